This is an optimization exercise on Yosys and OpenROAD, whose aim is small area, not a production implementation. Where RTL was checked, it was by simulation tests only, not by an equivalence proof against the original. Order is by start time. A run may have started before the one above it ended, and the first run may already hold edits. The series may have gaps, and a smaller design here may also do less where the tests do not look. For run 1, only the layout was checked, not whether the RTL still works. No driver is modelled on the clock port, so clocking that relies on it looks cheaper here than on a real chip. Power is estimated from default activity; no workload was simulated.

==> design/flow/design.v <==
module elo_frame_decoder (
    input  wire        clk,
    input  wire        rst,                 
    input  wire        cfg_edge_triggered,  
    input  wire        in_valid,
    input  wire [7:0]  in_data,
    output reg         evt_valid,
    output reg         evt_touch,
    output reg  [15:0] evt_x,
    output reg  [15:0] evt_y,
    output reg  [15:0] evt_z,
    output reg  [7:0]  evt_status,
    output reg  [1:0]  diag_kind,
    output reg  [7:0]  diag_expected,
    output reg  [7:0]  diag_received
);
    localparam [7:0] LEAD       = 8'h55;
    localparam [7:0] TYPE_TOUCH = 8'h54;
    localparam [7:0] SEED       = 8'hAA;
    localparam [7:0] TOUCH_MASK = 8'h03;
    localparam [3:0] CHK_OFF    = 4'd9;
    localparam [1:0] DIAG_NONE    = 2'd0;
    localparam [1:0] DIAG_DESYNC  = 2'd1;
    localparam [1:0] DIAG_CHKFAIL = 2'd2;
    reg [3:0] cnt;           
    reg [7:0] fbuf [0:8];    
    reg [7:0] acc;           
    reg       last_valid;    
    reg       last_touch;
    reg       edge_mode;     
    wire [7:0]  f_type   = fbuf[1];
    wire [7:0]  f_status = fbuf[2];
    wire [15:0] f_x      = {fbuf[4], fbuf[3]};
    wire [15:0] f_y      = {fbuf[6], fbuf[5]};
    wire [15:0] f_z      = {fbuf[8], fbuf[7]};
    wire        f_touch  = (f_status & TOUCH_MASK) != 8'd0;
    wire step_byte  = !rst && in_valid;
    wire is_idle    = (cnt == 4'd0);
    wire is_final   = (cnt == CHK_OFF);
    wire op_desync  = step_byte && is_idle && (in_data != LEAD);
    wire op_start   = step_byte && is_idle && (in_data == LEAD);
    wire op_collect = step_byte && !is_idle && !is_final;
    wire op_final   = step_byte && is_final;
    wire chk_ok     = (in_data == acc);
    wire op_chkfail = op_final && !chk_ok;
    wire op_touch   = op_final && chk_ok && (f_type == TYPE_TOUCH);
    wire op_emit    = op_touch &&
                      (!edge_mode || !last_valid || (last_touch != f_touch));
    always @(*) begin
        evt_valid     = 1'b0;
        evt_touch     = 1'b0;
        evt_x         = 16'd0;
        evt_y         = 16'd0;
        evt_z         = 16'd0;
        evt_status    = 8'd0;
        diag_kind     = DIAG_NONE;
        diag_expected = 8'd0;
        diag_received = 8'd0;
        if (op_emit) begin
            evt_valid  = 1'b1;
            evt_touch  = f_touch;
            evt_x      = f_x;
            evt_y      = f_y;
            evt_z      = f_z;
            evt_status = f_status;
        end
        if (op_desync) begin
            diag_kind     = DIAG_DESYNC;
            diag_expected = LEAD;
            diag_received = in_data;
        end
        if (op_chkfail) begin
            diag_kind     = DIAG_CHKFAIL;
            diag_expected = acc;
            diag_received = in_data;
        end
    end
    always @(posedge clk) begin
        if (rst) begin
            cnt        <= 4'd0;
            acc        <= SEED;
            last_valid <= 1'b0;
            last_touch <= 1'b0;
            edge_mode  <= cfg_edge_triggered;
        end else begin
            if (op_start) begin
                cnt <= 4'd1;
                acc <= SEED + in_data;
            end
            if (op_collect) begin
                cnt <= cnt + 4'd1;
                acc <= acc + in_data;
            end
            if (op_final)
                cnt <= 4'd0;
            if (op_emit) begin
                last_valid <= 1'b1;
                last_touch <= f_touch;
            end
        end
    end
    genvar i;
    generate
        for (i = 0; i < 9; i = i + 1) begin : g_buf
            always @(posedge clk) begin
                if ((op_start || op_collect) && cnt == i)
                    fbuf[i] <= in_data;
            end
        end
    endgenerate
endmodule
==> design/flow/run.sh <==
#!/bin/bash
# synth_recipe.tcl (not shown) runs the flow's synth.tcl, then flattens the netlist and writes it again
# the make line also repeats each setting of config.mk as NAME=value (left out here)
make -C /OpenROAD-flow-scripts/flow DESIGN_CONFIG=/design/flow/config.mk WORK_HOME=/design/flow/orfs CLKGATE_MAP_FILE= SYNTH_SCRIPT=/design/flow/synth_recipe.tcl finish
==> design/flow/config.mk <==
export PLATFORM = sky130hd
export DESIGN_NAME = elo_frame_decoder
export DESIGN_NICKNAME = elo_frame_decoder
export VERILOG_FILES = /design/flow/design.v
export SDC_FILE = /design/flow/constraint.sdc
export NUM_CORES = 4
export LEC_CHECK = 0
export CAP_MARGIN = 20
export CORE_MARGIN = 2
export CORE_UTILIZATION = 40
export PLACE_DENSITY = 0.6
export SLEW_MARGIN = 20
==> design/flow/constraint.sdc <==
create_clock -name core_clock -period 10.0 [get_ports {clk}]
set_input_delay 2.0000 -clock core_clock [delete_from_list [all_inputs] [get_ports {clk}]]
set_output_delay 2.0000 -clock core_clock [all_outputs]
set_load 0.01 [all_outputs]
==> flow_summary.ini, run 1 <==
[worst_hold_path]
hold_class = reg -> reg

[logic_synthesis]
synth_edf_count = 65
syn-instance-count = 295
synth_top_area_share_pct = 53.46
yosys_register_bits = 79
synth_ff_type = edfxtp_1
synth.top_cells.by_count = 72 x and2_1, 65 x edfxtp_1, 16 x nor2_1, 14 x dfxtp_1, 13 x nand2_1
syn_nets = 320
async_flop_share_pct = 0
synthDistinctLibCells = 42
avgSynthCellArea_um2 = 12.38
synth_area_leaders = edfxtp_1 53%, and2_1 12%, dfxtp_1 7.7%
synth.most_common_cell = and2_1
seq_area_frac_synth_pct = 61.14
synth_area_mm2 = 0.003651
yosys_warnings = 2
yosys.area.top_type = edfxtp_1

[setup_path]
crit_buf_inv = 3
critPathKind = in -> out
path_common_cell = clkdlybuf4s50_1
worstPathRequired_ps = 8000
cp_slowest_cell = clkdlybuf4s50_1
endpoint_kind = output port
startpoint_type = input port
cpPeakStageDelay_ps = 850
crit_chain = clkdlybuf4s50_1 > ha_1 > nor4_1 > nand3_1 > nor4_4 > buf_4 > and2_1 > clkdlybuf4s50_1
cp_max_fo = 35
cp_top_family = buffers and inverters
cp.arrival_ps = 5210

[die]
die_area_mm2 = 0.009907
core-area_mm2 = 0.008806
start_util_pct = 41.46
dieHeight_um = 99.54
io_pins = 88
num_rows = 34
die_w_um = 99.54

[global_routing]
antenna_found_initial = 0
grtUsageTotal_pct = 16.91
grt_max_degree = 36
grt_pass1_wl_um = 12590
overflow = 0
grt_pass1_vias = 2313

[cts]
hold_buffers = 0
cts_buffer_depth = 2
postCtsSetupBuffers = 0
cts_buffers = 9
cts_tree = built
path_clk_slew_ps = 80
insertion_delay_ps = 350
clock-sinks = 79
cts_resized = 0
cts_root_buffer = clkbuf_8
htreeDepth = 3

[placed_design]
place_congestion = 0.8640
hpwlAfterDp_um = 5657
io_buffers = 87

[pwr]
power_w = 0.0006366
pwr-share-comb_pct = 5.5
p_int_w = 0.0004918
power_frac_clock_pct = 38.7
ir_worst_vdd_mv = 0.06389
p_sw_w = 0.0001448
power.density_mw_per_mm2 = 131.5
swShare_pct = 22.75
seqPwrFrac_pct = 55.8
p_leak_nw = 1.731

[sta]
worstMarginPinSlew_ps = 676.5
setup_violations = 0
relSlewSlack_pct = 54.43
report.final.slew_viol_count = 0
max_freq_ghz = 0.1388
finalHoldViolations = 0
fin_worst_skew_ps = 7.471
finalCritPeriodShare_pct = 72.07
rsz0062_at_grt = no
layout_min_cycle_time_ps = 7207
tns_ps = 0

[final_layout]
area_delta_synth_final_pct = 32.62
fin_nets = 410
drive_gt1_share_pct = 6.923
n_antenna_cell = 0
utilization_pct = 54.99

[detailed_routing]
drtIter0Drc = 106
totalWireLength_um = 8155
ant_nets = 0
viasPerCell = 4.954
drt_first_pass_iters = 4
wl_per_cell_um = 16.38
vias = 2467
drcViolationCount = 0

[run_status]
status = complete, no violations

[flow_run]
drv_cap = 0
## layout by cell type, fill, tap and decap left out, types with 3 or more instances in the layout
| cell type | instances |
|---|---|
| clkbuf_8 | 10 |
| and3_1 | 5 |
| a21oi_1 | 8 |
| nor2_1 | 16 |
| o21ai_0 | 9 |
| a21o_1 | 6 |
| xor2_1 | 4 |
| inv_1 | 7 |
| nor3_1 | 4 |
| nor2b_1 | 4 |
| dfxtp_1 | 14 |
| nor4_1 | 3 |
| nand2b_1 | 5 |
| clkdlybuf4s50_1 | 87 |
| nand2_1 | 13 |
| a32oi_1 | 3 |
| inv_8 | 3 |
| buf_4 | 4 |
| and2_1 | 72 |
| ha_1 | 12 |
| a211oi_1 | 3 |
| edfxtp_1 | 65 |
## sequential cells by signal, summed over array words and instances, names as in the netlist
signal      count
acc             8
cnt             4
fbuf           64
edge_mode       1
last_valid      1
last_touch      1
## kinds of logic after synthesis
| family | after synthesis | share of synthesized area [%] |
|---|---|---|
| flip-flops | 79 | 61.14 |
| XOR/XNOR | 6 | 1.439 |
| AND/OR/NAND/NOR | 138 | 23.00 |
| multiplexers | 2 | 0.5483 |
| AO/OA/AOI/OAI | 37 | 6.580 |
| adder cells (fa/ha/maj) | 13 | 4.661 |
| buffers and inverters | 20 | 2.639 |
## worst paths after layout
kind                            cells after the start  slack [ps]          to       start
worst max-delay path                                8        2790    evt_z[8]  in_data[1]
worst min-delay path                                2         480  last_valid  last_valid
worst max register to register                      7        7300  fbuf[6][4]      cnt[0]
worst min register to register                      2         480  last_valid  last_valid
## area by class of cell
type | instances | area, µm²
Multi-Input combinational cell | 196 | 1323
Inverter | 7 | 26.28
Timing Repair Buffer | 92 | 914.6
Clock buffer | 9 | 123.9
Tap cell | 108 | 135.1
Sequential cell | 79 | 2232
Fill cell | 763 | 3964
Clock inverter | 7 | 87.58
## through the flow
step                hold WS (ps)  setup WS, ps  std cells  cell area [µm²]
finish                     477.7          2793        498             4842
global route               513.9          2569        498             4842
CTS                        481.5          2184        497             4828
detailed placement         461.2          2191        481             4617
global placement           450.3          2254        481             4617
floorplan                  440.2          4469        295             3651
## layer usage
metal,vias to the layer above,global-route usage (%),wire (µm)
li1,1229,-,-
met5,-,0,0
met2,80,27.29,3968
met3,0,3.654,464
met4,0,4.742,0
met1,1158,23.20,3722
## power by group through the flow
stage / registers, W / clock network, W / logic (W)
3_3_place_gp: 0.000363 / 0 / 0.0000352
5_1_grt: 0.000356 / 0.000267 / 0.0000380
2_1_floorplan: 0.000363 / 0 / 0.0000149
3_5_place_dp: 0.000363 / 0 / 0.0000350
6_report: 0.000355 / 0.000246 / 0.0000347
4_1_cts: 0.000355 / 0.000254 / 0.0000352
## worst reg2reg max path, cell delays in order, from the launching register on
cell and delay [ps]:
dfxtp_1 430, inv_1 90, ha_1 270, mux2i_1 180, o21a_1 460, nor2_1 170
nor3b_2 290, and2_1 460
==> run 2, diff against run 1 <==
==> design/flow/design.v (replaced) <==
module elo_frame_decoder (
    input  wire        clk,
    input  wire        rst,                 
    input  wire        cfg_edge_triggered,  
    input  wire        in_valid,
    input  wire [7:0]  in_data,
    output wire        evt_valid,
    output wire        evt_touch,
    output wire [15:0] evt_x,
    output wire [15:0] evt_y,
    output wire [15:0] evt_z,
    output wire [7:0]  evt_status,
    output wire [1:0]  diag_kind,
    output wire [7:0]  diag_expected,
    output wire [7:0]  diag_received
);
    reg [3:0]  cnt;          
    reg [55:0] sh_n;         
    reg        type_ok;      
    reg [7:0]  acc;          
    reg        arm;          
    reg        val;          
    wire is_idle  = (cnt == 4'd0);
    wire is_final = (cnt == 4'd9);
    wire step     = !rst && in_valid;
    wire is_lead  = (in_data == 8'h55);
    wire chk_ok   = (in_data == acc);
    wire [7:0] st_n = sh_n[55:48];
    wire       touch = ~(st_n[0] & st_n[1]);
    wire op_desync  = step && is_idle && !is_lead;
    wire op_final   = step && is_final;
    wire op_chkfail = op_final && !chk_ok;
    wire op_emit    = op_final && chk_ok && type_ok && !(arm && (touch == val));
    assign evt_valid     = op_emit;
    assign evt_touch     = op_emit & touch;
    assign evt_status    = {8{op_emit}} & ~st_n;
    assign evt_x         = {16{op_emit}} & ~{sh_n[39:32], sh_n[47:40]};
    assign evt_y         = {16{op_emit}} & ~{sh_n[23:16], sh_n[31:24]};
    assign evt_z         = {16{op_emit}} & ~{sh_n[7:0],   sh_n[15:8]};
    assign diag_kind     = {op_chkfail, op_desync};
    assign diag_expected = ({8{op_chkfail}} & acc) | ({8{op_desync}} & 8'h55);
    assign diag_received = {8{op_chkfail | op_desync}} & in_data;
    always @(posedge clk) begin
        if (in_valid)
            sh_n <= {sh_n[47:0], ~in_data};
    end
    always @(posedge clk) begin
        if (is_idle)
            acc <= 8'hFF;
        else if (in_valid)
            acc <= acc + in_data;
    end
    always @(posedge clk) begin
        if (in_valid && cnt == 4'd1)
            type_ok <= (in_data == 8'h54);
    end
    always @(posedge clk) begin
        if (rst) begin
            cnt <= 4'd0;
            arm <= 1'b0;
            val <= cfg_edge_triggered;
        end else begin
            if (in_valid) begin
                if (is_idle)
                    cnt <= is_lead ? 4'd1 : 4'd0;
                else if (is_final)
                    cnt <= 4'd0;
                else
                    cnt <= cnt + 4'd1;
            end
            if (op_emit) begin
                arm <= arm | val;
                val <= (arm | val) & touch;
            end
        end
    end
endmodule
==> flow_summary.ini, run 2 <==
[placed_design]
place_congestion = 0.7951
hpwlAfterDp_um = 4451
io_buffers = 87
pre_cts_ws_ps = 2983
placed_area_mm2 = 0.004195

[pwr]
p_int_w = 0.0005045
swShare_pct = 22.82
p_leak_nw = 1.630
ir_worst_vdd_mv = 0.06531
seqPwrFrac_pct = 53.5
power_w = 0.0006537
power_frac_clock_pct = 38.2
power.density_mw_per_mm2 = 148.1
pwr-share-comb_pct = 8.3
p_sw_w = 0.0001492

[run_status]
status = complete, no violations

[sta]
finalHoldViolations = 0
tns_ps = 0
relSlewSlack_pct = 42.07
fin_worst_skew_ps = 8.264
setup_ws_ps = 2985
max_freq_ghz = 0.1425
worstMarginPinSlew_ps = 869.0
finalCritPeriodShare_pct = 70.15
report.final.slew_viol_count = 0
rsz0062_at_grt = no
layout_min_cycle_time_ps = 7015
setup_violations = 0

[global_routing]
grt_pass1_wl_um = 10350
antenna_found_initial = 0
overflow = 0
grt_max_degree = 72
grt_pass1_vias = 2178
grtUsageTotal_pct = 15.12

[final_layout]
area_delta_synth_final_pct = 34.97
fin_nets = 380
drive_gt1_share_pct = 12.71
final_cell_mix = 86 x clkdlybuf4s50_1, 58 x edfxtp_1, 48 x nor2_1
utilization_pct = 56.54
regMostFlops = sh_n
layout_commonest_cell = clkdlybuf4s50_1
stdcell_area_mm2 = 0.004414
n_antenna_cell = 0
largest_register_ffs = 56
largest_registers = sh_n (56), acc (8), cnt (4)

[logic_synthesis]
seq_area_frac_synth_pct = 61.21
synth_xor_area_share_pct = 2.410
yosys.area_share.simple_pct = 19.82
yosys_register_bits = 71
synth_comb_area_leader = simple AND/OR/NAND/NOR gates
async_flop_share_pct = 0
synthDistinctLibCells = 43
synth_edf_count = 58
synth.top_cells.by_count = 58 x edfxtp_1, 48 x nor2_1, 17 x nand2_1, 15 x inv_1
synth-adder-area-share_pct = 4.438
synth_mux_area_share_pct = 1.224
synth.most_common_cell = edfxtp_1
synth_top_area_share_pct = 53.25
syn_nets = 293
synth_area_leaders = edfxtp_1 53%, dfxtp_1 8.0%, nor2_1 5.5%
yosys.area.top_type = edfxtp_1
syn-instance-count = 270
synth-compound-area-share_pct = 6.427
synth_ff_type = edfxtp_1
synth_area_mm2 = 0.003271
yosys_warnings = 1
avgSynthCellArea_um2 = 12.11

[worst_hold_path]
min_path_cells = 0
worstHoldStart = sh_n[28]
hold_end = sh_n[36]
hold_class = reg -> reg

[cts]
clock-sinks = 71
insertion_delay_ps = 340
cts_resized = 0
htreeDepth = 3
cts_buffer_depth = 2
path_clk_slew_ps = 80
cts_tree = built
cts_root_buffer = clkbuf_8
cts_buffers = 9
hold_buffers = 0
postCtsSetupBuffers = 0

[die]
start_util_pct = 41.89
core-area_mm2 = 0.007807
num_rows = 32
die_area_mm2 = 0.008916
io_pins = 88
die_w_um = 94.43
dieHeight_um = 94.43

[detailed_routing]
drcViolationCount = 0
drt_first_pass_iters = 4
vias = 2184
viasPerCell = 4.707
drtIter0Drc = 119
totalWireLength_um = 6409
ant_nets = 0
wl_per_cell_um = 13.81

[setup_path]
cp_max_fo = 59
critPathKind = in -> out
cp.arrival_ps = 5020
r2r-end = val
rr_startpoint = acc[5]
endpoint_kind = output port
startpoint_type = input port
r2r_cells = 6
worst-r2r-setup-slack_ps = 7600
worstPathRequired_ps = 8000

[flow_run]
drv_cap = 0
==> run 2: worst max path at each step <==
stage,startpoint,to,slack (ps)
floorplan,in_data[3],diag_received[0],4570
global placement,in_data[6],evt_y[6],3030
detailed placement,in_data[6],evt_y[6],2980
CTS,in_data[6],evt_y[6],2990
global route,in_data[3],evt_x[11],2770
finish,in_data[6],evt_y[6],2980
==> run 2: routing by layer <==
metal,wire [µm],track usage (%),up-vias
met5,0,0,-
met2,2839,24.40,73
li1,-,-,1099
met4,68,5.797,0
met1,3059,20.01,1004
met3,441,3.352,8
==> run 2: worst max-delay path: stages <==
cell	delay (ps)
clkdlybuf4s50_1	500
ha_1	400
nor3_1	290
nand3_1	170
nor3_2	280
nand2_4	470
nor2_1	310
clkdlybuf4s50_1	580
==> run 2: cell type report <==
class / count / area, µm²
fill: 690 / 3393
sequential: 71 / 2002
multi-input combinational: 171 / 1127
timing repair buffer: 88 / 875.8
tap: 102 / 127.6
clock buffer: 9 / 123.9
clock inverter: 7 / 95.09
inverter: 16 / 62.56
==> run 2: cells by family (layout without fill, tap and decap cells) <==
family | Yosys count | in the layout
compound gates | 30 | 30
xor+xnor | 9 | 9
fa+ha+maj | 11 | 11
buf+inv | 28 | 120
flops | 71 | 71
mux | 4 | 4
simple gates | 117 | 117
==> run 2: power by group through the flow <==
stage	logic, W	clock network (W)	registers [W]
final	0.0000543	0.000250	0.000350
after global routing	0.0000607	0.000267	0.000352
after CTS	0.0000548	0.000253	0.000350
after detailed placement	0.0000543	0	0.000357
after global placement	0.0000538	0	0.000356
after floorplan	0.0000327	0	0.000354
==> run 2: stage by stage <==
| step | std cells | hold WS, ps |
|---|---|---|
| 3_5_place_dp | 448 | 433.6 |
| 6_report | 464 | 452.5 |
| 2_1_floorplan | 270 | 427.2 |
| 5_1_grt | 464 | 467.5 |
| 4_1_cts | 464 | 453.0 |
| 3_3_place_gp | 448 | 428.8 |
==> run 3, diff against run 2 <==
==> design/flow/flow/run.sh (new file) <==
#!/bin/bash
# Own layout flow: the standard synthesis, its combinational logic re-mapped
# for area (flip-flops untouched), then the standard ORFS layout with the
# port buffers made of the smallest buffer cell.
set -euo pipefail
W=$PWD
R=$W/orfs/results/$FLOW_PLATFORM/elo_frame_decoder/base
YOSYS=$FLOW_HOME/../tools/install/yosys/bin/yosys

bash standard.sh synth > $W/log_1_std_synth.log 2>&1
cp $R/1_2_yosys.v $W/std_1_2_yosys.v

LIBERTY=$FLOW_HOME/platforms/$FLOW_PLATFORM/lib/sky130_fd_sc_hd__tt_025C_1v80.lib \
NETLIST_IN=$W/std_1_2_yosys.v NETLIST_OUT=$W/resynth.v TOP=$FLOW_TOP \
ABC_SCRIPT=$W/flow/area.abc \
  $YOSYS -c $W/flow/resynth.tcl > $W/log_2_resynth.log 2>&1

cp $W/resynth.v $R/1_2_yosys.v
rm -f $R/1_synth.odb $R/1_synth.sdc
bash standard.sh synth > $W/log_3_synth_odb.log 2>&1
bash standard.sh "BUFFER_PORTS_ARGS=-buffer_cell sky130_fd_sc_hd__buf_1" finish > $W/log_4_finish.log 2>&1
==> design/flow/flow/area.abc (new file) <==
strash
dch
map -a
topo
==> design/flow/flow/resynth.tcl (new file) <==
# Re-map the combinational logic of the standard synthesis netlist for area.
# Every flip-flop instance keeps its name and its cell; only the logic between
# them is re-mapped (ABC, area-oriented script), with the platform's
# don't-use cells excluded.
set lib $::env(LIBERTY)
set fh [open $lib r]
set dont_use {}
foreach line [split [read $fh] "\n"] {
  if { [regexp {^\s*cell\s*\(\s*"?(sky130_fd_sc_hd__\w+)"?\s*\)} $line -> c] } {
    if { [regexp {lpflow|probe} $c] } { lappend dont_use -dont_use $c }
  }
}
close $fh
yosys read_liberty -ignore_miss_func $lib
yosys read_verilog -defer $::env(NETLIST_IN)
yosys hierarchy -top $::env(TOP)
# sequential cells and tie cells stay as they are
foreach m {dfxtp_1 dfxtp_2 dfxtp_4 edfxtp_1 dfrtp_1 dfstp_1 sdfxtp_1 conb_1} {
  yosys blackbox sky130_fd_sc_hd__$m
}
yosys flatten
yosys opt_clean
yosys abc -liberty $lib {*}$dont_use -script $::env(ABC_SCRIPT)
yosys opt_clean
yosys hilomap -singleton -hicell sky130_fd_sc_hd__conb_1 HI -locell sky130_fd_sc_hd__conb_1 LO
yosys splitnets
yosys opt_clean
yosys rename -hide w:*.*
yosys opt_clean
yosys stat -liberty $lib
yosys write_verilog -noattr -noexpr -nohex -nodec $::env(NETLIST_OUT)
==> design/flow/standard.sh (new file) <==
#!/bin/bash
# synth_recipe.tcl (not shown) runs the flow's synth.tcl, then flattens the netlist and writes it again
# the make line also repeats each setting of config.mk as NAME=value (left out here)
make -C /OpenROAD-flow-scripts/flow DESIGN_CONFIG=/design/flow/config.mk WORK_HOME=/design/flow/orfs CLKGATE_MAP_FILE= SYNTH_SCRIPT=/design/flow/synth_recipe.tcl "${@:-finish}"
removed: design/flow/run.sh
==> flow_summary.ini, run 3 <==
[placed_design]
io_buffers = 87
hpwlAfterDp_um = 4236
dpl.cell_count = 472
place_congestion = 0.8543

[cts]
cts_buffer_depth = 2
clock-sinks = 71
cts_resized = 0
hold_buffers = 0
path_clk_slew_ps = 80
postCtsSetupBuffers = 0
htreeDepth = 3
cts_root_buffer = clkbuf_8
cts_buffers = 9
insertion_delay_ps = 340
cts_tree = built

[global_routing]
grt_max_degree = 69
grt_pass1_wl_um = 8970
grt_pass1_vias = 1902
grtUsageTotal_pct = 15.10
antenna_found_initial = 0
overflow = 0

[final_layout]
area_delta_synth_final_pct = 24.58
layout_commonest_cell = nor2_1
final_cell_mix = 105 x nor2_1, 86 x buf_1, 58 x edfxtp_1
regMostFlops = sh_n
instances_no_fill = 488
drive_gt1_share_pct = 4.884
largest_register_ffs = 56
largest_registers = sh_n (56), acc (8), cnt (4)
fin_nets = 396
n_antenna_cell = 0

[detailed_routing]
totalWireLength_um = 5952
ant_nets = 0
wl_per_cell_um = 12.20
drt_first_pass_iters = 4
viasPerCell = 4.740
vias = 2313
drtIter0Drc = 123
drcViolationCount = 0

[sta]
tns_ps = 0
layout_min_cycle_time_ps = 6986
worstMarginPinSlew_ps = 814.2
max_freq_ghz = 0.1431
report.final.slew_viol_count = 0
rsz0062_at_grt = no
relSlewSlack_pct = 45.72
setup_violations = 0
finalCritPeriodShare_pct = 69.86
fin_worst_skew_ps = 4.512
finalHoldViolations = 0

[setup_path]
cp_top_family = buffers and inverters
worstPathRequired_ps = 8000
rr_startpoint = acc[6]
path_common_cell = nor2_1
endpoint_kind = output port
cp_max_fo = 68
cpPeakStageDelay_ps = 630
critPathKind = in -> out
critPathLaunch = in_valid
crit_buf_inv = 7
crit_chain = buf_2 > buf_4 > clkinv_1 > nor2_1 > clkinv_1 > nor2_1 > nand3_1 > nor2_1 > clkinv_1 > buf_4 > nor2_1 > buf_1
cp.arrival_ps = 4990
cp_slowest_cell = buf_4
startpoint_type = input port

[die]
dieHeight_um = 89.32
die_area_mm2 = 0.007977
start_util_pct = 40.80
die_w_um = 89.32
num_rows = 31
core-area_mm2 = 0.007137
io_pins = 88

[pwr]
ir_worst_vdd_mv = 0.06928
power.density_mw_per_mm2 = 182.7
p_leak_nw = 1.303

[logic_synthesis]
yosys_warnings = 1
synth_area_mm2 = 0.002912
syn_nets = 296
syn-instance-count = 284
avgSynthCellArea_um2 = 10.25

[worst_hold_path]
worstHoldStart = sh_n[21]
hold_class = reg -> reg

[run_status]
status = complete, no violations

[flow_run]
drv_cap = 0
## run 3: final timing paths
kind	endpoint	slack (ps)	cells past startpoint
worst min-delay path	sh_n[29]	450	0
worst max register to register	val	7630	10
worst min register to register	sh_n[29]	450	0
worst max-delay path	evt_z[3]	3010	12
## run 3: layer usage
layer / up-vias / global-route usage (%) / wire [µm]
met5: - / 0 / 0
met4: 0 / 7.327 / 104
met3: 10 / 3.047 / 348
met2: 87 / 23.03 / 2666
met1: 1049 / 20.67 / 2833
li1: 1167 / - / -
## run 3: area by class of cell
cell class | count | area, µm²
timing repair buffer | 89 | 342.8
clock buffer | 9 | 123.9
sequential | 71 | 2002
clock inverter | 7 | 118.9
fill | 677 | 3510
multi-input combinational | 176 | 777.0
tap | 99 | 123.9
inverter | 37 | 138.9
## run 3: worst reg2reg max path, stage by stage, from the launching register on
cell and delay [ps]:
dfxtp_1 350, clkinv_1 140, nor2_1 170, nor2_1 90
clkinv_1 60, nand4_1 60, nor4_1 320, nand3_1 150
nor2_1 170, clkinv_1 390, nand2_1 180
## run 3: power breakdown
| part | internal [W] | switching, W |
|---|---|---|
| Clock | 0.000167 | 0.000109 |
| Sequential | 0.000339 | 0.00000892 |
| Combinational | 0.0000108 | 0.0000278 |
| Total | 0.000517 | 0.000146 |
## run 3: stage by stage
step | total power (W) | worst slack [ps] | utilization [%] | hold slack, ps | cell area [µm²]
global route | 0.0006902 | 2594 | 50.82 | 461.9 | 3627
global placement | 0.0003921 | 3044 | 47.34 | 428.9 | 3378
CTS | 0.0006702 | 2941 | 50.74 | 448.6 | 3621
floorplan | 0.0003747 | 3721 | - | 427.2 | 2912
detailed placement | 0.0003933 | 2948 | 47.34 | 433.0 | 3378
finish | 0.0006628 | 3014 | 50.82 | 451.3 | 3627
==> run 4, diff against run 3 <==
--- a/design/flow/flow/run.sh
+++ b/design/flow/flow/run.sh
@@ -20,2 +20,4 @@
 bash standard.sh synth > $W/log_3_synth_odb.log 2>&1
-bash standard.sh "BUFFER_PORTS_ARGS=-buffer_cell sky130_fd_sc_hd__buf_1" finish > $W/log_4_finish.log 2>&1
+# extra make settings for the layout, one per line
+mapfile -t EXTRA < <(grep -v '^#' $W/flow/layout.args | sed '/^$/d')
+bash standard.sh "${EXTRA[@]}" finish > $W/log_4_finish.log 2>&1
==> design/flow/flow/layout.args (new file) <==
# port buffers of the smallest buffer cell
BUFFER_PORTS_ARGS=-buffer_cell sky130_fd_sc_hd__buf_1
# clock tree: no dummy loads, small buffers
CTS_ARGS=-sink_clustering_enable -repair_clock_nets -dont_use_dummy_load -buf_list sky130_fd_sc_hd__clkbuf_4
==> flow_summary.ini, run 4 <==
[sta]
fin_worst_skew_ps = 25.72
tns_ps = 0
relSlewSlack_pct = 45.04
rsz0062_at_grt = no
layout_min_cycle_time_ps = 7023
worstMarginPinSlew_ps = 824.5
finalHoldViolations = 0
setup_violations = 0
max_freq_ghz = 0.1424
report.final.slew_viol_count = 0
finalCritPeriodShare_pct = 70.23

[pwr]
ir_worst_vdd_mv = 0.05635
p_int_w = 0.0003919
power_frac_clock_pct = 24.2
p_leak_nw = 1.227
seqPwrFrac_pct = 68.2
power.density_mw_per_mm2 = 147.9
pwr-share-comb_pct = 7.6
swShare_pct = 23.23
p_sw_w = 0.0001186

[final_layout]
n_antenna_cell = 0
drive_gt1_share_pct = 3.403
num-fill-cells = 703
fin_nets = 396
layout_commonest_cell = nor2_1
final_cell_mix = 105 x nor2_1, 86 x buf_1, 58 x edfxtp_1
area_delta_synth_final_pct = 18.56
largest_registers = sh_n (56), acc (8), cnt (4)
largest_register_ffs = 56
regMostFlops = sh_n
utilization_pct = 48.37

[cts]
cts_buffer_depth = 2
path_clk_slew_ps = 120
htreeDepth = 3
cts_tree = built
cts_buffers = 9
insertion_delay_ps = 400
cts_root_buffer = clkbuf_4
hold_buffers = 0
postCtsSetupBuffers = 0
clock-sinks = 71
cts_resized = 0

[setup_path]
worstPathRequired_ps = 8000
worst-r2r-setup-slack_ps = 7610
r2r_cells = 10
r2r-end = val
cp.arrival_ps = 5020
critPathLaunch = in_valid
endpoint_kind = output port
rr_startpoint = acc[6]
startpoint_type = input port
cp_max_fo = 68
critPathKind = in -> out

[die]
die_area_mm2 = 0.007977
dieHeight_um = 89.32
core-area_mm2 = 0.007137
start_util_pct = 40.80
io_pins = 88
die_w_um = 89.32
num_rows = 31

[worst_hold_path]
min_path_cells = 0
hold_end = sh_n[29]
worstHoldStart = sh_n[21]
hold_class = reg -> reg

[logic_synthesis]
yosys_warnings = 1
syn_nets = 296
syn-instance-count = 284
synth_area_mm2 = 0.002912
avgSynthCellArea_um2 = 10.25

[placed_design]
io_buffers = 87
place_congestion = 0.8543
hpwlAfterDp_um = 4236

[global_routing]
overflow = 0
grt_pass1_vias = 1907
grt_pass1_wl_um = 9011
grtUsageTotal_pct = 15.15
grt_max_degree = 69
antenna_found_initial = 0

[run_status]
status = complete, no violations

[detailed_routing]
drtIter0Drc = 102
totalWireLength_um = 5996
wl_per_cell_um = 12.47
viasPerCell = 4.771
drcViolationCount = 0
ant_nets = 0
vias = 2295
drt_first_pass_iters = 4

[flow_run]
drv_cap = 0
[run 4: per-layer routing]
layer	vias to the layer above	global-route usage (%)	wire length, µm
met1	1038	20.67	2864
met4	0	7.327	53
met3	8	3.047	321
met2	82	23.23	2756
met5	-	0	0
li1	1167	-	-
[run 4: metrics by stage]
step	hold slack [ps]	cell area (µm²)	power (W)	std cells	setup WS, ps
CTS	431.6	3446	0.0005191	481	2938
detailed placement	433.0	3378	0.0003933	472	2948
global route	452.9	3452	0.0005377	481	2586
finish	433.8	3452	0.0005105	481	2977
global placement	428.9	3378	0.0003921	472	3044
floorplan	427.2	2912	0.0003747	284	3721
[run 4: worst max-delay path, cell delays in order]
cell and delay [ps]:
buf_2 80, buf_4 620, clkinv_1 460, nor2_1 190
clkinv_1 110, nor2_1 90, nand3_1 100, nor2_1 170
clkinv_1 390, buf_4 420, nor2_1 170, buf_1 170
[run 4: how the worst max path moves through the flow]
stage / endpoint / cells after the start
final: evt_z[3] / 12
after global routing: evt_status[6] / 12
after CTS: evt_z[3] / 12
after detailed placement: evt_z[3] / 12
after global placement: evt_z[3] / 12
after floorplan: evt_status[0] / 10
[run 4: cell type report]
cell class	instances	area, µm²	area share (%)
tap	99	123.9	3.588
timing repair buffer	89	342.8	9.931
inverter	37	138.9	4.023
sequential	71	2002	57.99
clock buffer	9	67.56	1.957
multi-input combinational	176	777.0	22.51
[run 4: power by group through the flow]
stage               Combinational [W]  Sequential (W)  Clock, W
floorplan                   0.0000231        0.000352         0
global placement            0.0000381        0.000354         0
detailed placement          0.0000385        0.000355         0
CTS                         0.0000389        0.000348  0.000132
global route                0.0000441        0.000350  0.000143
finish                      0.0000387        0.000348  0.000124
==> run 5, diff against run 4 <==
--- a/design/flow/design.v
+++ b/design/flow/design.v
@@ -19,5 +19,6 @@
     reg        type_ok;      
-    reg [7:0]  acc;          
+    reg [7:0]  nacc;         
     reg        arm;          
     reg        val;          
+    wire [7:0] acc = ~nacc;
     wire is_idle  = (cnt == 4'd0);
@@ -48,5 +49,5 @@
         if (is_idle)
-            acc <= 8'hFF;
+            nacc <= 8'h00;
         else if (in_valid)
-            acc <= acc + in_data;
+            nacc <= ~(acc + in_data);
     end
@@ -55,2 +56,18 @@
             type_ok <= (in_data == 8'h54);
+    end
+    reg [3:0] cnt_inc;       
+    always @(*) begin
+        case (cnt)
+            4'd0: cnt_inc = 4'd1;
+            4'd1: cnt_inc = 4'd2;
+            4'd2: cnt_inc = 4'd3;
+            4'd3: cnt_inc = 4'd4;
+            4'd4: cnt_inc = 4'd5;
+            4'd5: cnt_inc = 4'd6;
+            4'd6: cnt_inc = 4'd7;
+            4'd7: cnt_inc = 4'd8;
+            4'd8: cnt_inc = 4'd9;
+            4'd9: cnt_inc = 4'd0;
+            default: cnt_inc = 4'd0;
+        endcase
     end
@@ -63,8 +80,4 @@
             if (in_valid) begin
-                if (is_idle)
-                    cnt <= is_lead ? 4'd1 : 4'd0;
-                else if (is_final)
-                    cnt <= 4'd0;
-                else
-                    cnt <= cnt + 4'd1;
+                if (!is_idle || is_lead)
+                    cnt <= cnt_inc;
             end
==> design/flow/flow/run.sh (replaced) <==
#!/bin/bash
# Own layout flow: the standard synthesis, its combinational logic re-mapped
# for area (flip-flops untouched, proved equivalent), then the standard ORFS
# layout with the settings in flow/layout.args.
set -euo pipefail
W=$PWD
R=$W/orfs/results/$FLOW_PLATFORM/elo_frame_decoder/base
YOSYS=$FLOW_HOME/../tools/install/yosys/bin/yosys
export LIBERTY=$FLOW_HOME/platforms/$FLOW_PLATFORM/lib/sky130_fd_sc_hd__tt_025C_1v80.lib
export TOP=$FLOW_TOP

bash standard.sh synth > $W/log_1_std_synth.log 2>&1
cp $R/1_2_yosys.v $W/std_1_2_yosys.v

# re-map with each ABC script in flow/, keep the smallest proven netlist
best=$W/std_1_2_yosys.v
best_area=$(sed -n "s/.*Chip area for module.*: //p" $W/orfs/reports/$FLOW_PLATFORM/elo_frame_decoder/base/synth_stat.txt | tail -1)
best_area=${best_area:-1000000000}
echo "standard synthesis: $best_area" > $W/resynth_summary.txt
for s in $W/flow/area*.abc; do
  n=$(basename $s .abc)
  if NETLIST_IN=$W/std_1_2_yosys.v NETLIST_OUT=$W/resynth_$n.v ABC_SCRIPT=$s \
       $YOSYS -c $W/flow/resynth.tcl > $W/log_2_resynth_$n.log 2>&1 &&
     GOLD=$W/std_1_2_yosys.v GATE=$W/resynth_$n.v \
       $YOSYS -c $W/flow/eqcheck.tcl > $W/log_2_eqcheck_$n.log 2>&1; then
    a=$(sed -n 's/.*Chip area for module.*: //p' $W/log_2_resynth_$n.log | tail -1)
    echo "$n: $a (proved)" >> $W/resynth_summary.txt
    if awk -v a="$a" -v b="$best_area" 'BEGIN{exit !(a < b)}'; then
      best=$W/resynth_$n.v; best_area=$a
    fi
  else
    echo "$n: failed" >> $W/resynth_summary.txt
  fi
done
echo "using $best" >> $W/resynth_summary.txt

cp $best $R/1_2_yosys.v
rm -f $R/1_synth.odb $R/1_synth.sdc
bash standard.sh synth > $W/log_3_synth_odb.log 2>&1
# extra make settings for the layout, one per line
mapfile -t EXTRA < <(grep -v '^#' $W/flow/layout.args | sed '/^$/d')
bash standard.sh "${EXTRA[@]}" finish > $W/log_4_finish.log 2>&1
==> design/flow/flow/area1.abc (new file) <==
strash
&get -n
&deepsyn -T 30
&put
dch -f
amap
topo
==> design/flow/flow/area2.abc (new file) <==
strash
dch -f
amap
topo
==> design/flow/flow/area3.abc (new file) <==
strash
dch
map -a
topo
==> design/flow/flow/eqcheck.tcl (new file) <==
# Prove that the re-mapped netlist does what the standard synthesis netlist
# does: same registers (paired by name), equivalent logic.
set lib $::env(LIBERTY)
yosys read_liberty -ignore_miss_func $lib
yosys read_verilog $::env(GOLD)
yosys rename $::env(TOP) gold
yosys read_verilog $::env(GATE)
yosys rename $::env(TOP) gate
yosys hierarchy -check
yosys flatten gold gate
yosys opt_clean
yosys equiv_make gold gate equiv
yosys equiv_simple -seq 2
yosys equiv_induct
yosys equiv_status -assert
removed: design/flow/flow/area.abc
==> flow_summary.ini, run 5 <==
[run_status]
status = complete, no violations

[die]
die_area_mm2 = 0.007728
start_util_pct = 41.45
num_rows = 30
core-area_mm2 = 0.006794
io_pins = 88
die_w_um = 87.91
dieHeight_um = 87.91

[sta]
setup_violations = 0
tns_ps = 0
fin_worst_skew_ps = 23.20
report.final.slew_viol_count = 0
layout_min_cycle_time_ps = 7227
rsz0062_at_grt = no
relSlewSlack_pct = 47.38
max_freq_ghz = 0.1384
finalHoldViolations = 0
worstMarginPinSlew_ps = 789.2
fin_hold_ws_ps = 434.9
finalCritPeriodShare_pct = 72.27

[placed_design]
io_buffers = 87
place_congestion = 0.8763
hpwlAfterDp_um = 3846

[detailed_routing]
viasPerCell = 4.720
wl_per_cell_um = 12.41
drtIter0Drc = 134
vias = 2110
totalWireLength_um = 5549
ant_nets = 0
drcViolationCount = 0
drt_first_pass_iters = 4

[final_layout]
largest_register_ffs = 56
num-fill-cells = 619
layout_commonest_cell = nor2_1
fin_nets = 365
largest_registers = sh_n (56), nacc (8), cnt (4)
regMostFlops = sh_n
n_antenna_cell = 0
drive_gt1_share_pct = 3.704
area_delta_synth_final_pct = 19.10
final_cell_mix = 100 x nor2_1, 86 x buf_1, 58 x edfxtp_1

[pwr]
power.density_mw_per_mm2 = 146.4
power_w = 0.0004912
seqPwrFrac_pct = 69.9
p_int_w = 0.0003854
ir_worst_vdd_mv = 0.06063
p_leak_nw = 1.151
power_frac_clock_pct = 25.0
p_sw_w = 0.0001059
swShare_pct = 21.55
pwr-share-comb_pct = 5.1

[cts]
htreeDepth = 3
hold_buffers = 0
clock-sinks = 71
path_clk_slew_ps = 90
cts_resized = 0
cts_tree = built
insertion_delay_ps = 380
cts_root_buffer = clkbuf_4
cts_buffer_depth = 2
postCtsSetupBuffers = 0
cts_buffers = 9

[setup_path]
cp_slowest_cell = buf_4
worstPathRequired_ps = 8000
path_common_cell = nor2_1
crit_chain = buf_2 > buf_4 > clkinv_1 > nor2_1 > nand2_1 > nor2_1 > o21ai_0 > or2_0 > nand4b_1 > nor2_1 > clkinv_1 > buf_4 > nor2_1 > buf_1
cp_max_fo = 65
critPathKind = in -> out
startpoint_type = input port
cp.arrival_ps = 5230
cpPeakStageDelay_ps = 610
endpoint_kind = output port

[logic_synthesis]
yosys_warnings = 1
syn_nets = 264
syn-instance-count = 252
synth_area_mm2 = 0.002816
avgSynthCellArea_um2 = 11.18

[global_routing]
grt_pass1_vias = 1810
antenna_found_initial = 0
overflow = 0
grt_max_degree = 66
grt_pass1_wl_um = 8514
grtUsageTotal_pct = 14.66

[worst_hold_path]
hold_class = reg -> reg

[flow_run]
drv_cap = 0
## run 5: path summary, 6_finish.rpt
| path | depth (start not counted) | endpoint | start | slack [ps] |
|---|---|---|---|---|
| worst min register to register | 0 | sh_n[21] | sh_n[13] | 430 |
| worst max register to register | 14 | nacc[7] | nacc[0] | 7540 |
| worst min-delay path | 0 | sh_n[21] | sh_n[13] | 430 |
| worst max-delay path | 14 | evt_y[13] | in_valid | 2770 |
## run 5: per-stage QoR
step / area (µm²) / setup slack (ps) / util, % / instances
5_1_grt: 3354 / 2422 / 49.37 / 447
3_3_place_gp: 3287 / 2859 / 48.38 / 438
4_1_cts: 3354 / 2752 / 49.37 / 447
3_5_place_dp: 3287 / 2768 / 48.38 / 438
2_1_floorplan: 2816 / 3335 / - / 252
6_report: 3354 / 2773 / 49.37 / 447
## run 5: cell type report
type / instances / area (µm²) / share of cell area [%]
multi-input combinational: 161 / 739.5 / 22.04
timing repair buffer: 90 / 350.3 / 10.44
inverter: 20 / 75.07 / 2.238
clock buffer: 9 / 67.56 / 2.014
tap: 96 / 120.1 / 3.581
sequential: 71 / 2002 / 59.68
## run 5: power by group through the flow
stage | clock, W | sequential, W | combinational [W]
after floorplan | 0 | 0.000348 | 0.0000132
after global routing | 0.000141 | 0.000345 | 0.0000285
after detailed placement | 0 | 0.000350 | 0.0000250
final | 0.000123 | 0.000343 | 0.0000250
after global placement | 0 | 0.000349 | 0.0000248
after CTS | 0.000128 | 0.000343 | 0.0000251
## run 5: per-layer routing
layer / vias up / GRT usage, % / share of wire, %
met3: 6 / 3.582 / 8.0
met5: - / 0 / 0
li1: 1091 / - / -
met2: 87 / 20.87 / 43
met1: 926 / 20.78 / 48
met4: 0 / 7.692 / 1.2
## run 5: critical path, delay by kind of cell
family                 cells  cell delay, ps
AOI/OAI and AO/OA          1             100
buffers and inverters      6            1680
and+or+nand+nor            7            1390
==> run 6, diff against run 5 <==
--- a/design/flow/design.v
+++ b/design/flow/design.v
@@ -22,8 +22,13 @@
     reg        val;          
-    wire [7:0] acc = ~nacc;
+    wire [7:0] inb = ~(in_data & {8{in_valid}});
+    wire [7:0] in_g = ~inb;
     wire is_idle  = (cnt == 4'd0);
-    wire is_final = (cnt == 4'd9);
+    wire is_final = cnt[3] & cnt[0];           
+    wire is_one   = (cnt == 4'd1);
     wire step     = !rst && in_valid;
-    wire is_lead  = (in_data == 8'h55);
-    wire chk_ok   = (in_data == acc);
+    wire hi7      = (in_data[7:1] == 7'b0101010);
+    wire is_lead  = hi7 & in_data[0];
+    wire [7:0] x  = nacc ^ in_g;               
+    wire       chk_ok = &x;                    
+    wire [7:0] sum = ~nacc + in_g;
     wire [7:0] st_n = sh_n[55:48];
@@ -34,2 +39,3 @@
     wire op_emit    = op_final && chk_ok && type_ok && !(arm && (touch == val));
+    wire op_diag    = op_desync | op_chkfail;
     assign evt_valid     = op_emit;
@@ -41,33 +47,14 @@
     assign diag_kind     = {op_chkfail, op_desync};
-    assign diag_expected = ({8{op_chkfail}} & acc) | ({8{op_desync}} & 8'h55);
-    assign diag_received = {8{op_chkfail | op_desync}} & in_data;
+    assign diag_expected = ({8{op_chkfail}} & ~nacc) | ({8{op_desync}} & 8'h55);
+    assign diag_received = {8{op_diag}} & in_g;
     always @(posedge clk) begin
         if (in_valid)
-            sh_n <= {sh_n[47:0], ~in_data};
+            sh_n <= {sh_n[47:0], inb};
     end
     always @(posedge clk) begin
-        if (is_idle)
-            nacc <= 8'h00;
-        else if (in_valid)
-            nacc <= ~(acc + in_data);
+        nacc <= is_idle ? 8'h00 : ~sum;
     end
     always @(posedge clk) begin
-        if (in_valid && cnt == 4'd1)
-            type_ok <= (in_data == 8'h54);
-    end
-    reg [3:0] cnt_inc;       
-    always @(*) begin
-        case (cnt)
-            4'd0: cnt_inc = 4'd1;
-            4'd1: cnt_inc = 4'd2;
-            4'd2: cnt_inc = 4'd3;
-            4'd3: cnt_inc = 4'd4;
-            4'd4: cnt_inc = 4'd5;
-            4'd5: cnt_inc = 4'd6;
-            4'd6: cnt_inc = 4'd7;
-            4'd7: cnt_inc = 4'd8;
-            4'd8: cnt_inc = 4'd9;
-            4'd9: cnt_inc = 4'd0;
-            default: cnt_inc = 4'd0;
-        endcase
+        if (in_valid && is_one)
+            type_ok <= hi7 & ~in_data[0];
     end
@@ -80,4 +67,8 @@
             if (in_valid) begin
-                if (!is_idle || is_lead)
-                    cnt <= cnt_inc;
+                if (is_idle)
+                    cnt <= {3'd0, is_lead};
+                else if (is_final)
+                    cnt <= 4'd0;
+                else
+                    cnt <= cnt + 4'd1;
             end
==> flow_summary.ini, run 6 <==
[run_status]
status = complete, no violations

[final_layout]
instances_no_fill = 420
layout_commonest_cell = nor2_1
final_cell_mix = 95 x nor2_1, 86 x buf_1, 58 x edfxtp_1
regMostFlops = sh_n
drive_gt1_share_pct = 3.529
largest_register_ffs = 56
area_delta_synth_final_pct = 18.57
largest_registers = sh_n (56), nacc (8), cnt (4)
fin_nets = 354
utilization_pct = 48.51
n_antenna_cell = 0

[logic_synthesis]
yosys_warnings = 1
synth_area_mm2 = 0.002749
avgSynthCellArea_um2 = 11.36
syn_nets = 254
syn-instance-count = 242

[setup_path]
worstPathRequired_ps = 8000
cp_max_fo = 32
cp_slowest_cell = clkinv_1
crit_buf_inv = 4
startpoint_type = input port
path_common_cell = nor2_1
critPathKind = in -> out
cp.arrival_ps = 5120
cp_top_family = buffers and inverters
crit_chain = buf_2 > nand2_1 > o21ai_0 > nor4bb_1 > nand4b_1 > nor2_1 > clkinv_1 > buf_4 > nor2_1 > buf_1
endpoint_kind = output port
cpPeakStageDelay_ps = 570

[placed_design]
dpl.cell_count = 411
io_buffers = 87
hpwlAfterDp_um = 3921
place_congestion = 0.8164

[sta]
finalHoldViolations = 0
report.final.slew_viol_count = 0
fin_worst_skew_ps = 34.63
layout_min_cycle_time_ps = 7123
finalCritPeriodShare_pct = 71.23
fin_hold_ws_ps = 418.8
tns_ps = 0
setup_violations = 0
max_freq_ghz = 0.1404
rsz0062_at_grt = no
relSlewSlack_pct = 54.00
worstMarginPinSlew_ps = 685.7

[die]
core-area_mm2 = 0.006719
num_rows = 30
dieHeight_um = 86.90
io_pins = 88
die_area_mm2 = 0.007552
die_w_um = 86.90
start_util_pct = 40.91

[cts]
cts_buffer_depth = 2
postCtsSetupBuffers = 0
hold_buffers = 0
cts_tree = built
cts_resized = 0
htreeDepth = 3
path_clk_slew_ps = 120
clock-sinks = 71
cts_buffers = 9
insertion_delay_ps = 400
cts_root_buffer = clkbuf_4

[global_routing]
grt_pass1_wl_um = 8355
grt_pass1_vias = 1757
grt_max_degree = 43
overflow = 0
antenna_found_initial = 0
grtUsageTotal_pct = 14.65

[detailed_routing]
drtIter0Drc = 123
totalWireLength_um = 5552
ant_nets = 0
highest_layer = met4
vias = 2070
wl_per_cell_um = 13.22
met3_length_um = 437
wl_met2_um = 2510
drt-met1-wl_um = 2579
viasPerCell = 4.929
drt_first_pass_iters = 4
drcViolationCount = 0

[pwr]
p_leak_nw = 1.151
power_w = 0.0004932
power.density_mw_per_mm2 = 151.3
ir_worst_vdd_mv = 0.04593

[worst_hold_path]
hold_class = reg -> reg

[flow_run]
drv_cap = 0
## run 6: worst paths after layout
check                               from  endpoint  slack (ps)  depth (start not counted)
worst max-delay path            in_valid  evt_y[6]        2880                         10
worst min-delay path            sh_n[14]  sh_n[22]         420                          0
worst max register to register   nacc[5]       val        7470                          6
worst min register to register  sh_n[14]  sh_n[22]         420                          0
## run 6: metal layers
layer  up-vias  GRT usage [%]
li1       1042              -
met1       943          20.16
met2        83          21.10
met3         2          4.739
met4         0          6.818
met5         -              0
## run 6: area by class of cell
class	count	area, µm²
timing repair buffer	89	342.8
clock buffer	9	67.56
inverter	13	48.80
fill	653	3460
multi-input combinational	158	698.2
sequential	71	2002
tap	80	100.1
## run 6: power breakdown
| part | total, W | switching, W | internal (W) |
|---|---|---|---|
| registers | 0.000344 | 0.00000688 | 0.000337 |
| clock network | 0.000124 | 0.0000824 | 0.0000419 |
| logic | 0.0000254 | 0.0000181 | 0.00000732 |
| total | 0.000493 | 0.000107 | 0.000386 |
## run 6: stage by stage
stage	worst slack (ps)	cell area [µm²]
2_1_floorplan	3625	2749
3_5_place_dp	2831	3192
5_1_grt	2417	3259
3_3_place_gp	2977	3192
4_1_cts	2819	3259
6_report	2877	3259
==> run 7, diff against run 6 <==
--- a/design/flow/flow/run.sh
+++ b/design/flow/flow/run.sh
@@ -14,3 +14,17 @@
 
-# re-map with each ABC script in flow/, keep the smallest proven netlist
+# re-map with each ABC script in flow/ (in parallel), then keep the smallest
+# netlist that is proved equivalent to the standard one
+resynth() {
+  local s=$1 n
+  n=$(basename $s .abc)
+  if NETLIST_IN=$W/std_1_2_yosys.v NETLIST_OUT=$W/resynth_$n.v ABC_SCRIPT=$s \
+       $YOSYS -c $W/flow/resynth.tcl > $W/log_2_resynth_$n.log 2>&1 &&
+     GOLD=$W/std_1_2_yosys.v GATE=$W/resynth_$n.v \
+       $YOSYS -c $W/flow/eqcheck.tcl > $W/log_2_eqcheck_$n.log 2>&1; then
+    sed -n 's/.*Chip area for module.*: //p' $W/log_2_resynth_$n.log | tail -1 > $W/resynth_$n.area
+  fi
+}
+for s in $W/flow/area*.abc; do resynth $s & done
+wait
+
 best=$W/std_1_2_yosys.v
@@ -21,7 +35,4 @@
   n=$(basename $s .abc)
-  if NETLIST_IN=$W/std_1_2_yosys.v NETLIST_OUT=$W/resynth_$n.v ABC_SCRIPT=$s \
-       $YOSYS -c $W/flow/resynth.tcl > $W/log_2_resynth_$n.log 2>&1 &&
-     GOLD=$W/std_1_2_yosys.v GATE=$W/resynth_$n.v \
-       $YOSYS -c $W/flow/eqcheck.tcl > $W/log_2_eqcheck_$n.log 2>&1; then
-    a=$(sed -n 's/.*Chip area for module.*: //p' $W/log_2_resynth_$n.log | tail -1)
+  if [[ -s $W/resynth_$n.area ]]; then
+    a=$(cat $W/resynth_$n.area)
     echo "$n: $a (proved)" >> $W/resynth_summary.txt
@@ -40,3 +51,3 @@
 # extra make settings for the layout, one per line
-mapfile -t EXTRA < <(grep -v '^#' $W/flow/layout.args | sed '/^$/d')
+mapfile -t EXTRA < <(grep -v '^#' $W/flow/layout.args | sed '/^$/d' | sed "s#@FLOW@#$W/flow#g")
 bash standard.sh "${EXTRA[@]}" finish > $W/log_4_finish.log 2>&1
==> design/flow/flow/area_amap.abc (new file) <==
strash
dch -f
amap
topo
==> design/flow/flow/area_ds1.abc (new file) <==
strash
&get -n
&deepsyn -T 30 -S 1
&put
dch -f
amap
topo
==> design/flow/flow/area_ds2.abc (new file) <==
strash
&get -n
&deepsyn -T 30 -S 2
&put
dch -f
amap
topo
==> design/flow/flow/area_ds3.abc (new file) <==
strash
&get -n
&deepsyn -T 30 -S 3
&put
dch -f
amap
topo
--- a/design/flow/flow/layout.args
+++ b/design/flow/flow/layout.args
@@ -4 +4,4 @@
 CTS_ARGS=-sink_clustering_enable -repair_clock_nets -dont_use_dummy_load -buf_list sky130_fd_sc_hd__clkbuf_4
+# then upsize a clock buffer whose register clock pins see over 120 ps
+POST_CTS_TCL=@FLOW@/post_cts.tcl
+CLOCK_SLEW_TARGET=0.120
==> design/flow/flow/post_cts.tcl (new file) <==
estimate_parasitics -placement
set target $::env(CLOCK_SLEW_TARGET)
set changed 0
set worst_all 0
foreach inst [[ord::get_db_block] getInsts] {
  set m [[$inst getMaster] getName]
  if {![string match sky130_fd_sc_hd__clkbuf_* $m]} { continue }
  set out [$inst findITerm X]
  set net [$out getNet]
  if {$net == "NULL"} { continue }
  set worst 0
  foreach it [$net getITerms] {
    if {[$it isOutputSignal]} { continue }
    if {![string match *df* [[[$it getInst] getMaster] getName]]} { continue }
    set pin [get_pins "[[$it getInst] getName]/[[$it getMTerm] getName]"]
    set s [get_property $pin slew_max]
    if {$s > $worst} { set worst $s }
  }
  if {$worst > $target} {
    regexp {clkbuf_(\d+)$} $m -> size
    set next [expr {$size * 2}]
    if {$next <= 16} {
      puts "clock buffer [$inst getName] ($m): slew $worst, resized to clkbuf_$next"
      replace_cell [$inst getName] sky130_fd_sc_hd__clkbuf_$next
      incr changed
    }
  }
}
if {$changed > 0} {
  detailed_placement
  estimate_parasitics -placement
}
removed: design/flow/flow/area1.abc
removed: design/flow/flow/area2.abc
removed: design/flow/flow/area3.abc
==> flow_summary.ini, run 7 <==
[sta]
setup_violations = 0
finalCritPeriodShare_pct = 65.09
report.final.slew_viol_count = 0
layout_min_cycle_time_ps = 6509
worstMarginPinSlew_ps = 896.9
relSlewSlack_pct = 40.12
tns_ps = 0
rsz0062_at_grt = no
max_freq_ghz = 0.1536
finalHoldViolations = 0
fin_worst_skew_ps = 27.03

[setup_path]
cp_max_fo = 58
path_depth = 11
startpoint_type = input port
r2r-end = val
crit_chain = buf_2 > nand2_1 > nor2_1 > a21oi_1 > nor4_1 > nand4_1 > nand4b_1 > nor2_1 > inv_2 > nor2_1 > buf_1
critPathKind = in -> out
endpoint_kind = output port
rr_startpoint = nacc[0]
cp_top_family = simple AND/OR/NAND/NOR gates
path_common_cell = nor2_1
critPathLaunch = in_valid
cp.arrival_ps = 4510
crit_buf_inv = 3
cpPeakStageDelay_ps = 360
cp_slowest_cell = buf_2
setup.worst_path.end = evt_z[3]
worstPathRequired_ps = 8000
worst-r2r-setup-slack_ps = 7720
r2r_cells = 8

[die]
io_pins = 88
start_util_pct = 40.84
dieHeight_um = 86.60
die_area_mm2 = 0.007499
core-area_mm2 = 0.006681
die_w_um = 86.60
num_rows = 30

[pwr]
p_leak_nw = 1.143
power_frac_clock_pct = 25.2
pwr-share-comb_pct = 4.9
p_int_w = 0.0003853
power.density_mw_per_mm2 = 151.9
p_sw_w = 0.0001055
swShare_pct = 21.50
seqPwrFrac_pct = 69.9
ir_worst_vdd_mv = 0.04619

[final_layout]
fin_nets = 349
regMostFlops = sh_n
final_cell_mix = 97 x nor2_1, 86 x buf_1, 58 x edfxtp_1
largest_register_ffs = 56
largest_registers = sh_n (56), nacc (8), cnt (4)
layout_commonest_cell = nor2_1
area_delta_synth_final_pct = 18.43
drive_gt1_share_pct = 3.582
n_antenna_cell = 0
utilization_pct = 48.37

[detailed_routing]
drt_first_pass_iters = 4
drcViolationCount = 0
viasPerCell = 4.928
totalWireLength_um = 5360
vias = 2045
drtIter0Drc = 106
ant_nets = 0
wl_per_cell_um = 12.92

[global_routing]
antenna_found_initial = 0
grt_pass1_vias = 1837
overflow = 0
grt_pass1_wl_um = 8604
grt_max_degree = 59
grtUsageTotal_pct = 15.06

[cts]
path_clk_slew_ps = 100
clock-sinks = 71
insertion_delay_ps = 380
cts_tree = built

[logic_synthesis]
yosys_warnings = 1
syn-instance-count = 238
avgSynthCellArea_um2 = 11.47
synth_area_mm2 = 0.002729
syn_nets = 250

[placed_design]
place_congestion = 0.7912
io_buffers = 87
hpwlAfterDp_um = 3707

[run_status]
status = complete, no violations

[flow_run]
drv_cap = 0

[worst_hold_path]
hold_class = reg -> reg
[run 7: per-stage QoR]
stage | setup slack, ps | instance area (µm²) | cells | power [W] | hold WS (ps)
global placement | 3574 | 3164 | 406 | 0.0003732 | 428.8
finish | 3491 | 3232 | 415 | 0.0004909 | 423.4
floorplan | 3579 | 2729 | 238 | 0.0003608 | 427.2
global route | 3174 | 3232 | 415 | 0.0005147 | 435.0
detailed placement | 3465 | 3164 | 406 | 0.0003744 | 435.2
[run 7: routing by layer]
| layer | part of all wire [%] | global-route usage, % |
|---|---|---|
| met3 | 6.9 | 3.143 |
| met1 | 48 | 20.51 |
| met5 | 0 | 0 |
| met4 | 1.5 | 8.665 |
| met2 | 44 | 22.45 |
[run 7: worst min-delay path by stage]
stage,from,endpoint,cells past startpoint
after floorplan,sh_n[2],sh_n[10],0
after global routing,sh_n[5],sh_n[13],0
after global placement,sh_n[30],sh_n[38],0
after detailed placement,sh_n[45],sh_n[53],0
final,sh_n[15],sh_n[23],0
[run 7: area by class of cell]
class | instances | area, µm²
multi-input cells | 157 | 689.4
inverters | 10 | 37.54
repair buffers | 88 | 335.3
fillers | 644 | 3450
flip-flops and latches | 71 | 2002
well taps | 80 | 100.1
clock buffers | 9 | 67.56
[run 7: power groups by stage]
| stage | clock [W] | combinational, W | sequential, W |
|---|---|---|---|
| 2_1_floorplan | 0 | 0.0000130 | 0.000348 |
| 3_3_place_gp | 0 | 0.0000237 | 0.000349 |
| 3_5_place_dp | 0 | 0.0000241 | 0.000350 |
| 5_1_grt | 0.000142 | 0.0000275 | 0.000346 |
| 6_report | 0.000123 | 0.0000241 | 0.000343 |
[run 7: worst register-to-register path: stages, from the launching register on]
cell and delay, ps:
dfxtp_1 350, nor2_1 180, a21oi_1 80, nor4_1 280, nand4_1 160, nand4b_1 240
nor2_1 180, inv_2 350, nand2_1 200
==> run 8, diff against run 7 <==
--- a/design/flow/flow/post_cts.tcl
+++ b/design/flow/flow/post_cts.tcl
@@ -1,3 +1,4 @@
 estimate_parasitics -placement
-set target $::env(CLOCK_SLEW_TARGET)
+set target 0.120
+if {[info exists ::env(CLOCK_SLEW_TARGET)]} { set target $::env(CLOCK_SLEW_TARGET) }
 set changed 0
==> flow_summary.ini, run 8 <==
[final_layout]
area_delta_synth_final_pct = 18.43
num-fill-cells = 644
largest_register_ffs = 56
largest_registers = sh_n (56), nacc (8), cnt (4)
seqCellArea_mm2 = 0.002002
final_cell_mix = 97 x nor2_1, 86 x buf_1, 58 x edfxtp_1
regMostFlops = sh_n
fin_nets = 349
layout_commonest_cell = nor2_1
drive_gt1_share_pct = 3.582
n_antenna_cell = 0
multi_input_area_um2 = 689.4

[pwr]
p_leak_nw = 1.143
p_sw_w = 0.0001055
p_int_w = 0.0003853
power_frac_clock_pct = 25.2
power.density_mw_per_mm2 = 151.9
ir_worst_vdd_mv = 0.04619
pwr-share-comb_pct = 4.9
seqPwrFrac_pct = 69.9
power_w = 0.0004909
swShare_pct = 21.50

[sta]
tns_ps = 0
finalCritPeriodShare_pct = 65.09
relSlewSlack_pct = 40.12
report.final.slew_viol_count = 0
rsz0062_at_grt = no
fin_worst_skew_ps = 27.03
fin_hold_ws_ps = 423.4
max_freq_ghz = 0.1536
finalHoldViolations = 0
worstMarginPinSlew_ps = 896.9
setup_violations = 0
layout_min_cycle_time_ps = 6509

[detailed_routing]
wl_per_cell_um = 12.92
ant_nets = 0
drt_first_pass_iters = 4
drcViolationCount = 0
viasPerCell = 4.928
totalWireLength_um = 5360
drtIter0Drc = 106
vias = 2045

[global_routing]
overflow = 0
grt_max_degree = 59
antenna_found_initial = 0
grt_pass1_vias = 1837
grt_pass1_wl_um = 8604
grtUsageTotal_pct = 15.06

[setup_path]
startpoint_type = input port
worstPathRequired_ps = 8000
endpoint_kind = output port
r2r_cells = 8
critPathKind = in -> out
cp_max_fo = 58
cp.arrival_ps = 4510
rr_startpoint = nacc[0]
worst-r2r-setup-slack_ps = 7720
r2r-end = val

[die]
dieHeight_um = 86.60
die_area_mm2 = 0.007499
start_util_pct = 40.84
io_pins = 88
core-area_mm2 = 0.006681
die_w_um = 86.60
num_rows = 30

[logic_synthesis]
yosys_warnings = 1
synth_area_mm2 = 0.002729
syn_nets = 250
avgSynthCellArea_um2 = 11.47
syn-instance-count = 238

[worst_hold_path]
worstHoldStart = sh_n[15]
hold_class = reg -> reg
min_path_cells = 0
hold_end = sh_n[23]

[placed_design]
place_congestion = 0.7912
hpwlAfterDp_um = 3707
io_buffers = 87

[flow_run]
drv_cap = 0

[cts]
clock-sinks = 71
insertion_delay_ps = 380
cts_tree = built
path_clk_slew_ps = 100

[run_status]
status = complete, no violations
## run 8: power groups by stage
stage / combinational, W / sequential [W] / clock [W]
after global placement: 0.0000237 / 0.000349 / 0
after floorplan: 0.0000130 / 0.000348 / 0
after global routing: 0.0000275 / 0.000346 / 0.000142
final: 0.0000241 / 0.000343 / 0.000123
after detailed placement: 0.0000241 / 0.000350 / 0
## run 8: metrics by stage
step | utilization (%) | cell area, µm² | std cells | setup slack [ps]
after floorplan | - | 2729 | 238 | 3579
after global placement | 47.36 | 3164 | 406 | 3574
after detailed placement | 47.36 | 3164 | 406 | 3465
after global routing | 48.37 | 3232 | 415 | 3174
final | 48.37 | 3232 | 415 | 3491
## run 8: worst max-delay path, cell delays in order
cell and delay, ps:
buf_2 360, nand2_1 200, nor2_1 200, a21oi_1 80, nor4_1 280, nand4_1 160
nand4b_1 240, nor2_1 180, inv_2 350, nor2_1 270, buf_1 180
## run 8: how the worst max path moves through the flow
stage	end	startpoint	cells past startpoint	slack, ps
detailed placement	evt_z[3]	in_valid	11	3470
global placement	evt_y[15]	in_valid	11	3570
floorplan	evt_status[0]	in_data[0]	9	3580
global route	evt_y[10]	in_valid	11	3170
finish	evt_z[3]	in_valid	11	3490
## run 8: cell type report
class | instances | share of cell area (%)
well taps | 80 | 3.097
repair buffers | 88 | 10.38
inverters | 10 | 1.161
clock buffers | 9 | 2.091
multi-input cells | 157 | 21.33
flip-flops and latches | 71 | 61.94
## run 8: per-layer routing
| layer | up-vias | track usage, % | part of all wire, % |
|---|---|---|---|
| li1 | 1032 | - | - |
| met1 | 927 | 20.51 | 48 |
| met2 | 79 | 22.45 | 44 |
| met3 | 7 | 3.143 | 6.9 |
| met4 | 0 | 8.665 | 1.5 |
| met5 | - | 0 | 0 |
==> run 9, diff against run 8 <==
--- a/design/flow/config.mk
+++ b/design/flow/config.mk
@@ -9,4 +9,4 @@
 export CORE_MARGIN = 2
-export CORE_UTILIZATION = 40
-export PLACE_DENSITY = 0.6
+export CORE_UTILIZATION = 65
+export PLACE_DENSITY = 0.8
 export SLEW_MARGIN = 20
==> flow_summary.ini, run 9 <==
[detailed_routing]
drtIter0Drc = 164
viasPerCell = 5.313
ant_nets = 0
drt_first_pass_iters = 4
wl_per_cell_um = 13.35
vias = 2051
drcViolationCount = 0
totalWireLength_um = 5153

[final_layout]
regMostFlops = sh_n
seqCellArea_mm2 = 0.002002
final_cell_mix = 97 x nor2_1, 86 x buf_1, 58 x edfxtp_1
multi_input_area_um2 = 689.4
area_delta_synth_final_pct = 17.33
largest_registers = sh_n (56), nacc (8), cnt (4)
largest_register_ffs = 56
stdcell_area_mm2 = 0.003202
n_antenna_cell = 0
drive_gt1_share_pct = 3.571
num-fill-cells = 266
layout_commonest_cell = nor2_1
fin_nets = 350

[global_routing]
antenna_found_initial = 0
grt_pass1_vias = 1759
grtUsageTotal_pct = 22.98
grt_pass1_wl_um = 7672
overflow = 0
grt_max_degree = 67

[logic_synthesis]
synth_area_mm2 = 0.002729
syn-instance-count = 238
avgSynthCellArea_um2 = 11.47
syn_nets = 250
yosys_warnings = 1

[setup_path]
worst-r2r-setup-slack_ps = 7640
cp_max_fo = 66
critPathLaunch = in_valid
cp.arrival_ps = 4830
endpoint_kind = output port
r2r-end = nacc[7]
startpoint_type = input port
worstPathRequired_ps = 8000
rr_startpoint = nacc[1]
critPathKind = in -> out
r2r_cells = 14

[placed_design]
hpwlAfterDp_um = 3546
pre_cts_ws_ps = 3193
place_congestion = 0.8636
io_buffers = 87
placed_area_mm2 = 0.003134

[pwr]
p_sw_w = 0.0001024
power_frac_clock_pct = 24.6
ir_worst_vdd_mv = 0.09476
swShare_pct = 20.99
p_int_w = 0.0003855
pwr-share-comb_pct = 4.9
seqPwrFrac_pct = 70.5
p_leak_nw = 1.147
power.density_mw_per_mm2 = 152.4

[die]
core-area_mm2 = 0.004029
die_w_um = 68.80
die_area_mm2 = 0.004733
start_util_pct = 67.73
num_rows = 23
io_pins = 88
dieHeight_um = 68.80

[sta]
fin_hold_ws_ps = 430.8
tns_ps = 0
layout_min_cycle_time_ps = 6829
report.final.slew_viol_count = 0
worstMarginPinSlew_ps = 750.3
setup_violations = 0
fin_worst_skew_ps = 30.11
max_freq_ghz = 0.1464
relSlewSlack_pct = 49.98
rsz0062_at_grt = no
finalHoldViolations = 0
setup_ws_ps = 3171
finalCritPeriodShare_pct = 68.29

[run_status]
status = complete, no violations

[cts]
clock-sinks = 71
path_clk_slew_ps = 110
cts_tree = built
insertion_delay_ps = 380

[worst_hold_path]
hold_end = sh_n[16]
hold_class = reg -> reg
worstHoldStart = sh_n[8]
min_path_cells = 0

[flow_run]
drv_cap = 0
-- run 9: changes by cell type in the layout (fill, tap and decap cells not counted), sizes merged --
cell,delta
inv,-1
clkbuf,+1
clkinv,+1
-- run 9: power groups by stage --
stage / registers, W / logic, W / clock network [W]
global placement: 0.000349 / 0.0000233 / 0
finish: 0.000344 / 0.0000238 / 0.000120
detailed placement: 0.000350 / 0.0000237 / 0
global route: 0.000346 / 0.0000268 / 0.000138
floorplan: 0.000348 / 0.0000130 / 0
-- run 9: critical path: stages --
cell      delay [ps]
clkbuf_2          70
buf_4            600
nand2_1          230
nor2_1           230
a21oi_1           80
nor4_1           290
nand4_1          150
nand4b_1         240
nor2_1           170
clkinv_1          80
buf_4            290
nor2_1           200
buf_1            180
-- run 9: through the flow --
stage / power, W / utilization, % / std cells
final: 0.0004879 / 79.47 / 386
after global routing: 0.0005108 / 79.47 / 386
after detailed placement: 0.0003742 / 77.80 / 377
after global placement: 0.0003727 / 77.80 / 377
after floorplan: 0.0003608 / - / 238
-- run 9: final cells by class --
| type | count | share of cell area, % |
|---|---|---|
| Sequential cell | 71 | 62.52 |
| Inverter | 10 | 1.172 |
| Clock buffer | 9 | 2.110 |
| Timing Repair Buffer | 89 | 10.71 |
| Multi-Input combinational cell | 157 | 21.53 |
| Tap cell | 50 | 1.954 |
-- run 9: metal layers --
metal  vias up  wire (µm)  track usage (%)
met5         -          0                0
met4         0         87            10.29
met3         8        445            8.929
met2        98       2410            35.70
met1       912       2209            28.70
li1       1033          -                -
-- run 9: how the worst max path moves through the flow --
stage | end | cells after the start
finish | evt_z[5] | 13
global route | diag_received[2] | 12
detailed placement | evt_z[5] | 13
global placement | evt_z[5] | 13
floorplan | evt_status[0] | 9
==> run 10, diff against run 9 <==
==> design/flow/flow/layout.args (replaced) <==
# port buffers of the smallest buffer cell
BUFFER_PORTS_ARGS=-buffer_cell sky130_fd_sc_hd__buf_1
# clock tree: no dummy loads, small buffers
CTS_ARGS=-sink_clustering_enable -repair_clock_nets -dont_use_dummy_load -buf_list sky130_fd_sc_hd__clkbuf_2
# then upsize a clock buffer whose register clock pins see over 120 ps
POST_CTS_TCL=@FLOW@/post_cts.tcl
CLOCK_SLEW_TARGET=0.120
==> flow_summary.ini, run 10 <==
[pwr]
p_leak_nw = 1.146
power.density_mw_per_mm2 = 151.4
power_w = 0.0004838
ir_worst_vdd_mv = 0.1000

[logic_synthesis]
avgSynthCellArea_um2 = 11.47
syn-instance-count = 238
syn_nets = 250
yosys_warnings = 1
synth_area_mm2 = 0.002729

[sta]
report.final.slew_viol_count = 0
worstMarginPinSlew_ps = 750.9
layout_min_cycle_time_ps = 6824
finalHoldViolations = 0
setup_violations = 0
rsz0062_at_grt = no
finalCritPeriodShare_pct = 68.24
fin_hold_ws_ps = 428.0
max_freq_ghz = 0.1466
relSlewSlack_pct = 49.94
fin_worst_skew_ps = 44.00
tns_ps = 0

[setup_path]
r2r_cells = 14
worst-r2r-setup-slack_ps = 7630
cp.arrival_ps = 4820
cp_max_fo = 66
r2r-end = nacc[7]
endpoint_kind = output port
startpoint_type = input port
critPathKind = in -> out
worstPathRequired_ps = 8000
rr_startpoint = nacc[1]

[global_routing]
grt_pass1_vias = 1747
overflow = 0
grtUsageTotal_pct = 22.81
grt_max_degree = 67
antenna_found_initial = 0
grt_pass1_wl_um = 7631

[final_layout]
drive_gt1_share_pct = 3.571
largest_register_ffs = 56
n_antenna_cell = 0
area_delta_synth_final_pct = 17.15
largest_registers = sh_n (56), nacc (8), cnt (4)
layout_commonest_cell = nor2_1
fin_nets = 350
regMostFlops = sh_n
instances_no_fill = 386
final_cell_mix = 97 x nor2_1, 86 x buf_1, 58 x edfxtp_1

[placed_design]
place_congestion = 0.8636
io_buffers = 87
hpwlAfterDp_um = 3546
dpl.cell_count = 377

[detailed_routing]
drt_first_pass_iters = 4
drtIter0Drc = 226
ant_nets = 0
drcViolationCount = 0
viasPerCell = 5.334
wl_per_cell_um = 13.19
totalWireLength_um = 5092
vias = 2059

[worst_hold_path]
hold_class = reg -> reg
min_path_cells = 0
hold_end = sh_n[19]
worstHoldStart = sh_n[11]

[die]
core-area_mm2 = 0.004029
dieHeight_um = 68.80
die_area_mm2 = 0.004733
num_rows = 23
die_w_um = 68.80
start_util_pct = 67.73
io_pins = 88

[cts]
cts_tree = built
path_clk_slew_ps = 100
insertion_delay_ps = 450
clock-sinks = 71

[flow_run]
drv_cap = 0

[run_status]
status = complete, no violations
[run 10: area by class of cell]
| cell class | instances | area [µm²] |
|---|---|---|
| Timing Repair Buffer | 89 | 342.8 |
| Multi-Input combinational cell | 157 | 689.4 |
| Clock buffer | 9 | 62.56 |
| Fill cell | 269 | 832.0 |
| Tap cell | 50 | 62.56 |
| Inverter | 10 | 37.54 |
| Sequential cell | 71 | 2002 |
[run 10: worst max path at each step]
stage	start	endpoint	slack, ps	cells past startpoint
6_report	in_valid	evt_z[5]	3180	13
5_1_grt	in_valid	diag_received[2]	2890	12
3_5_place_dp	in_valid	evt_z[5]	3190	13
3_3_place_gp	in_valid	evt_z[5]	3300	13
2_1_floorplan	in_data[0]	evt_status[0]	3580	9
[run 10: power by group]
part           switching (W)  internal [W]  total (W)
Sequential        0.00000714      0.000337   0.000344
Clock              0.0000788     0.0000374   0.000116
Combinational      0.0000170    0.00000678  0.0000238
Total               0.000103      0.000381   0.000484
[run 10: through the flow]
stage	util, %	cell area, µm²	worst slack (ps)
floorplan	-	2729	3579
global placement	77.80	3134	3298
detailed placement	77.80	3134	3193
global route	79.35	3197	2893
finish	79.35	3197	3176
[run 10: metal layers]
layer | wire [µm] | vias up | global-route usage (%) | part of all wire (%)
met4 | 126 | 0 | 12.50 | 2.5
met3 | 415 | 13 | 6.981 | 8.2
met5 | 0 | - | 0 | 0
met2 | 2354 | 99 | 35.58 | 46
met1 | 2196 | 915 | 28.59 | 43
li1 | - | 1032 | - | -
[run 10: critical path, cell delays in order]
cell      delay [ps]
clkbuf_2          70
buf_4            590
nand2_1          230
nor2_1           230
a21oi_1           80
nor4_1           280
nand4_1          150
nand4b_1         240
nor2_1           170
clkinv_1          80
buf_4            290
nor2_1           200
buf_1            170
==> run 11, diff against run 10 <==
--- a/design/flow/flow/run.sh
+++ b/design/flow/flow/run.sh
@@ -26,3 +26,6 @@
 }
-for s in $W/flow/area*.abc; do resynth $s & done
+for s in $W/flow/area*.abc; do
+  while (( $(jobs -rp | wc -l) >= ${NUM_CORES:-4} )); do wait -n || true; done
+  resynth $s &
+done
 wait
==> design/flow/flow/area_ds1b.abc (new file) <==
strash
&get -n
&deepsyn -T 30 -S 1
&put
dch -f
amap
strash
dch -f
amap
topo
==> design/flow/flow/layout.args (replaced) <==
# port buffers of the smallest buffer cell
BUFFER_PORTS_ARGS=-buffer_cell sky130_fd_sc_hd__buf_1
# clock tree: no dummy loads, small buffers
CTS_ARGS=-sink_clustering_enable -repair_clock_nets -dont_use_dummy_load -buf_list sky130_fd_sc_hd__clkbuf_4
# then size each clock buffer to the smallest that keeps register clock pins under 120 ps
POST_CTS_TCL=@FLOW@/post_cts.tcl
CLOCK_SLEW_TARGET=0.120
==> design/flow/flow/post_cts.tcl (replaced) <==
set target 0.115
if {[info exists ::env(CLOCK_SLEW_TARGET)]} { set target $::env(CLOCK_SLEW_TARGET) }
set sizes {1 2 4 8 16}
proc clk_sink_slew { } {
  # worst slew over all register clock pins
  set worst 0
  foreach inst [[ord::get_db_block] getInsts] {
    if {![string match *df* [[$inst getMaster] getName]]} { continue }
    set it [$inst findITerm CLK]
    if {$it == "NULL"} { continue }
    set s [get_property [get_pins "[$inst getName]/CLK"] slew_max]
    if {$s > $worst} { set worst $s }
  }
  return $worst
}
set bufs {}
foreach inst [[ord::get_db_block] getInsts] {
  if {[string match sky130_fd_sc_hd__clkbuf_* [[$inst getMaster] getName]]} { lappend bufs $inst }
}
estimate_parasitics -placement
puts "clock sink slew before sizing: [clk_sink_slew]"
foreach inst $bufs {
  set name [$inst getName]
  set cur [[$inst getMaster] getName]
  regexp {clkbuf_(\d+)$} $cur -> size
  # upsize until under the target
  while {[clk_sink_slew] > $target && $size < 16} {
    set size [expr {$size * 2}]
    replace_cell $name sky130_fd_sc_hd__clkbuf_$size
    estimate_parasitics -placement
  }
}
foreach inst $bufs {
  set name [$inst getName]
  regexp {clkbuf_(\d+)$} [[$inst getMaster] getName] -> size
  # downsize while still under the target
  while {$size > 1} {
    set smaller [expr {$size / 2}]
    replace_cell $name sky130_fd_sc_hd__clkbuf_$smaller
    estimate_parasitics -placement
    if {[clk_sink_slew] > $target} {
      replace_cell $name sky130_fd_sc_hd__clkbuf_$size
      estimate_parasitics -placement
      break
    }
    set size $smaller
  }
  puts "clock buffer $name: [[$inst getMaster] getName]"
}
puts "clock sink slew after sizing: [clk_sink_slew]"
detailed_placement
estimate_parasitics -placement
--- a/design/flow/config.mk
+++ b/design/flow/config.mk
@@ -7,6 +7,6 @@
 export LEC_CHECK = 0
-export CAP_MARGIN = 20
+export CAP_MARGIN = 0
 export CORE_MARGIN = 2
-export CORE_UTILIZATION = 65
-export PLACE_DENSITY = 0.8
-export SLEW_MARGIN = 20
+export CORE_UTILIZATION = 40
+export PLACE_DENSITY = 0.6
+export SLEW_MARGIN = 0
==> flow_summary.ini, run 11 <==
[run_status]
status = complete, no violations

[detailed_routing]
vias = 2042
drt_first_pass_iters = 4
wl_per_cell_um = 13.48
drtIter0Drc = 125
ant_nets = 0
totalWireLength_um = 5580
drcViolationCount = 0
viasPerCell = 4.932

[placed_design]
io_buffers = 87
hpwlAfterDp_um = 3819
place_congestion = 0.8191
dpl.cell_count = 405
pre_cts_ws_ps = 3224

[setup_path]
endpoint_kind = output port
cp.arrival_ps = 4740
cp_max_fo = 58
worstPathRequired_ps = 8000
crit_chain = buf_2 > nand2_1 > nor2_1 > a21oi_1 > nor4_1 > nand4_1 > nand4b_1 > a21oi_1 > inv_2 > nor2_1 > buf_1
cpPeakStageDelay_ps = 460
startpoint_type = input port
cp_slowest_cell = buf_2
critPathKind = in -> out
worst-r2r-setup-slack_ps = 7570

[final_layout]
num-fill-cells = 663
layout_commonest_cell = nor2_1
instances_no_fill = 414
area_delta_synth_final_pct = 18.62
final_cell_mix = 94 x nor2_1, 86 x buf_1, 58 x edfxtp_1
n_antenna_cell = 0
multi_input_area_um2 = 689.4
largest_register_ffs = 56
fin_nets = 348
largest_registers = sh_n (56), nacc (8), cnt (4)
seqCellArea_mm2 = 0.002002
regMostFlops = sh_n
drive_gt1_share_pct = 3.593

[cts]
clock-sinks = 71
cts_tree = built
path_clk_slew_ps = 120
insertion_delay_ps = 340

[sta]
finalHoldViolations = 0
fin_worst_skew_ps = 42.33
rsz0062_at_grt = no
relSlewSlack_pct = 40.12
setup_ws_ps = 3265
max_freq_ghz = 0.1485
report.final.slew_viol_count = 0
finalCritPeriodShare_pct = 67.35
layout_min_cycle_time_ps = 6735
fin_hold_ws_ps = 427.0
setup_violations = 0
worstMarginPinSlew_ps = 897.0
tns_ps = 0

[logic_synthesis]
syn-instance-count = 237
avgSynthCellArea_um2 = 11.48
syn_nets = 249
yosys_warnings = 1
synth_area_mm2 = 0.002721

[worst_hold_path]
hold_class = reg -> reg

[global_routing]
grtUsageTotal_pct = 15.06
grt_pass1_wl_um = 8597
overflow = 0
grt_pass1_vias = 1859
grt_max_degree = 59
antenna_found_initial = 0

[die]
start_util_pct = 40.73
core-area_mm2 = 0.006681
io_pins = 88
dieHeight_um = 86.48
die_w_um = 86.48
num_rows = 30
die_area_mm2 = 0.007479

[flow_run]
drv_cap = 0

[pwr]
power_w = 0.0004939
p_leak_nw = 1.144
power.density_mw_per_mm2 = 153.0
ir_worst_vdd_mv = 0.05508
## run 11: final timing paths
| path | end | from | depth (start not counted) |
|---|---|---|---|
| worst min-delay path | sh_n[48] | sh_n[40] | 0 |
| worst max register to register | nacc[7] | nacc[1] | 16 |
| worst min register to register | sh_n[48] | sh_n[40] | 0 |
| worst max-delay path | evt_z[12] | in_valid | 11 |
## run 11: report_power, final
part / total, W / internal [W] / leakage, nW / switching (W)
Clock: 0.000126 / 0.0000446 / 0.0435 / 0.0000814
Combinational: 0.0000243 / 0.00000673 / 0.429 / 0.0000176
Sequential: 0.000344 / 0.000337 / 0.672 / 0.00000695
Total: 0.000494 / 0.000388 / 1.14 / 0.000106
## run 11: cell type report
class / count / area share (%)
Timing Repair Buffer: 88 / 10.39
Tap cell: 80 / 3.101
Multi-Input combinational cell: 158 / 21.36
Sequential cell: 71 / 62.02
Clock buffer: 9 / 2.209
Inverter: 8 / 0.9302
## run 11: critical path: cells and delay by family
kind,cells,cell delay (ps)
buffers and inverters,3,1020
and+or+nand+nor,6,1410
AOI/OAI and AO/OA,2,290
## run 11: stage by stage
| stage | instance area, µm² | util [%] |
|---|---|---|
| 2_1_floorplan | 2721 | - |
| 3_3_place_gp | 3157 | 47.25 |
| 3_5_place_dp | 3157 | 47.25 |
| 5_1_grt | 3228 | 48.31 |
| 6_report | 3228 | 48.31 |
## run 11: layer usage
metal	track usage (%)	up-vias	share of wire (%)
met5	0	-	0
met4	8.097	0	0.97
met3	4.095	6	7.0
met2	22.80	79	46
met1	19.79	935	46
li1	-	1022	-
==> run 12, diff against run 11 <==
--- a/design/flow/config.mk
+++ b/design/flow/config.mk
@@ -7,3 +7,3 @@
 export LEC_CHECK = 0
-export CAP_MARGIN = 0
+export CAP_MARGIN = 20
 export CORE_MARGIN = 2
@@ -11,2 +11,2 @@
 export PLACE_DENSITY = 0.6
-export SLEW_MARGIN = 0
+export SLEW_MARGIN = 20
==> flow_summary.ini, run 12 <==
[sta]
fin_worst_skew_ps = 42.33
tns_ps = 0
layout_min_cycle_time_ps = 6735
finalHoldViolations = 0
setup_ws_ps = 3265
rsz0062_at_grt = no
finalCritPeriodShare_pct = 67.35
relSlewSlack_pct = 40.12
worstMarginPinSlew_ps = 897.0
max_freq_ghz = 0.1485
report.final.slew_viol_count = 0
setup_violations = 0

[setup_path]
r2r_cells = 16
critPathKind = in -> out
cp_max_fo = 58
worst-r2r-setup-slack_ps = 7570
rr_startpoint = nacc[1]
cp.arrival_ps = 4740
startpoint_type = input port
r2r-end = nacc[7]
worstPathRequired_ps = 8000
endpoint_kind = output port

[pwr]
ir_worst_vdd_mv = 0.05508
power.density_mw_per_mm2 = 153.0
power_w = 0.0004939
p_leak_nw = 1.144

[final_layout]
fin_nets = 348
largest_registers = sh_n (56), nacc (8), cnt (4)
num-fill-cells = 663
multi_input_area_um2 = 689.4
largest_register_ffs = 56
final_cell_mix = 94 x nor2_1, 86 x buf_1, 58 x edfxtp_1
n_antenna_cell = 0
layout_commonest_cell = nor2_1
seqCellArea_mm2 = 0.002002
regMostFlops = sh_n
area_delta_synth_final_pct = 18.62
instances_no_fill = 414
drive_gt1_share_pct = 3.593

[logic_synthesis]
avgSynthCellArea_um2 = 11.48
syn_nets = 249
syn-instance-count = 237
synth_area_mm2 = 0.002721
yosys_warnings = 1

[run_status]
status = complete, no violations

[placed_design]
hpwlAfterDp_um = 3819
io_buffers = 87
place_congestion = 0.8191
pre_cts_ws_ps = 3224
dpl.cell_count = 405

[die]
io_pins = 88
dieHeight_um = 86.48
core-area_mm2 = 0.006681
die_area_mm2 = 0.007479
num_rows = 30
die_w_um = 86.48
start_util_pct = 40.73

[flow_run]
drv_cap = 0

[worst_hold_path]
min_path_cells = 0
worstHoldStart = sh_n[40]
hold_end = sh_n[48]
hold_class = reg -> reg

[detailed_routing]
totalWireLength_um = 5580
ant_nets = 0
drtIter0Drc = 125
drt_first_pass_iters = 4
viasPerCell = 4.932
vias = 2042
drcViolationCount = 0
wl_per_cell_um = 13.48

[global_routing]
grt_pass1_wl_um = 8597
overflow = 0
grt_max_degree = 59
antenna_found_initial = 0
grt_pass1_vias = 1859
grtUsageTotal_pct = 15.06

[cts]
path_clk_slew_ps = 120
cts_tree = built
insertion_delay_ps = 340
clock-sinks = 71
-- run 12: worst max-delay path by stage --
| stage | start | to | slack (ps) | depth (start not counted) |
|---|---|---|---|---|
| final | in_valid | evt_z[12] | 3260 | 11 |
| after global routing | in_valid | evt_z[12] | 2890 | 11 |
| after detailed placement | in_valid | evt_z[4] | 3220 | 11 |
| after global placement | in_valid | evt_y[12] | 3320 | 11 |
| after floorplan | in_data[0] | evt_status[0] | 3530 | 9 |
-- run 12: area by class of cell --
class | count | share of cell area, %
tap | 80 | 3.101
multi-input combinational | 158 | 21.36
sequential | 71 | 62.02
inverter | 8 | 0.9302
clock buffer | 9 | 2.209
timing repair buffer | 88 | 10.39
-- run 12: worst max-delay path: stages --
cell and delay (ps):
buf_2 460, nand2_1 230, nor2_1 210, a21oi_1 80
nor4_1 340, nand4_1 160, nand4b_1 230, a21oi_1 210
inv_2 370, nor2_1 240, buf_1 190
-- run 12: metrics by stage --
stage          utilization (%)  instance area [µm²]  hold WS, ps
6_report                 48.31                 3228        427.0
2_1_floorplan                -                 2721        427.2
5_1_grt                  48.31                 3228        447.1
3_3_place_gp             47.25                 3157        429.4
3_5_place_dp             47.25                 3157        432.8
-- run 12: layer usage --
layer / GRT usage, % / wire (µm) / vias up
met3: 4.095 / 393 / 6
met4: 8.097 / 54 / 0
li1: - / - / 1022
met5: 0 / 0 / -
met1: 19.79 / 2591 / 935
met2: 22.80 / 2541 / 79
-- run 12: power by group --
group | leakage (nW) | switching, W | internal, W | total [W]
Combinational | 0.429 | 0.0000176 | 0.00000673 | 0.0000243
Clock | 0.0435 | 0.0000814 | 0.0000446 | 0.000126
Sequential | 0.672 | 0.00000695 | 0.000337 | 0.000344
==> run 13, diff against run 12 <==
==> design/flow/flow/layout.args (replaced) <==
# port buffers of the smallest buffer cell
BUFFER_PORTS_ARGS=-buffer_cell sky130_fd_sc_hd__buf_1
# clock tree: no dummy loads, small buffers
CTS_ARGS=-sink_clustering_enable -repair_clock_nets -dont_use_dummy_load -buf_list sky130_fd_sc_hd__clkbuf_4
# then upsize a clock buffer whose register clock pins see over 120 ps
POST_CTS_TCL=@FLOW@/post_cts.tcl
CLOCK_SLEW_TARGET=0.120
==> design/flow/flow/post_cts.tcl (replaced) <==
estimate_parasitics -placement
set target 0.120
if {[info exists ::env(CLOCK_SLEW_TARGET)]} { set target $::env(CLOCK_SLEW_TARGET) }
set changed 0
set worst_all 0
foreach inst [[ord::get_db_block] getInsts] {
  set m [[$inst getMaster] getName]
  if {![string match sky130_fd_sc_hd__clkbuf_* $m]} { continue }
  set out [$inst findITerm X]
  set net [$out getNet]
  if {$net == "NULL"} { continue }
  set worst 0
  foreach it [$net getITerms] {
    if {[$it isOutputSignal]} { continue }
    if {![string match *df* [[[$it getInst] getMaster] getName]]} { continue }
    set pin [get_pins "[[$it getInst] getName]/[[$it getMTerm] getName]"]
    set s [get_property $pin slew_max]
    if {$s > $worst} { set worst $s }
  }
  if {$worst > $target} {
    regexp {clkbuf_(\d+)$} $m -> size
    set next [expr {$size * 2}]
    if {$next <= 16} {
      puts "clock buffer [$inst getName] ($m): slew $worst, resized to clkbuf_$next"
      replace_cell [$inst getName] sky130_fd_sc_hd__clkbuf_$next
      incr changed
    }
  }
}
if {$changed > 0} {
  detailed_placement
  estimate_parasitics -placement
}
==> flow_summary.ini, run 13 <==
[run_status]
status = complete, no violations

[final_layout]
drive_gt1_share_pct = 3.593
largest_registers = sh_n (56), nacc (8), cnt (4)
fin_nets = 348
largest_register_ffs = 56
num-fill-cells = 664
area_delta_synth_final_pct = 18.71
layout_commonest_cell = nor2_1
final_cell_mix = 94 x nor2_1, 86 x buf_1, 58 x edfxtp_1
stdcell_area_mm2 = 0.003231
multi_input_area_um2 = 689.4
n_antenna_cell = 0
regMostFlops = sh_n
seqCellArea_mm2 = 0.002002

[sta]
finalCritPeriodShare_pct = 67.31
report.final.slew_viol_count = 0
finalHoldViolations = 0
rsz0062_at_grt = no
max_freq_ghz = 0.1486
relSlewSlack_pct = 40.24
layout_min_cycle_time_ps = 6731
setup_violations = 0
fin_worst_skew_ps = 39.41
worstMarginPinSlew_ps = 895.1
tns_ps = 0

[detailed_routing]
vias = 2040
drt_first_pass_iters = 4
drcViolationCount = 0
ant_nets = 0
totalWireLength_um = 5579
wl_per_cell_um = 13.48
viasPerCell = 4.928
drtIter0Drc = 110

[global_routing]
grt_pass1_vias = 1859
grtUsageTotal_pct = 15.06
grt_pass1_wl_um = 8597
grt_max_degree = 59
overflow = 0
antenna_found_initial = 0

[setup_path]
endpoint_kind = output port
cp_max_fo = 58
cp.arrival_ps = 4730
critPathKind = in -> out
worstPathRequired_ps = 8000
startpoint_type = input port

[placed_design]
hpwlAfterDp_um = 3819
io_buffers = 87
placed_area_mm2 = 0.003157
place_congestion = 0.8191

[flow_run]
drv_cap = 0

[worst_hold_path]
hold_class = reg -> reg

[logic_synthesis]
avgSynthCellArea_um2 = 11.48
syn-instance-count = 237
synth_area_mm2 = 0.002721
yosys_warnings = 1
syn_nets = 249

[cts]
clock-sinks = 71
cts_tree = built
insertion_delay_ps = 400
path_clk_slew_ps = 120

[die]
dieHeight_um = 86.48
die_area_mm2 = 0.007479
io_pins = 88
core-area_mm2 = 0.006681
start_util_pct = 40.73
die_w_um = 86.48
num_rows = 30

[pwr]
ir_worst_vdd_mv = 0.05030
p_leak_nw = 1.145
power.density_mw_per_mm2 = 153.6
-- run 13: cell types whose count changed in the layout (fill, tap and decap cells not counted) --
cell,delta
clkbuf_2,-1
clkbuf_4,+1
-- run 13: layout make-up --
type                       count  share of cell area (%)
tap                           80                   3.098
multi-input combinational    158                   21.34
inverter                       8                  0.9295
timing repair buffer          88                   10.38
sequential                    71                   61.97
clock buffer                   9                   2.285
-- run 13: critical path, cell delays in order --
cell      delay, ps
buf_2           460
nand2_1         230
nor2_1          210
a21oi_1          80
nor4_1          330
nand4_1         160
nand4b_1        230
a21oi_1         210
inv_2           370
nor2_1          240
buf_1           190
-- run 13: path summary, 6_finish.rpt --
path / slack (ps) / start / end / cells after the start
min reg2reg: 430 / sh_n[40] / sh_n[48] / 0
max reg2reg: 7560 / nacc[1] / nacc[7] / 16
min: 430 / sh_n[40] / sh_n[48] / 0
max: 3270 / in_valid / evt_z[12] / 11
-- run 13: metrics by stage --
stage	power (W)	util (%)	setup WS, ps	instances	hold WS (ps)
floorplan	0.0003606	-	3525	237	427.2
global placement	0.0003733	47.25	3324	405	429.4
detailed placement	0.0003748	47.25	3224	405	432.8
global route	0.0005190	48.35	2892	414	448.4
finish	0.0004963	48.35	3269	414	426.9
-- run 13: routing by layer --
| layer | routed length [µm] | vias to the layer above | part of all wire (%) | track usage, % |
|---|---|---|---|---|
| met5 | 0 | - | 0 | 0 |
| met4 | 72 | 0 | 1.3 | 8.097 |
| met3 | 410 | 5 | 7.3 | 4.095 |
| met2 | 2545 | 80 | 46 | 22.80 |
| met1 | 2550 | 934 | 46 | 19.79 |
| li1 | - | 1021 | - | - |
-- run 13: power by group --
| part | internal (W) | switching (W) | leakage [nW] |
|---|---|---|---|
| clock | 0.0000461 | 0.0000822 | 0.0440 |
| combinational | 0.00000673 | 0.0000176 | 0.429 |
| sequential | 0.000337 | 0.00000693 | 0.672 |
| total | 0.000390 | 0.000107 | 1.14 |
==> run 14, diff against run 13 <==
--- a/design/flow/design.v
+++ b/design/flow/design.v
@@ -66,10 +66,4 @@
         end else begin
-            if (in_valid) begin
-                if (is_idle)
-                    cnt <= {3'd0, is_lead};
-                else if (is_final)
-                    cnt <= 4'd0;
-                else
-                    cnt <= cnt + 4'd1;
-            end
+            if (in_valid && (!is_idle || is_lead))
+                cnt <= is_final ? 4'd0 : cnt + 4'd1;
             if (op_emit) begin
==> design/flow/flow/area_ds2b.abc (new file) <==
strash
&get -n
&deepsyn -T 30 -S 2
&put
dch -f
amap
strash
dch -f
amap
topo
==> design/flow/flow/area_ds3b.abc (new file) <==
strash
&get -n
&deepsyn -T 30 -S 3
&put
dch -f
amap
strash
dch -f
amap
topo
==> design/flow/flow/area_ds4.abc (new file) <==
strash
&get -n
&deepsyn -T 30 -S 4
&put
dch -f
amap
topo
==> design/flow/flow/area_ds4b.abc (new file) <==
strash
&get -n
&deepsyn -T 30 -S 4
&put
dch -f
amap
strash
dch -f
amap
topo
==> design/flow/flow/area_ds5.abc (new file) <==
strash
&get -n
&deepsyn -T 30 -S 5
&put
dch -f
amap
topo
==> design/flow/flow/area_ds5b.abc (new file) <==
strash
&get -n
&deepsyn -T 30 -S 5
&put
dch -f
amap
strash
dch -f
amap
topo
==> design/flow/flow/area_ds6.abc (new file) <==
strash
&get -n
&deepsyn -T 30 -S 6
&put
dch -f
amap
topo
==> design/flow/flow/area_ds6b.abc (new file) <==
strash
&get -n
&deepsyn -T 30 -S 6
&put
dch -f
amap
strash
dch -f
amap
topo
==> flow_summary.ini, run 14 <==
[detailed_routing]
drt_first_pass_iters = 4
ant_nets = 0
viasPerCell = 4.920
totalWireLength_um = 5437
drcViolationCount = 0
wl_per_cell_um = 13.20
vias = 2027
drtIter0Drc = 111

[cts]
cts_tree = built
insertion_delay_ps = 390
path_clk_slew_ps = 90
clock-sinks = 71

[sta]
layout_min_cycle_time_ps = 6726
fin_hold_ws_ps = 434.3
finalCritPeriodShare_pct = 67.26
max_freq_ghz = 0.1487
worstMarginPinSlew_ps = 709.8
rsz0062_at_grt = no
setup_violations = 0
relSlewSlack_pct = 52.68
tns_ps = 0
fin_worst_skew_ps = 20.15
report.final.slew_viol_count = 0
finalHoldViolations = 0

[setup_path]
setup.worst_path.end = evt_z[0]
r2r-end = nacc[7]
cp.arrival_ps = 4730
critPathKind = in -> out
endpoint_kind = output port
cp_max_fo = 46
startpoint_type = input port
rr_startpoint = nacc[1]
critPathLaunch = in_valid
r2r_cells = 16
worst-r2r-setup-slack_ps = 7430
crit_buf_inv = 4
cp_slowest_cell = nor4_1
path_depth = 11
worstPathRequired_ps = 8000
cpPeakStageDelay_ps = 420
crit_chain = buf_2 > nand2_1 > o21ai_0 > nand4_1 > nor4_1 > nand4b_1 > a21oi_1 > clkinv_1 > buf_4 > nor2_1 > buf_1
cp_top_family = simple AND/OR/NAND/NOR gates

[placed_design]
place_congestion = 0.8308
dpl.cell_count = 403
io_buffers = 87
hpwlAfterDp_um = 3894
placed_area_mm2 = 0.003156

[die]
die_w_um = 86.35
dieHeight_um = 86.35
core-area_mm2 = 0.006681
die_area_mm2 = 0.007456
num_rows = 30
io_pins = 88
start_util_pct = 40.60

[final_layout]
instances_no_fill = 412
regMostFlops = sh_n
fin_nets = 346
stdcell_area_mm2 = 0.003236
largest_register_ffs = 56
drive_gt1_share_pct = 3.614
layout_commonest_cell = nor2_1
largest_registers = sh_n (56), nacc (8), cnt (4)
n_antenna_cell = 0
final_cell_mix = 90 x nor2_1, 86 x buf_1, 58 x edfxtp_1
area_delta_synth_final_pct = 19.28

[logic_synthesis]
syn-instance-count = 234
yosys_warnings = 1
synth_area_mm2 = 0.002713
avgSynthCellArea_um2 = 11.59
syn_nets = 246

[pwr]
power.density_mw_per_mm2 = 154.9
p_leak_nw = 1.135
ir_worst_vdd_mv = 0.05410

[global_routing]
grt_max_degree = 59
grt_pass1_vias = 1698
overflow = 0
antenna_found_initial = 0
grtUsageTotal_pct = 14.94
grt_pass1_wl_um = 8438

[flow_run]
drv_cap = 0

[worst_hold_path]
hold_class = reg -> reg

[run_status]
status = complete, no violations
-- run 14: layer usage --
metal / wire length [µm] / vias up / track usage (%)
li1: - / 1027 / -
met1: 2598 / 922 / 21.25
met2: 2427 / 71 / 21.68
met3: 334 / 7 / 4.095
met4: 76 / 0 / 6.250
met5: 0 / - / 0
-- run 14: how the worst min path moves through the flow --
stage / from / end / slack, ps / cells after the start
2_1_floorplan: sh_n[2] / sh_n[10] / 430 / 0
3_3_place_gp: sh_n[40] / sh_n[48] / 430 / 0
3_5_place_dp: sh_n[10] / sh_n[18] / 430 / 0
5_1_grt: sh_n[8] / sh_n[16] / 440 / 0
6_report: sh_n[8] / sh_n[16] / 430 / 0
-- run 14: layout make-up --
cell class                      count  area (µm²)
Timing Repair Buffer               89       342.8
Fill cell                         647        3446
Inverter                            9       33.78
Tap cell                           80       100.1
Clock buffer                        9       80.08
Sequential cell                    71        2002
Multi-Input combinational cell    154       676.9
-- run 14: metrics by stage --
step                util [%]  worst slack, ps  power (W)
floorplan                  -             3560  0.0003595
global placement       47.23             3264  0.0003731
detailed placement     47.23             3225  0.0003742
global route           48.43             2916  0.0005272
finish                 48.43             3274  0.0005011
-- run 14: where the power goes --
part,leakage [nW],internal [W],switching (W)
sequential,0.672,0.000337,0.00000706
combinational,0.417,0.00000597,0.0000173
clock,0.0466,0.0000504,0.0000837
-- run 14: worst register-to-register path: cells and delay by family (launching register included) --
kind / cells / cell delay [ps]
AOI/OAI and AO/OA: 8 / 1460
and+or+nand+nor: 8 / 670
DFF: 1 / 390

[afterwards: timing with drivers on the ports]
No port has a modelled driver above. Below, the same layouts with a new extraction and two added sets of constraints.
Step 1: set_driving_cell puts a clkbuf_16 on clk and a buf_2 on each other input, an assumption about the parent block.
Step 2 moves the port delays by t, midway between the first and last clock arrival at a register: inputs arrive t later, outputs are due t later. That takes back most of the time a late clock gives input paths.
Slacks: ideal ports / drivers / drivers and shift; pairs: ideal ports / drivers.
run	t, ns	setup slack, ns	hold slack, ns	worst setup path after step 2	worst data-port slew with drivers (ns)
run 1	0.369	2.793 / 2.772 / 2.772	0.478 / 0.478 / 0.478	input to output	0.04
run 2	0.363	2.985 / 2.960 / 2.960	0.453 / 0.453 / 0.453	input to output	0.05
run 3	0.363	3.014 / 2.992 / 2.992	0.451 / 0.451 / 0.451	input to output	0.03
run 4	0.408	2.977 / 2.956 / 2.956	0.434 / 0.434 / 0.434	input to output	0.03
run 5	0.401	2.773 / 2.752 / 2.752	0.435 / 0.435 / 0.435	input to output	0.03
run 6	0.408	2.877 / 2.848 / 2.848	0.419 / 0.419 / 0.419	input to output	0.03
run 7	0.398	3.491 / 3.434 / 3.434	0.423 / 0.423 / 0.423	input to output	0.05
run 8	0.398	3.491 / 3.434 / 3.434	0.423 / 0.423 / 0.423	input to output	0.05
run 9	0.395	3.171 / 3.147 / 3.147	0.431 / 0.431 / 0.431	input to output	0.04
run 10	0.459	3.176 / 3.152 / 3.152	0.428 / 0.428 / 0.428	input to output	0.04
run 11	0.347	3.265 / 3.231 / 3.231	0.427 / 0.427 / 0.427	input to output	0.03
run 12	0.347	3.265 / 3.231 / 3.231	0.427 / 0.427 / 0.427	input to output	0.03
run 13	0.409	3.269 / 3.236 / 3.236	0.427 / 0.427 / 0.427	input to output	0.03
run 14	0.405	3.274 / 3.215 / 3.215	0.434 / 0.434 / 0.434	input to output	0.06
After both steps every run listed still meets setup and hold. For run 14, which loses most, drivers alone change the setup slack by -0.059 ns; drivers and shift together by -0.059 ns.
